What follows belongs to an exercise in optimizing a design on an open flow for small area; a production flow would make more cautious choices.
At most, simulation tests tie the RTL to the original design; equivalence was not proved.
Runs are listed by start time; runs that overlapped did not see each other's results, and the first one shown may already differ from the original design.
The series may have gaps, and a smaller design here may also do less where the tests do not look.
For run 1, only the layout was checked, not whether the RTL still works.
Power and IR drop assume default switching activity.

<file path="flow/design.v">
module ring_fifo #(
    parameter integer MSG_W = 100,
    parameter integer PTR_W = 3,
    parameter integer IS_TX = 0
) (
    input  wire             clk,
    input  wire             wrst,
    input  wire             wreq,
    input  wire [MSG_W-1:0] wmsg,
    output wire             wr_full,
    output wire             wr_ack,
    output wire             wr_ovf,
    output wire [PTR_W-1:0] wr_count,
    input  wire             rrst,
    input  wire             rreq,
    input  wire             racc,
    output wire             rd_valid,
    output wire [MSG_W-1:0] rd_data,
    output wire             rd_offer,
    output wire             rd_ack,
    output wire             rd_defer,
    output wire [PTR_W-1:0] rd_count
);
    localparam integer N = 1 << PTR_W;
    reg [PTR_W-1:0] head;
    reg [PTR_W-1:0] tail;
    reg [MSG_W-1:0] mem [0:N-1];
    wire [PTR_W-1:0] head_inc = head + 1'b1;
    wire [PTR_W-1:0] tail_inc = tail + 1'b1;
    wire [PTR_W-1:0] count    = head - tail;    
    wire full  = (head_inc == tail);
    wire empty = (head == tail);
    wire enq = !wrst && wreq;
    assign wr_full  = full;
    assign wr_count = count;
    assign wr_ack   = enq && !full;
    assign wr_ovf   = enq && full;
    always @(posedge clk) begin
        if (wrst)
            head <= {PTR_W{1'b0}};
        else if (wr_ack)
            head <= head_inc;
    end
    always @(posedge clk) begin
        if (wr_ack)
            mem[head] <= wmsg;
    end
    wire peek = !rrst && rreq;
    assign rd_valid = !empty;
    assign rd_count = count;
    assign rd_data  = mem[tail];
    assign rd_offer = peek && !empty;
    assign rd_ack   = rd_offer && (IS_TX == 0 || racc);
    assign rd_defer = rd_offer && (IS_TX != 0) && !racc;
    always @(posedge clk) begin
        if (rrst)
            tail <= {PTR_W{1'b0}};
        else if (rd_ack)
            tail <= tail_inc;
    end
endmodule
module relay (
    input  wire         clk,
    input  wire         rst,
    input  wire         tx_wreq,
    input  wire [99:0]  tx_wmsg,
    output wire         tx_wr_full,
    output wire         tx_wr_ack,
    output wire         tx_wr_ovf,
    output wire [2:0]   tx_wr_count,
    input  wire         rx_wreq,
    input  wire [99:0]  rx_wmsg,
    output wire         rx_wr_full,
    output wire         rx_wr_ack,
    output wire         rx_wr_ovf,
    output wire [2:0]   rx_wr_count,
    input  wire         tick,
    input  wire         rxp,
    input  wire         txacc,
    input  wire [31:0]  ts,
    output wire         rx_fetch,
    output wire         tx_offer,
    output wire [99:0]  tx_data,
    output wire         tx_ack,
    output wire         tx_defer,
    output wire         rx_offer,
    output wire [99:0]  rx_data,
    output wire [2:0]   tx_count,
    output wire [2:0]   rx_count
);
    reg  [31:0] last_ts;
    wire tick_cmd   = !rst && tick;
    wire qualifying = tick_cmd && (ts != last_ts);
    wire tx_valid, rx_valid;
    wire rx_ack_unused, rx_defer_unused;
    assign rx_fetch = tick_cmd && rxp;
    always @(posedge clk) begin
        if (rst)
            last_ts <= 32'd0;
        else if (qualifying)
            last_ts <= ts;
    end
    ring_fifo #(.IS_TX(1)) u_tx (
        .clk      (clk),
        .wrst     (rst),
        .wreq     (tx_wreq),
        .wmsg     (tx_wmsg),
        .wr_full  (tx_wr_full),
        .wr_ack   (tx_wr_ack),
        .wr_ovf   (tx_wr_ovf),
        .wr_count (tx_wr_count),
        .rrst     (rst),
        .rreq     (qualifying && tx_valid),
        .racc     (txacc),
        .rd_valid (tx_valid),
        .rd_data  (tx_data),
        .rd_offer (tx_offer),
        .rd_ack   (tx_ack),
        .rd_defer (tx_defer),
        .rd_count (tx_count)
    );
    ring_fifo #(.IS_TX(0)) u_rx (
        .clk      (clk),
        .wrst     (rst),
        .wreq     (rx_wreq),
        .wmsg     (rx_wmsg),
        .wr_full  (rx_wr_full),
        .wr_ack   (rx_wr_ack),
        .wr_ovf   (rx_wr_ovf),
        .wr_count (rx_wr_count),
        .rrst     (rst),
        .rreq     (qualifying && rx_valid),
        .racc     (1'b1),
        .rd_valid (rx_valid),
        .rd_data  (rx_data),
        .rd_offer (rx_offer),
        .rd_ack   (rx_ack_unused),
        .rd_defer (rx_defer_unused),
        .rd_count (rx_count)
    );
endmodule
</file>
<file path="flow/run.sh">
#!/bin/bash
# synth_recipe.tcl (not shown) runs the flow's synth.tcl, then flattens the netlist and writes it again
# the make line also repeats each setting of config.mk as NAME=value (left out here)
make -C /OpenROAD-flow-scripts/flow DESIGN_CONFIG=/design/flow/config.mk WORK_HOME=/design/flow/orfs CLKGATE_MAP_FILE= SYNTH_SCRIPT=/design/flow/synth_recipe.tcl finish
</file>
<file path="flow/config.mk">
export PLATFORM = sky130hd
export DESIGN_NAME = relay
export DESIGN_NICKNAME = relay
export VERILOG_FILES = /design/flow/design.v
export SDC_FILE = /design/flow/constraint.sdc
export NUM_CORES = 4
export LEC_CHECK = 0
export CAP_MARGIN = 20
export CORE_MARGIN = 2
export CORE_UTILIZATION = 40
export SLEW_MARGIN = 20
</file>
<file path="flow/constraint.sdc">
create_clock -name core_clock -period 6.0 [get_ports {clk}]
set_input_delay 1.2000 -clock core_clock [delete_from_list [all_inputs] [get_ports {clk}]]
set_output_delay 1.2000 -clock core_clock [all_outputs]
set_load 0.01 [all_outputs]
</file>
==> results of run 1 <==
worst min path at each step:
stage | startpoint | to | cells after the start
floorplan | last_ts[0] | last_ts[0] | 2
global placement | last_ts[3] | last_ts[3] | 2
detailed placement | last_ts[30] | last_ts[30] | 2
CTS | last_ts[29] | last_ts[29] | 2
global route | last_ts[19] | last_ts[19] | 2
finish | last_ts[29] | last_ts[29] | 2
layout make-up:
type	instances	area, µm²
timing repair buffer	565	5920
clock inverter	102	940
tap	2044	2560
inverter	15	56.3
antenna	12	30.0
multi-input combinational	830	12900
clock buffer	209	4460
sequential	1650	49100
fill	12205	78500
report_power, final:
part	internal [µW]	total (µW)	switching [µW]	leakage [µW]
logic	1740	3140	1400	0.00590
clock network	5870	10200	4290	0.00263
registers	12900	13100	157	0.0149
total	20500	26400	5850	0.0234
cell usage in the layout (no fill, tap or decap), types with 3 or more instances in the layout:
cell type and count:
clkbuf_16 173, nand4_1 8, ha_1 8, buf_4 62, buf_12 42, diode_2 12
edfxtp_1 1600, dfxtp_4 6, clkinvlp_4 4, clkinv_2 25, clkdlybuf4s50_1 461, nor3_4 10
mux2_2 204, inv_1 14, nor2_1 7, nand2_1 80, xnor2_1 37, inv_16 3
mux4_2 400, inv_6 7, mux2i_1 4, and2_1 3, xor2_1 4, dfxtp_1 44
clkinv_1 43, nor2_4 4, clkbuf_1 36, nand3_1 34, bufinv_16 13
flip-flops by register name, summed over array words and instances (netlist names), named ones only:
| name | flops |
|---|---|
| u_tx.mem | 800 |
| u_rx.mem | 800 |
| u_rx.head | 3 |
| u_tx.head | 3 |
| last_ts | 32 |
| u_rx.tail | 3 |
| u_tx.tail | 3 |
routing by layer:
metal / global-route usage / vias up / wire length [µm] / share of wire
li1: - / 12317 / - / -
met1: 0.221 / 15254 / 56200 / 0.40
met2: 0.298 / 696 / 72100 / 0.52
met3: 0.0396 / 216 / 7180 / 0.051
met4: 0.0607 / 18 / 4030 / 0.029
met5: 0 / - / 107 / 0.00077
cells in the mapped netlist (all sizes together) (4+ instances only):
cell / count / area [µm²]
buf: 64 / 334
clkbuf: 68 / 255
dfxtp: 50 / 1000
edfxtp: 1600 / 48000
ha: 8 / 100
inv: 15 / 56.3
mux2: 204 / 2300
mux2i: 4 / 40.0
mux4: 400 / 9010
nand2: 80 / 300
nand3: 34 / 170
nand4: 8 / 50.1
nor2: 11 / 41.3
nor3: 12 / 60.1
xnor2: 37 / 324
xor2: 4 / 35.0
per-stage QoR:
stage | total power, µW | hold WS [ns]
CTS | 26700 | 0.471
global route | 27300 | 0.493
finish | 26400 | 0.468
detailed placement | 16500 | 0.460
floorplan | 15000 | 0.447
global placement | 16500 | 0.457
tightest hold or removal path, cell delays in order, from the launching register on:
cell and delay [ns]:
dfxtp_1 0.32, nand3_1 0.06, nand2_1 0.04
kinds of logic after synthesis:
family                     after synthesis
xor gates and xnor gates                43
DFF                                   1650
buffers and inverters                  147
muxes                                  608
and+or+nand+nor                        157
adders and majority gates               10
AOI/OAI and AO/OA                       12
==> results.ini, run 1 <==
[floorplan]
fp.dieH_um=399
rows=144
fp.coreArea_mm2=0.154
boundaryPins=462
start_util=0.404
die_w_um=399
die_area_mm2=0.159

[worst_setup_path]
r2r-start=u_rx.head[0]
worstPathMaxFanout=43
critPathLaunchType=register
slowest_stage=dfxtp_4
r2r_slack_ns=2.12
critPathCapture=rx_data[31]
crit_chain=buf_4 > mux4_2 > mux2_2 > clkdlybuf4s50_1
crit_family=flip-flops
r2r_cells=8
setup.worst_path.class=reg -> out
arrival_ns=3.67
cp.depth=4
path_buf_inv=2
cp-end-kind=output port
r2r_end=u_rx.mem[6][16]
crit_required_ns=4.80
max_stage_delay_ns=0.96

[finish]
fin_nets=3481
areaGrowthSynthToFinish_pct=21.7
instances_no_fill=5427
utilization=0.492
stdcell_area_mm2=0.0759
drive_gt1_frac=0.287

[placement]
placed_cell_area_mm2=0.0705
hpwl_um=83700
gp_congestion=0.793
port_buffers=461
dp.cells=5104
dp_slack_ns=1.03

[drt]
vias=28501
postRouteAntennaNets=0
drc_errors=0
drt_iter0_drc=1698
routed_via_density=5.25
totalWireLength_um=140000
post_drt_wl_per_cell_um=25.7
first_pass_iters=5

[global_route]
grt_use_total=0.175
grt_max_degree=98
grt.overflow.total=0
grt_pass1_vias=30563
grt_pass1_wl_um=204000
antenna_found_initial=23

[outcome]
status=complete, no violations

[sta]
worst_slack_ns=1.13
hold_viol=0
slew_headroom=0.315
rsz0062_at_grt=false
setup_violations=0
worst_pin_slew_ns=1.03
period_minus_slack_ns=4.87
final_max_slew_viol_count=0
setup_tns_ns=0
finalCritPeriodShare=0.812
clock.fmax_mhz=205
finClkSkew_ns=0.0218

[pwr]
leakage_uw=0.0234
vdd_ir_drop_max_mv=0.251
p_per_area_mw_per_mm2=347

[clock_network]
clkTransAtPathRegs_ns=0.06
clk_path_buf_depth=3
h-tree-depth=4
cts_tree=done
holdBufCountCts=0
cts_setup_buffers=0
clock_latency_ns=0.78
post_cts_resize_count=0
cts_root_buffer=clkbuf_16
cts_buffers=170
cts_sinks=1650

[synth]
syn-cell-area_mm2=0.0624
async_flop_share=0
synth_edf_count=1600
synth_ff_type=edfxtp_1
ys_ff_latch=1650
postSynthCellCount=2627
synth_xor_area_frac=0.00652
synth_mux_area_frac=0.182
synth_cell_types=37
yosys.area_share.simple=0.0114
synth-seq-area-share=0.786
synth_fa_ha_area_frac=0.00225
yosysWarnings=3
synth_compound_area_frac=0.00154
syn_avg_cell_area_um2=23.8
synth_comb_area_leader=multiplexers

[hold_path]
hp-class=reg -> reg

[flow_run]
cap_violations=0

==> run 2: changes to the inputs <==
==> flow/design.v (replaced) <==
module ring_fifo #(
    parameter integer MSG_W = 100
) (
    input  wire             clk,
    input  wire             rst,
    input  wire             wreq,
    input  wire [MSG_W-1:0] wmsg,
    output wire             full,
    output wire             wr_ack,
    output wire             wr_ovf,
    output wire [2:0]       count,
    input  wire             adv,      
    output wire             empty,
    output wire [MSG_W-1:0] rd_data
);
    reg [6:0] head;    
    reg [6:0] tail;    
    reg [2:0] cnt;     
    reg [MSG_W-1:0] mem [0:6];
    assign count  = cnt;
    assign full   = (cnt == 3'd7);
    assign empty  = (cnt == 3'd0);
    wire enq = !rst && wreq;
    assign wr_ack = enq && !full;
    assign wr_ovf = enq && full;
    always @(posedge clk) begin
        if (rst) begin
            head <= 7'b0000001;
            tail <= 7'b0000001;
            cnt  <= 3'd0;
        end else begin
            if (wr_ack)
                head <= {head[5:0], head[6]};
            if (adv)
                tail <= {tail[5:0], tail[6]};
            cnt <= cnt + {2'b00, wr_ack} - {2'b00, adv};
        end
    end
    genvar i;
    generate
        for (i = 0; i < 7; i = i + 1) begin : g_slot
            always @(posedge clk) begin
                if (wr_ack && head[i])
                    mem[i] <= wmsg;
            end
        end
    endgenerate
    reg [MSG_W-1:0] rd_or;
    integer k;
    always @(*) begin
        rd_or = {MSG_W{1'b0}};
        for (k = 0; k < 7; k = k + 1)
            rd_or = rd_or | (mem[k] & {MSG_W{tail[k]}});
    end
    assign rd_data = rd_or;
endmodule
module relay (
    input  wire         clk,
    input  wire         rst,
    input  wire         tx_wreq,
    input  wire [99:0]  tx_wmsg,
    output wire         tx_wr_full,
    output wire         tx_wr_ack,
    output wire         tx_wr_ovf,
    output wire [2:0]   tx_wr_count,
    input  wire         rx_wreq,
    input  wire [99:0]  rx_wmsg,
    output wire         rx_wr_full,
    output wire         rx_wr_ack,
    output wire         rx_wr_ovf,
    output wire [2:0]   rx_wr_count,
    input  wire         tick,
    input  wire         rxp,
    input  wire         txacc,
    input  wire [31:0]  ts,
    output wire         rx_fetch,
    output wire         tx_offer,
    output wire [99:0]  tx_data,
    output wire         tx_ack,
    output wire         tx_defer,
    output wire         rx_offer,
    output wire [99:0]  rx_data,
    output wire [2:0]   tx_count,
    output wire [2:0]   rx_count
);
    reg  [31:0] last_ts;
    wire tick_cmd   = !rst && tick;
    wire qualifying = tick_cmd && (ts != last_ts);
    wire tx_empty, rx_empty;
    wire [2:0] tx_n, rx_n;
    assign rx_fetch = tick_cmd && rxp;
    always @(posedge clk) begin
        if (rst)
            last_ts <= 32'd0;
        else if (tick)
            last_ts <= ts;
    end
    assign tx_offer = qualifying && !tx_empty;
    assign tx_ack   = tx_offer && txacc;
    assign tx_defer = tx_offer && !txacc;
    assign rx_offer = qualifying && !rx_empty;
    assign tx_wr_count = tx_n;
    assign tx_count    = tx_n;
    assign rx_wr_count = rx_n;
    assign rx_count    = rx_n;
    ring_fifo u_tx (
        .clk     (clk),
        .rst     (rst),
        .wreq    (tx_wreq),
        .wmsg    (tx_wmsg),
        .full    (tx_wr_full),
        .wr_ack  (tx_wr_ack),
        .wr_ovf  (tx_wr_ovf),
        .count   (tx_n),
        .adv     (tx_ack),
        .empty   (tx_empty),
        .rd_data (tx_data)
    );
    ring_fifo u_rx (
        .clk     (clk),
        .rst     (rst),
        .wreq    (rx_wreq),
        .wmsg    (rx_wmsg),
        .full    (rx_wr_full),
        .wr_ack  (rx_wr_ack),
        .wr_ovf  (rx_wr_ovf),
        .count   (rx_n),
        .adv     (rx_offer),
        .empty   (rx_empty),
        .rd_data (rx_data)
    );
endmodule
--- a/flow/config.mk
+++ b/flow/config.mk
@@ -5,6 +5,7 @@
 export SDC_FILE = /design/flow/constraint.sdc
 export NUM_CORES = 4
 export LEC_CHECK = 0
+export ABC_CLOCK_PERIOD_IN_PS = 100000
 export CAP_MARGIN = 20
 export CORE_MARGIN = 2
 export CORE_UTILIZATION = 40
==> run 2 against run 1 <==
Compared with the run above: still clean on timing, DRC and antenna; global-route usage is 1.7 points higher; first-iteration DRC count is 81% higher; via count is 1.8% lower; core utilization is 0.25 points higher; die area is 17% lower; fmax is 0.96% higher; final cell count is 8.8% lower; critical path type is now in -> out; largest cell class unchanged; highest routed layer unchanged.
==> results.ini, run 2 <==
[hold_path]
hp-class=reg -> reg  ; unchanged
hold_path_startpoint=u_tx.head[4]  ; was last_ts[29]

[worst_setup_path]
setup.worst_path.class=in -> out  ; was reg -> out
worstPathMaxFanout=8  ; was 43
arrival_ns=3.63  ; was 3.67 ns
crit_required_ns=4.80  ; about the same
critPathLaunchType=input port  ; was register
r2r-start=u_rx.cnt[1]  ; was u_rx.head[0]
cp-startpoint=ts[19]
cp-end-kind=output port  ; unchanged

[finish]
areaGrowthSynthToFinish_pct=22.2  ; was 21.7%
layout_common_cells=edfxtp_1, clkdlybuf4s50_1, a22oi_1, nand3_1, a222oi_1  ; was edfxtp_1, clkdlybuf4s50_1, mux4_2, mux2_2, clkbuf_16
final_common_cell=edfxtp_1  ; unchanged
drive_gt1_frac=0.0936  ; was 0.287
top_regs=u_rx.mem: 700 flops, u_tx.mem: 700 flops, last_ts: 32 flops  ; was u_rx.mem: 800 flops, u_tx.mem: 800 flops, last_ts: 32 flops
fin_nets=3409  ; was 3481

[clock_network]
clk_path_buf_depth=3  ; unchanged
h-tree-depth=4  ; unchanged
clock_latency_ns=0.77  ; was 0.78 ns
post_cts_resize_count=0  ; unchanged
cts_sinks=1466  ; was 1650
holdBufCountCts=0  ; unchanged
cts_buffers=150  ; was 170
cts_setup_buffers=0  ; unchanged
cts_root_buffer=clkbuf_16  ; unchanged
clkTransAtPathRegs_ns=0.06  ; about the same
cts_tree=done  ; unchanged

[drt]
postRouteAntennaNets=0  ; unchanged
vias=27997  ; was 28501
first_pass_iters=6  ; was 5
drt_iter0_drc=3069  ; was 1698
drc_errors=0  ; unchanged
totalWireLength_um=129000  ; was 140000 µm
post_drt_wl_per_cell_um=26.1  ; was 25.7 µm
routed_via_density=5.66  ; was 5.25

[sta]
hold_slack_ns=0.456  ; was 0.468 ns
setup_tns_ns=0  ; unchanged
hold_viol=0  ; unchanged
final_max_slew_viol_count=0  ; unchanged
period_minus_slack_ns=4.83  ; was 4.87 ns
rsz0062_at_grt=false  ; unchanged
clock.fmax_mhz=207  ; was 205 MHz
finalCritPeriodShare=0.804  ; was 0.812
worst_pin_slew_ns=1.01  ; was 1.03 ns
setup_violations=0  ; unchanged
slew_headroom=0.327  ; was 0.315
finClkSkew_ns=0.0309  ; was 0.0218 ns

[global_route]
grt_use_total=0.193  ; was 0.175
grt.overflow.total=0  ; unchanged
grt_pass1_vias=27829  ; was 30563
grt_max_degree=83  ; was 98
antenna_found_initial=38  ; was 23
grt_pass1_wl_um=188000  ; was 204000 µm

[synth]
synth_cell_types=30  ; was 37
async_flop_share=0  ; unchanged
ys_ff_latch=1466  ; was 1650
ys_top_cells_by_count=edfxtp_1, a22oi_1, nand3_1, a222oi_1, clkbuf_1  ; was edfxtp_1, mux4_2, mux2_2, nand2_1, clkbuf_1
yosys.area.top_type_share=0.813  ; was 0.770
syn-cell-area_mm2=0.0517  ; was 0.0624 mm²
synthTopCellsByArea=edfxtp_1, a22oi_1, a222oi_1  ; was edfxtp_1, mux4_2, mux2_2
yosysMostFrequentCell=edfxtp_1  ; unchanged
synth-seq-area-share=0.839  ; was 0.786
postSynthCellCount=2674  ; was 2627
syn_avg_cell_area_um2=19.3  ; was 23.8 µm²
synth_ff_type=edfxtp_1  ; unchanged
yosysWarnings=3  ; unchanged
yosysTopAreaCell=edfxtp_1  ; unchanged
synth_edf_count=1400  ; was 1600

[floorplan]
die_area_mm2=0.132  ; was 0.159 mm²
fp.dieH_um=364  ; was 399 µm
start_util=0.404  ; about the same
die_w_um=364  ; was 399 µm
boundaryPins=462  ; unchanged
fp.coreArea_mm2=0.128  ; was 0.154 mm²
rows=131  ; was 144

[pwr]
vdd_ir_drop_max_mv=0.265  ; was 0.251 mV
p_per_area_mw_per_mm2=363  ; was 347 mW/mm²
leakage_uw=0.0201  ; was 0.0234 µW

[outcome]
status=complete, no violations  ; unchanged

[flow_run]
cap_violations=0  ; unchanged

[placement]
hpwl_um=70000  ; was 83700 µm
port_buffers=461  ; unchanged
gp_congestion=0.769  ; was 0.793

## run 2: metal layers
metal	part of all wire	vias to the layer above	GRT usage
li1	-	12320	-
met1	0.42	14301	0.260
met2	0.46	1078	0.299
met5	0.0029	-	0
met4	0.020	60	0.0552
met3	0.095	238	0.0618
## run 2: cell type report
| type | instances | area (µm²) |
|---|---|---|
| antenna | 5 | 12.5 |
| inverter | 26 | 128 |
| multi-input combinational | 1009 | 7570 |
| fill | 10436 | 64700 |
| tap | 1662 | 2080 |
| timing repair buffer | 511 | 5180 |
| sequential | 1466 | 43400 |
| clock buffer | 189 | 4050 |
| clock inverter | 79 | 736 |
## run 2: cells by family (layout without fill, tap and decap cells)
| group | count (synthesis) | in the layout | share of synthesized area |
|---|---|---|---|
| mux | 46 | 46 | 0.00987 |
| simple gates | 305 | 305 | 0.0297 |
| compound gates | 616 | 616 | 0.0989 |
| other cells | 0 | 5 | 0 |
| flops | 1466 | 1466 | 0.839 |
| buf+inv | 199 | 805 | 0.0149 |
| xor+xnor | 36 | 36 | 0.00610 |
| fa+ha+maj | 6 | 6 | 0.00174 |
## run 2: through the flow
| stage | area, µm² | cells | utilization | setup slack, ns | power, µW |
|---|---|---|---|---|---|
| global route | 63200 | 4947 | 0.494 | 1.09 | 23700 |
| detailed placement | 58400 | 4674 | 0.457 | 1.17 | 14100 |
| global placement | 58400 | 4674 | 0.457 | 1.19 | 14100 |
| finish | 63200 | 4947 | 0.494 | 1.17 | 22900 |
| floorplan | 51700 | 2674 | - | 1.39 | 12600 |
| CTS | 63200 | 4942 | 0.494 | 1.17 | 23100 |
## run 2: worst paths after layout
kind	depth (start not counted)	to	slack, ns
min	2	u_tx.head[4]	0.46
min reg2reg	2	u_tx.head[4]	0.46
max reg2reg	12	u_rx.cnt[2]	2.74
max	7	rx_offer	1.17
## run 2: critical path, cell delays in order
cell	delay (ns)
clkdlybuf4s50_1	0.45
xor2_1	0.16
nor4_1	0.37
nand4_2	0.25
o21ai_4	0.40
inv_1	0.25
clkdlybuf4s50_1	0.54
## run 2: report_power, final
group	switching (µW)	internal [µW]
clock network	3790	5260
registers	237	11300
logic	1180	1130
==> run 3: changes to the inputs <==
--- a/flow/design.v
+++ b/flow/design.v
@@ -13,7 +13,7 @@
     output wire             empty,
     output wire [MSG_W-1:0] rd_data
 );
-    reg [6:0] head;    
+    reg [2:0] head;    
     reg [6:0] tail;    
     reg [2:0] cnt;     
     reg [MSG_W-1:0] mem [0:6];
@@ -25,12 +25,12 @@
     assign wr_ovf = enq && full;
     always @(posedge clk) begin
         if (rst) begin
-            head <= 7'b0000001;
+            head <= 3'd0;
             tail <= 7'b0000001;
             cnt  <= 3'd0;
         end else begin
             if (wr_ack)
-                head <= {head[5:0], head[6]};
+                head <= (head == 3'd6) ? 3'd0 : head + 3'd1;
             if (adv)
                 tail <= {tail[5:0], tail[6]};
             cnt <= cnt + {2'b00, wr_ack} - {2'b00, adv};
@@ -40,7 +40,7 @@
     generate
         for (i = 0; i < 7; i = i + 1) begin : g_slot
             always @(posedge clk) begin
-                if (wr_ack && head[i])
+                if (wr_ack && head == i)
                     mem[i] <= wmsg;
             end
         end
@@ -83,17 +83,23 @@
     output wire [2:0]   tx_count,
     output wire [2:0]   rx_count
 );
-    reg  [31:0] last_ts;
+    reg  [31:0] ts_q;
+    reg         ts_zero;
     wire tick_cmd   = !rst && tick;
-    wire qualifying = tick_cmd && (ts != last_ts);
+    wire ts_new     = ts_zero ? (ts != 32'd0) : (ts != ts_q);
+    wire qualifying = tick_cmd && ts_new;
     wire tx_empty, rx_empty;
     wire [2:0] tx_n, rx_n;
     assign rx_fetch = tick_cmd && rxp;
     always @(posedge clk) begin
+        if (tick)
+            ts_q <= ts;
+    end
+    always @(posedge clk) begin
         if (rst)
-            last_ts <= 32'd0;
+            ts_zero <= 1'b1;
         else if (tick)
-            last_ts <= ts;
+            ts_zero <= 1'b0;
     end
     assign tx_offer = qualifying && !tx_empty;
     assign tx_ack   = tx_offer && txacc;
==> flow/flow/run.sh (new file) <==
#!/bin/bash
# Own layout flow: the standard ORFS flow (standard.sh, unchanged
# synthesis) with these changes for a smaller layout:
#  - the buffers ABC inserted are removed at floorplan (repair_design later
#    buffers what needs it);
#  - every input and output port still gets a buffer, but the smallest one
#    (buf_1) rather than the delay cell buffer_ports picks by default;
#  - each high-fanout signal net gets one buf_8 before repair_design
#    (flow/pre_resize.tcl);
#  - CTS: a clkbuf_16 root, clkbuf_8 tree buffers and clkbuf_4 leaf
#    buffers driving clusters of up to 9 flip-flops, without dummy loads.
# The make output goes to flow_make.log; each ORFS step writes its own log
# under orfs/logs.
set -euo pipefail
cd "$(dirname "$0")/.."
W=$(pwd)
bash standard.sh \
  REMOVE_ABC_BUFFERS=1 \
  "BUFFER_PORTS_ARGS=-buffer_cell sky130_fd_sc_hd__buf_1" \
  "PRE_RESIZE_TCL=$W/flow/pre_resize.tcl" \
  "CTS_ARGS=-sink_clustering_enable -repair_clock_nets -dont_use_dummy_load -root_buf sky130_fd_sc_hd__clkbuf_16 -buf_list sky130_fd_sc_hd__clkbuf_8 -sink_clustering_buffer sky130_fd_sc_hd__clkbuf_4 -sink_clustering_size 9 -sink_clustering_max_diameter 40" \
  finish > "$W/flow_make.log" 2>&1
==> flow/flow/pre_resize.tcl (new file) <==
# Before repair_design: give each high-fanout signal net (the slot write
# enables, the read selects, reset) one strong buffer at the centroid of its
# loads, instead of the buffer trees repair_design would build.
proc hf_buffer {thr cell} {
  set k 0
  foreach net [get_nets *] {
    if {[get_full_name $net] == "clk"} continue
    set pins [get_pins -of_objects $net]
    if {[llength $pins] <= $thr} continue
    set loads {}
    set sx 0; set sy 0
    foreach p $pins {
      if {[get_property $p direction] == "input"} {
        lappend loads $p
        set bb [[[sta::sta_to_db_pin $p] getInst] getBBox]
        set sx [expr {$sx + ([$bb xMin] + [$bb xMax]) / 2.0}]
        set sy [expr {$sy + ([$bb yMin] + [$bb yMax]) / 2.0}]
      }
    }
    set n [llength $loads]
    if {$n == 0} continue
    set x [expr {$sx / $n / 1000.0}]
    set y [expr {$sy / $n / 1000.0}]
    insert_buffer -buffer_cell $cell -net [get_full_name $net] -location [list $x $y] -buffer_name hfbuf_$k
    incr k
  }
  puts "hf_buffer: inserted $k buffers"
}
hf_buffer 50 sky130_fd_sc_hd__buf_8
==> flow/standard.sh (new file) <==
#!/bin/bash
# synth_recipe.tcl (not shown) runs the flow's synth.tcl, then flattens the netlist and writes it again
# the make line also repeats each setting of config.mk as NAME=value (left out here)
make -C /OpenROAD-flow-scripts/flow DESIGN_CONFIG=/design/flow/config.mk WORK_HOME=/design/flow/orfs CLKGATE_MAP_FILE= SYNTH_SCRIPT=/design/flow/synth_recipe.tcl "${@:-finish}"
--- a/flow/config.mk
+++ b/flow/config.mk
@@ -6,7 +6,8 @@
 export NUM_CORES = 4
 export LEC_CHECK = 0
 export ABC_CLOCK_PERIOD_IN_PS = 100000
-export CAP_MARGIN = 20
+export CAP_MARGIN = 0
 export CORE_MARGIN = 2
 export CORE_UTILIZATION = 40
-export SLEW_MARGIN = 20
+export GPL_TIMING_DRIVEN = 0
+export SLEW_MARGIN = 0
removed: flow/run.sh
==> run 3 against run 2 <==
Compared with the run above: critical path depth fell by 2; final cell count fell by 2.8%; still clean on timing, DRC and antenna; non-clock buffer count fell by 22; first-iteration DRC count fell by 5.0%; hold slack improved by 0.064 ns; wire length rose by 1.1%; die area fell by 0.49%; clock power fell by 48%; register-to-register slack got worse by 0.15 ns; synthesized cell count fell by 1.9%.
==> results.ini, run 3 <==
[placement]
placed_cell_area_mm2=0.0550  ; was 0.0584 mm²
hpwl_um=63500  ; was 70000 µm
gp_congestion=0.731  ; was 0.769
dp_slack_ns=1.51  ; was 1.17 ns
port_buffers=461  ; unchanged
dp.cells=4601  ; was 4674

[sta]
finalCritPeriodShare=0.744  ; was 0.804
worst_slack_ns=1.54  ; was 1.17 ns
setup_violations=0  ; unchanged
setup_tns_ns=0  ; unchanged
final_max_slew_viol_count=0  ; unchanged
period_minus_slack_ns=4.46  ; was 4.83 ns
finClkSkew_ns=0.0944  ; was 0.0309 ns
rsz0062_at_grt=false  ; unchanged
hold_viol=0  ; unchanged
worst_pin_slew_ns=1.06  ; was 1.01 ns
clock.fmax_mhz=224  ; was 207 MHz
slew_headroom=0.296  ; was 0.327

[clock_network]
h-tree-depth=4  ; unchanged
clkTransAtPathRegs_ns=0.09  ; was 0.06 ns
holdBufCountCts=0  ; unchanged
clock_latency_ns=0.75  ; was 0.77 ns
cts_tree=done  ; unchanged
cts_sinks=1459  ; was 1466
post_cts_resize_count=0  ; unchanged
cts_root_buffer=clkbuf_16  ; unchanged
clk_path_buf_depth=3  ; unchanged
cts_buffers=200  ; was 150
cts_setup_buffers=0  ; unchanged

[global_route]
grt_pass1_vias=27856  ; was 27829
grt_max_degree=103  ; was 83
grt_use_total=0.195  ; was 0.193
antenna_found_initial=26  ; was 38
grt.overflow.total=0  ; unchanged
grt_pass1_wl_um=187000  ; was 188000 µm

[drt]
first_pass_iters=8  ; was 6
routed_via_density=5.77  ; was 5.66
totalWireLength_um=131000  ; was 129000 µm
post_drt_wl_per_cell_um=27.2  ; was 26.1 µm
drc_errors=0  ; unchanged
drt_iter0_drc=2916  ; was 3069
vias=27733  ; was 27997
postRouteAntennaNets=0  ; unchanged

[synth]
ys_top_cells_by_count=edfxtp_1, a22oi_1, nand3_1, a222oi_1, clkbuf_1  ; unchanged
synth_edf_count=1432  ; was 1400
synth_cell_types=35  ; was 30
syn_avg_cell_area_um2=19.6  ; was 19.3 µm²
synth_ff_type=edfxtp_1  ; unchanged
yosysMostFrequentCell=edfxtp_1  ; unchanged
synth-seq-area-share=0.846  ; was 0.839
ys_ff_latch=1459  ; was 1466
yosys.area.top_type_share=0.836  ; was 0.813
synthTopCellsByArea=edfxtp_1, a22oi_1, a222oi_1  ; unchanged
yosysTopAreaCell=edfxtp_1  ; unchanged
postSynthCellCount=2622  ; was 2674
yosysWarnings=3  ; unchanged
async_flop_share=0  ; unchanged
syn-cell-area_mm2=0.0514  ; was 0.0517 mm²

[floorplan]
fp.dieH_um=363  ; was 364 µm
die_w_um=363  ; was 364 µm
start_util=0.403  ; was 0.404
die_area_mm2=0.131  ; was 0.132 mm²
rows=131  ; unchanged
boundaryPins=462  ; unchanged
fp.coreArea_mm2=0.128  ; about the same

[pwr]
p_per_area_mw_per_mm2=311  ; was 363 mW/mm²
vdd_ir_drop_max_mv=0.220  ; was 0.265 mV
leakage_uw=0.0169  ; was 0.0201 µW
p_total_uw=17600  ; was 22900 µW

[worst_setup_path]
arrival_ns=3.26  ; was 3.63 ns
cp-end-kind=output port  ; unchanged
r2r_slack_ns=2.59  ; was 2.74 ns
setup.worst_path.class=in -> out  ; unchanged
crit_required_ns=4.80  ; about the same
critPathLaunchType=input port  ; unchanged
worstPathMaxFanout=34  ; was 8

[finish]
layout_common_cells=edfxtp_1, buf_1, a22oi_1, nand3_1, a222oi_1  ; was edfxtp_1, clkdlybuf4s50_1, a22oi_1, nand3_1, a222oi_1
instances_no_fill=4809  ; was 4947
top_regs=u_rx.mem: 700 flops, u_tx.mem: 700 flops, ts_q: 32 flops  ; was u_rx.mem: 700 flops, u_tx.mem: 700 flops, last_ts: 32 flops
drive_gt1_frac=0.0758  ; was 0.0936
stdcell_area_mm2=0.0567  ; was 0.0632 mm²
areaGrowthSynthToFinish_pct=10.1  ; was 22.2%
fin_nets=3388  ; was 3409
final_common_cell=edfxtp_1  ; unchanged

[hold_path]
hp-class=reg -> reg  ; unchanged

[flow_run]
cap_violations=0  ; unchanged

[outcome]
status=complete, no violations  ; unchanged

[run 3: cell types whose count changed in the layout (fill, tap and decap cells not counted), moves of 33 or more]
cell             before  now
buf_1                 0  459
clkdlybuf4s50_1     459    0
clkbuf_4              0  183
clkbuf_16           156    1
mux2i_1              36    0
buf_4                34    0
clkinv_1             33    0
[run 3: power breakdown]
| part | leakage, µW | internal [µW] | total, µW | switching [µW] |
|---|---|---|---|---|
| Clock | 0.000969 | 1680 | 4720 | 3040 |
| Sequential | 0.0132 | 11300 | 11400 | 67.6 |
| Combinational | 0.00271 | 462 | 1530 | 1070 |
| Total | 0.0169 | 13500 | 17600 | 4170 |
[run 3: layer usage]
layer  wire (µm)  vias to the layer above  GRT usage
met4        2610                       40     0.0542
met2       62100                     1101      0.313
met1       52100                    14150      0.250
met3       13600                      234     0.0717
li1            -                    12208          -
met5         270                        -          0
[run 3: critical path, stage by stage]
cell	delay [ns]
buf_2	0.58
nand2b_1	0.30
nor4b_2	0.63
and2_4	0.31
buf_1	0.21
[run 3: per-stage QoR]
stage               utilization  hold slack (ns)
floorplan                     -            0.441
global placement          0.428            0.485
detailed placement        0.431            0.492
CTS                       0.444            0.516
global route              0.444            0.539
finish                    0.444            0.519
[run 3: final cells by class]
cell class	instances	area, µm²
fill	11116	70900
sequential	1459	43500
multi-input combinational	976	7190
timing repair buffer	489	2150
tap	1662	2080
clock buffer	200	1620
inverter	15	56.3
antenna	8	20.0
[run 3: kinds of logic (layout without fill, tap and decap cells)]
| group | Yosys count | in the layout | synth area share |
|---|---|---|---|
| flip-flops | 1459 | 1459 | 0.846 |
| other | 0 | 8 | 0 |
| AO/OA/AOI/OAI | 632 | 632 | 0.101 |
| adder cells (fa/ha/maj) | 8 | 8 | 0.00224 |
| XOR/XNOR | 36 | 36 | 0.00613 |
| AND/OR/NAND/NOR | 300 | 300 | 0.0304 |
| buffers and inverters | 187 | 704 | 0.0142 |
[run 3: final timing paths]
path                  from          end  depth (start not counted)
setup / recovery      tick       tx_ack                          5
hold / removal     ts_zero      ts_zero                          1
setup reg to reg  ts_q[21]  u_tx.cnt[2]                         12
hold reg to reg    ts_zero      ts_zero                          1
==> run 4: changes to the inputs <==
==> flow/flow/run.sh (replaced) <==
#!/bin/bash
# Own layout flow: the standard ORFS flow (standard.sh, unchanged
# synthesis) with these changes for a smaller layout:
#  - the buffers ABC inserted are removed at floorplan (repair_design later
#    buffers what needs it);
#  - every input and output port still gets a buffer, but the smallest one
#    (buf_1) rather than the delay cell buffer_ports picks by default;
#  - each high-fanout signal net gets one buf_6 before repair_design
#    (flow/pre_resize.tcl);
#  - CTS: a clkbuf_16 root, clkbuf_8 tree buffers and clkbuf_4 leaf
#    buffers driving clusters of up to 10 flip-flops, without dummy loads.
# The make output goes to flow_make.log; each ORFS step writes its own log
# under orfs/logs.
set -euo pipefail
cd "$(dirname "$0")/.."
W=$(pwd)
bash standard.sh \
  REMOVE_ABC_BUFFERS=1 \
  "BUFFER_PORTS_ARGS=-buffer_cell sky130_fd_sc_hd__buf_1" \
  "PRE_RESIZE_TCL=$W/flow/pre_resize.tcl" \
  "CTS_ARGS=-sink_clustering_enable -repair_clock_nets -dont_use_dummy_load -root_buf sky130_fd_sc_hd__clkbuf_16 -buf_list sky130_fd_sc_hd__clkbuf_8 -sink_clustering_buffer sky130_fd_sc_hd__clkbuf_4 -sink_clustering_size 10 -sink_clustering_max_diameter 40" \
  finish > "$W/flow_make.log" 2>&1
--- a/flow/flow/pre_resize.tcl
+++ b/flow/flow/pre_resize.tcl
@@ -26,4 +26,4 @@
   }
   puts "hf_buffer: inserted $k buffers"
 }
-hf_buffer 50 sky130_fd_sc_hd__buf_8
+hf_buffer 50 sky130_fd_sc_hd__buf_6
==> run 4 against run 3 <==
Compared with the run above: still clean; flip-flop and latch count is the same; die area stayed put; via count decreased by 0.29%; critical path type unchanged; global-route usage is essentially flat; core utilization down 0.13 points.
==> results.ini, run 4 <==
[worst_setup_path]
worstPathMaxFanout=34  ; unchanged
setup.worst_path.class=in -> out  ; unchanged
cp-end-kind=output port  ; unchanged
arrival_ns=3.26  ; about the same
critPathLaunchType=input port  ; unchanged
crit_required_ns=4.80  ; about the same

[pwr]
p_total_uw=17500  ; was 17600 µW
comb_power_share=0.087  ; about the same
p_per_area_mw_per_mm2=310  ; was 311 mW/mm²
seqPwrFrac=0.650  ; was 0.646
vdd_ir_drop_max_mv=0.219  ; was 0.220 mV
p_int_uw=13400  ; was 13500 µW
pwr-share-clk=0.263  ; was 0.267
power.switching_uw=4170  ; about the same
sw_frac_of_total=0.238  ; was 0.237
leakage_uw=0.0168  ; was 0.0169 µW

[floorplan]
die_w_um=363  ; unchanged
fp.coreArea_mm2=0.128  ; unchanged
boundaryPins=462  ; unchanged
start_util=0.403  ; unchanged
fp.dieH_um=363  ; unchanged
die_area_mm2=0.131  ; unchanged
rows=131  ; unchanged

[synth]
syn_avg_cell_area_um2=19.6  ; unchanged
yosysMostFrequentCell=edfxtp_1  ; unchanged
syn-cell-area_mm2=0.0514  ; unchanged
async_flop_share=0  ; unchanged
ys_ff_latch=1459  ; unchanged
synth-seq-area-share=0.846  ; unchanged
synth_edf_count=1432  ; unchanged
yosysTopAreaCell=edfxtp_1  ; unchanged
yosys.area.top_type_share=0.836  ; unchanged
yosysWarnings=3  ; unchanged
synth_ff_type=edfxtp_1  ; unchanged
ys_top_cells_by_count=edfxtp_1, a22oi_1, nand3_1, a222oi_1, clkbuf_1  ; unchanged
synthTopCellsByArea=edfxtp_1, a22oi_1, a222oi_1  ; unchanged
postSynthCellCount=2622  ; unchanged
synth_cell_types=35  ; unchanged

[sta]
setup_violations=0  ; unchanged
finalCritPeriodShare=0.743  ; was 0.744
rsz0062_at_grt=false  ; unchanged
clock.fmax_mhz=224  ; about the same
slew_headroom=0.125  ; was 0.296
period_minus_slack_ns=4.46  ; about the same
worst_pin_slew_ns=1.31  ; was 1.06 ns
finClkSkew_ns=0.0804  ; was 0.0944 ns
hold_viol=0  ; unchanged
worst_slack_ns=1.54  ; about the same
final_max_slew_viol_count=0  ; unchanged

[drt]
first_pass_iters=8  ; unchanged
postRouteAntennaNets=0  ; unchanged
highest_layer=met5  ; unchanged
met2_length_um=60100  ; was 62100 µm
routed_via_density=5.75  ; was 5.77
wl_met3_um=14800  ; was 13600 µm
totalWireLength_um=131000  ; about the same
drc_errors=0  ; unchanged
post_drt_wl_per_cell_um=27.2  ; about the same
m1WireLength_um=51400  ; was 52100 µm
vias=27652  ; was 27733
drt_iter0_drc=3101  ; was 2916

[global_route]
grt_pass1_vias=27773  ; was 27856
grt_pass1_wl_um=187000  ; about the same
grt.overflow.total=0  ; unchanged
antenna_found_initial=30  ; was 26
grt_use_total=0.195  ; about the same
grt_max_degree=103  ; unchanged

[clock_network]
holdBufCountCts=0  ; unchanged
clk_path_buf_depth=3  ; unchanged
cts_tree=done  ; unchanged
cts_sinks=1459  ; unchanged
cts_root_buffer=clkbuf_16  ; unchanged
post_cts_resize_count=0  ; unchanged
cts_setup_buffers=0  ; unchanged
clock_latency_ns=0.74  ; was 0.75 ns
clkTransAtPathRegs_ns=0.06  ; was 0.09 ns
cts_buffers=187  ; was 200
h-tree-depth=4  ; unchanged

[finish]
drive_gt1_frac=0.0723  ; was 0.0758
final_common_cell=edfxtp_1  ; unchanged
fin_nets=3376  ; was 3388
layout_common_cells=edfxtp_1, buf_1, a22oi_1, nand3_1, a222oi_1  ; unchanged
top_regs=u_rx.mem: 700 flops, u_tx.mem: 700 flops, ts_q: 32 flops  ; unchanged
areaGrowthSynthToFinish_pct=9.82  ; was 10.1%
fill_cells=11156  ; was 11116
instances_no_fill=4808  ; was 4809

[placement]
port_buffers=461  ; unchanged
hpwl_um=63400  ; was 63500 µm
dp.cells=4602  ; was 4601
dp_slack_ns=1.45  ; was 1.51 ns
gp_congestion=0.731  ; unchanged

[outcome]
status=complete, no violations  ; unchanged

[flow_run]
cap_violations=0  ; unchanged

[hold_path]
hp-class=reg -> reg  ; unchanged

run 4: cell counts after synthesis:
Identical to the previous run, type by type.
run 4: layout make-up:
class	count	area [µm²]	area share
Antenna cell	19	47.5	0.000842
Clock buffer	187	1520	0.0269
Inverter	15	56.3	0.000997
Multi-Input combinational cell	976	7190	0.127
Sequential cell	1459	43500	0.771
Tap cell	1662	2080	0.0368
Timing Repair Buffer	490	2060	0.0364
run 4: final timing paths:
check / from / slack (ns) / cells after the start / endpoint
hold / removal: ts_zero / 0.50 / 1 / ts_zero
setup / recovery: tick / 1.54 / 5 / tx_ack
hold reg to reg: ts_zero / 0.50 / 1 / ts_zero
setup reg to reg: u_tx.cnt[1] / 2.60 / 4 / u_tx.mem[6][33]
run 4: kinds of logic (layout without fill, tap and decap cells):
family	Yosys count	after routing	synth area share
AO/OA/AOI/OAI	632	632	0.101
adder cells (fa/ha/maj)	8	8	0.00224
other	0	19	0
flip-flops	1459	1459	0.846
AND/OR/NAND/NOR	300	300	0.0304
XOR/XNOR	36	36	0.00613
buffers and inverters	187	692	0.0142
run 4: metal layers:
| layer | GRT usage | vias up |
|---|---|---|
| met3 | 0.0793 | 246 |
| met5 | 0.00444 | - |
| li1 | - | 12191 |
| met4 | 0.0735 | 38 |
| met1 | 0.246 | 14029 |
| met2 | 0.302 | 1148 |
run 4: metrics by stage:
| step | setup TNS (ns) | util | hold WS (ns) | instance area (µm²) |
|---|---|---|---|---|
| 2_1_floorplan | -2848.62 | - | 0.441 | 50800 |
| 3_3_place_gp | - | 0.428 | 0.485 | 54600 |
| 3_5_place_dp | 0 | 0.431 | 0.494 | 54900 |
| 4_1_cts | 0 | 0.443 | 0.509 | 56400 |
| 5_1_grt | 0 | 0.443 | 0.532 | 56500 |
| 6_report | 0 | 0.443 | 0.503 | 56500 |
run 4: critical path: stages:
cell,delay (ns)
buf_2,0.57
nand2b_1,0.30
nor4b_2,0.63
and2_4,0.32
buf_1,0.21
run 4: power by group through the flow:
stage	Combinational (µW)	Clock, µW	Sequential (µW)
6_report	1520	4620	11400
5_1_grt	1670	5110	11400
4_1_cts	1540	4780	11400
3_5_place_dp	1540	0	11600
3_3_place_gp	1300	0	11900
2_1_floorplan	653	0	11700
==> run 5: changes to the inputs <==
--- a/flow/flow/run.sh
+++ b/flow/flow/run.sh
@@ -8,7 +8,7 @@
 #  - each high-fanout signal net gets one buf_6 before repair_design
 #    (flow/pre_resize.tcl);
 #  - CTS: a clkbuf_16 root, clkbuf_8 tree buffers and clkbuf_4 leaf
-#    buffers driving clusters of up to 10 flip-flops, without dummy loads.
+#    buffers driving clusters of up to 11 flip-flops, without dummy loads.
 # The make output goes to flow_make.log; each ORFS step writes its own log
 # under orfs/logs.
 set -euo pipefail
@@ -18,5 +18,5 @@
   REMOVE_ABC_BUFFERS=1 \
   "BUFFER_PORTS_ARGS=-buffer_cell sky130_fd_sc_hd__buf_1" \
   "PRE_RESIZE_TCL=$W/flow/pre_resize.tcl" \
-  "CTS_ARGS=-sink_clustering_enable -repair_clock_nets -dont_use_dummy_load -root_buf sky130_fd_sc_hd__clkbuf_16 -buf_list sky130_fd_sc_hd__clkbuf_8 -sink_clustering_buffer sky130_fd_sc_hd__clkbuf_4 -sink_clustering_size 10 -sink_clustering_max_diameter 40" \
+  "CTS_ARGS=-sink_clustering_enable -repair_clock_nets -dont_use_dummy_load -root_buf sky130_fd_sc_hd__clkbuf_16 -buf_list sky130_fd_sc_hd__clkbuf_8 -sink_clustering_buffer sky130_fd_sc_hd__clkbuf_4 -sink_clustering_size 11 -sink_clustering_max_diameter 45" \
   finish > "$W/flow_make.log" 2>&1
==> run 5 against run 4 <==
Compared with the run above: count of clock-buffer cells in the layout decreased by 21; power decreased by 1.2%; critical path type unchanged; still clean on timing, DRC and antenna; final cell count decreased by 0.64%; die area is the same; non-clock buffer count unchanged; highest routed layer unchanged; largest cell class unchanged.
==> results.ini, run 5 <==
[worst_setup_path]
slowest_stage=nor4b_2  ; unchanged
crit_required_ns=4.80  ; about the same
critPathLaunchType=input port  ; unchanged
worstPathMaxFanout=34  ; unchanged
arrival_ns=3.28  ; was 3.26 ns
crit_chain=buf_2 > nand2b_1 > nor4b_2 > and2_4 > buf_1  ; unchanged
max_stage_delay_ns=0.65  ; was 0.63 ns
setup.worst_path.class=in -> out  ; unchanged
cp-end-kind=output port  ; unchanged

[sta]
worst_pin_slew_ns=1.30  ; was 1.31 ns
setup_violations=0  ; unchanged
setup_tns_ns=0  ; unchanged
hold_slack_ns=0.525  ; was 0.503 ns
period_minus_slack_ns=4.48  ; was 4.46 ns
clock.fmax_mhz=223  ; was 224 MHz
rsz0062_at_grt=false  ; unchanged
finClkSkew_ns=0.128  ; was 0.0804 ns
finalCritPeriodShare=0.747  ; was 0.743
slew_headroom=0.136  ; was 0.125
hold_viol=0  ; unchanged
final_max_slew_viol_count=0  ; unchanged

[placement]
hpwl_um=63400  ; unchanged
dp.cells=4602  ; unchanged
port_buffers=461  ; unchanged
gp_congestion=0.731  ; unchanged

[pwr]
vdd_ir_drop_max_mv=0.239  ; was 0.219 mV
leakage_uw=0.0167  ; was 0.0168 µW
p_total_uw=17300  ; was 17500 µW
p_per_area_mw_per_mm2=308  ; was 310 mW/mm²

[floorplan]
rows=131  ; unchanged
fp.coreArea_mm2=0.128  ; unchanged
start_util=0.403  ; unchanged
die_area_mm2=0.131  ; unchanged
die_w_um=363  ; unchanged
boundaryPins=462  ; unchanged
fp.dieH_um=363  ; unchanged

[synth]
syn-cell-area_mm2=0.0514  ; unchanged
ys_top_cells_by_count=edfxtp_1, a22oi_1, nand3_1, a222oi_1, clkbuf_1  ; unchanged
synth_ff_type=edfxtp_1  ; unchanged
yosys.area.top_type_share=0.836  ; unchanged
yosysWarnings=3  ; unchanged
yosysTopAreaCell=edfxtp_1  ; unchanged
syn_avg_cell_area_um2=19.6  ; unchanged
ys_ff_latch=1459  ; unchanged
postSynthCellCount=2622  ; unchanged
synth_cell_types=35  ; unchanged
yosysMostFrequentCell=edfxtp_1  ; unchanged
async_flop_share=0  ; unchanged
synthTopCellsByArea=edfxtp_1, a22oi_1, a222oi_1  ; unchanged
synth-seq-area-share=0.846  ; unchanged
synth_edf_count=1432  ; unchanged

[global_route]
antenna_found_initial=31  ; was 30
grt.overflow.total=0  ; unchanged
grt.met2_usage=0.300  ; was 0.302
grt_pass1_wl_um=186000  ; was 187000 µm
grtUsageMet1=0.244  ; was 0.246
grt_pass1_vias=27590  ; was 27773
grt_use_total=0.194  ; was 0.195
use_met3=0.0827  ; was 0.0793
grt_max_degree=103  ; unchanged
top_usage_layer=met2  ; unchanged

[drt]
postRouteAntennaNets=0  ; unchanged
totalWireLength_um=130000  ; was 131000 µm
post_drt_wl_per_cell_um=27.3  ; was 27.2 µm
drt_iter0_drc=3162  ; was 3101
first_pass_iters=6  ; was 8
vias=27615  ; was 27652
drc_errors=0  ; unchanged
routed_via_density=5.78  ; was 5.75

[finish]
layout_common_cells=edfxtp_1, buf_1, a22oi_1, nand3_1, a222oi_1  ; unchanged
top_regs=u_rx.mem: 700 flops, u_tx.mem: 700 flops, ts_q: 32 flops  ; unchanged
fin_nets=3355  ; was 3376
final_common_cell=edfxtp_1  ; unchanged
instances_no_fill=4777  ; was 4808
fill_cells=11151  ; was 11156
drive_gt1_frac=0.0660  ; was 0.0723
areaGrowthSynthToFinish_pct=9.47  ; was 9.82%
utilization=0.442  ; was 0.443

[outcome]
status=complete, no violations  ; unchanged

[clock_network]
cts_buffers=166  ; was 187
cts_sinks=1459  ; unchanged
cts_setup_buffers=0  ; unchanged
clk_path_buf_depth=3  ; unchanged
clock_latency_ns=0.76  ; was 0.74 ns
holdBufCountCts=0  ; unchanged
post_cts_resize_count=0  ; unchanged
cts_root_buffer=clkbuf_16  ; unchanged
cts_tree=done  ; unchanged
clkTransAtPathRegs_ns=0.10  ; was 0.06 ns
h-tree-depth=4  ; unchanged

[flow_run]
cap_violations=0  ; unchanged

[hold_path]
hp-class=reg -> reg  ; unchanged

==> run 5: cell counts after synthesis <==
Identical to the previous run, type by type.
==> run 5: final timing paths <==
kind | startpoint | to | slack, ns | depth (start not counted)
max | tick | tx_ack | 1.52 | 5
min | ts_zero | ts_zero | 0.53 | 1
max reg2reg | u_tx.cnt[1] | u_tx.mem[6][76] | 2.53 | 4
min reg2reg | ts_zero | ts_zero | 0.53 | 1
==> run 5: logic make-up (layout without fill, tap and decap cells) <==
kind of cell,count (synthesis),after routing,synth area share
other,0,9,0
adder cells (fa/ha/maj),8,8,0.00224
buffers and inverters,187,671,0.0142
AND/OR/NAND/NOR,300,300,0.0304
XOR/XNOR,36,36,0.00613
flip-flops,1459,1459,0.846
AO/OA/AOI/OAI,632,632,0.101
==> run 5: power by group <==
part	internal (µW)	total, µW	switching [µW]
combinational	459	1530	1070
sequential	11300	11400	68.1
clock	1420	4400	2980
total	13200	17300	4110
==> run 5: critical path: cells and delay by family <==
| kind | cells | cell delay (ns) |
|---|---|---|
| buf+inv | 2 | 0.80 |
| simple gates | 3 | 1.28 |
==> run 5: cell type report <==
| class | instances | area (µm²) | area share |
|---|---|---|---|
| flip-flops and latches | 1459 | 43500 | 0.773 |
| well taps | 1662 | 2080 | 0.0369 |
| inverters | 15 | 56.3 | 0.00100 |
| repair buffers | 490 | 2060 | 0.0365 |
| clock buffers | 166 | 1360 | 0.0242 |
| multi-input cells | 976 | 7190 | 0.128 |
| diodes | 9 | 22.5 | 0.000400 |
==> run 5: metal layers <==
layer | vias up | routed length [µm]
met1 | 14127 | 51800
met3 | 269 | 14300
met2 | 1041 | 59500
met4 | 48 | 4380
met5 | - | 292
li1 | 12130 | -
==> run 5: through the flow <==
step	setup WS [ns]	instance area, µm²
finish	1.52	56300
global route	1.34	56300
floorplan	-5.87	50800
global placement	-17.58	54600
detailed placement	1.45	54900
CTS	1.51	56300
==> run 6: changes to the inputs <==
--- a/flow/flow/run.sh
+++ b/flow/flow/run.sh
@@ -3,6 +3,9 @@
 # synthesis) with these changes for a smaller layout:
 #  - the buffers ABC inserted are removed at floorplan (repair_design later
 #    buffers what needs it);
+#  - after floorplan, flow/post_floorplan.tcl remaps the combinational logic
+#    for area (OpenROAD restructure, and the read-select AND-OR trees as
+#    a222oi + a222oi + nand2 + nand3); flip-flops are not touched;
 #  - every input and output port still gets a buffer, but the smallest one
 #    (buf_1) rather than the delay cell buffer_ports picks by default;
 #  - each high-fanout signal net gets one buf_6 before repair_design
@@ -17,6 +20,8 @@
 bash standard.sh \
   REMOVE_ABC_BUFFERS=1 \
   "BUFFER_PORTS_ARGS=-buffer_cell sky130_fd_sc_hd__buf_1" \
+  "POST_FLOORPLAN_TCL=$W/flow/post_floorplan.tcl" \
+  FLOW_RESTRUCTURE=1 \
   "PRE_RESIZE_TCL=$W/flow/pre_resize.tcl" \
   "CTS_ARGS=-sink_clustering_enable -repair_clock_nets -dont_use_dummy_load -root_buf sky130_fd_sc_hd__clkbuf_16 -buf_list sky130_fd_sc_hd__clkbuf_8 -sink_clustering_buffer sky130_fd_sc_hd__clkbuf_4 -sink_clustering_size 11 -sink_clustering_max_diameter 45" \
   finish > "$W/flow_make.log" 2>&1
==> flow/flow/post_floorplan.tcl (new file) <==
# After floorplan (before placement): remap logic for area.
#  1. restructure: ABC area remapping of the combinational logic (flip-flops
#     are not touched).
#  2. Read-mux remap: each 7-way AND-OR read-select bit comes out of ABC as
#     a222oi + a22oi + a22oi + nand3; the same function as a222oi + a222oi +
#     nand2 + nand3 is 1.25 um2 smaller per bit.
set lib_file [lindex $::env(LIB_FILES) 0]
if {[env_var_equals FLOW_RESTRUCTURE 1]} {
  file mkdir $::env(OBJECTS_DIR)/restructure
  restructure -target area -liberty_file $lib_file \
    -tielo_port sky130_fd_sc_hd__conb_1/LO -tiehi_port sky130_fd_sc_hd__conb_1/HI \
    -work_dir $::env(OBJECTS_DIR)/restructure -abc_logfile $::env(LOG_DIR)/2_1_restructure_abc.log
}

proc mux_remap {} {
  set db [ord::get_db]
  set block [ord::get_db_block]
  set m222 [$db findMaster sky130_fd_sc_hd__a222oi_1]
  set mnand2 [$db findMaster sky130_fd_sc_hd__nand2_1]
  set k 0
  foreach inst [$block getInsts] {
    if {[[$inst getMaster] getName] != "sky130_fd_sc_hd__nand3_1"} continue
    # the three drivers of the nand3 inputs
    set drv {}
    set ok 1
    foreach pin {A B C} {
      set net [[$inst findITerm $pin] getNet]
      if {$net == "NULL"} { set ok 0; break }
      set d ""
      set nload 0
      foreach it [$net getITerms] {
        if {[$it isOutputSignal]} { set d [$it getInst] } else { incr nload }
      }
      if {$d == "" || $nload != 1 || [llength [$net getBTerms]] != 0} { set ok 0; break }
      lappend drv $d
    }
    if {!$ok} continue
    set a22 {}
    set a222 {}
    foreach d $drv {
      set mn [[$d getMaster] getName]
      if {$mn == "sky130_fd_sc_hd__a22oi_1"} { lappend a22 $d } elseif {$mn == "sky130_fd_sc_hd__a222oi_1"} { lappend a222 $d }
    }
    if {[llength $a22] != 2 || [llength $a222] != 1} continue
    set x [lindex $a22 0]
    set y [lindex $a22 1]
    # pairs: x (A1,A2) (B1,B2); y (A1,A2) (B1,B2)
    set xn {}
    foreach p {A1 A2 B1 B2} { lappend xn [[$x findITerm $p] getNet] }
    set yn {}
    foreach p {A1 A2 B1 B2 Y} { lappend yn [[$y findITerm $p] getNet] }
    set xout [[$x findITerm Y] getNet]
    set loc [$x getLocation]
    set loc2 [$y getLocation]
    # new a222oi: x's two pairs + y's first pair, driving x's output net
    set n1 [odb::dbInst_create $block $m222 "muxr_a_$k"]
    $n1 setLocation [lindex $loc 0] [lindex $loc 1]
    foreach p {A1 A2 B1 B2} n $xn { [$n1 findITerm $p] connect $n }
    [$n1 findITerm C1] connect [lindex $yn 0]
    [$n1 findITerm C2] connect [lindex $yn 1]
    # new nand2: y's second pair, driving y's output net
    set n2 [odb::dbInst_create $block $mnand2 "muxr_b_$k"]
    $n2 setLocation [lindex $loc2 0] [lindex $loc2 1]
    [$n2 findITerm A] connect [lindex $yn 2]
    [$n2 findITerm B] connect [lindex $yn 3]
    odb::dbInst_destroy $x
    odb::dbInst_destroy $y
    [$n1 findITerm Y] connect $xout
    [$n2 findITerm Y] connect [lindex $yn 4]
    # power pins follow the global connections
    incr k
  }
  puts "mux_remap: remapped $k read-select bits"
}
mux_remap
global_connect
==> run 6 against run 5 <==
Compared with the run above: highest routed layer unchanged; largest cell class unchanged; global-route usage hardly changed; first-iteration DRC count is 31% higher; combinational power down 24%; die area did not move; non-clock buffer count is the same.
==> results.ini, run 6 <==
[hold_path]
hp-class=reg -> reg  ; unchanged
worstHoldEndpoint=ts_zero  ; unchanged
hold_path_startpoint=ts_zero  ; unchanged
min_path_cells=2  ; was 1

[clock_network]
h-tree-depth=4  ; unchanged
cts_sinks=1459  ; unchanged
cts_root_buffer=clkbuf_16  ; unchanged
post_cts_resize_count=0  ; unchanged
clock_latency_ns=0.77  ; was 0.76 ns
holdBufCountCts=0  ; unchanged
cts_tree=done  ; unchanged
cts_setup_buffers=0  ; unchanged
clkTransAtPathRegs_ns=0.07  ; was 0.10 ns
cts_buffers=166  ; unchanged
clk_path_buf_depth=3  ; unchanged

[drt]
post_drt_wl_per_cell_um=27.6  ; was 27.3 µm
drc_errors=0  ; unchanged
routed_via_density=5.82  ; was 5.78
totalWireLength_um=132000  ; was 130000 µm
vias=27832  ; was 27615
drt_iter0_drc=4141  ; was 3162
first_pass_iters=9  ; was 6
postRouteAntennaNets=0  ; unchanged

[finish]
stdcell_area_mm2=0.0559  ; was 0.0563 mm²
seq_area_mm2=0.0435  ; unchanged
multi_input_area_mm2=0.00670  ; was 0.00719 mm²
layout_common_cells=edfxtp_1, buf_1, a222oi_1, nand2_1, nand3_1  ; was edfxtp_1, buf_1, a22oi_1, nand3_1, a222oi_1
drive_gt1_frac=0.0640  ; was 0.0660
final_common_cell=edfxtp_1  ; unchanged
instances_no_fill=4779  ; was 4777
top_regs=u_rx.mem: 700 flops, u_tx.mem: 700 flops, ts_q: 32 flops  ; unchanged
fill_cells=11113  ; was 11151
fin_nets=3336  ; was 3355
areaGrowthSynthToFinish_pct=8.74  ; was 9.47%

[placement]
port_buffers=461  ; unchanged
dp.cells=4591  ; was 4602
hpwl_um=66600  ; was 63400 µm
gp_congestion=0.734  ; was 0.731
placed_cell_area_mm2=0.0545  ; was 0.0549 mm²
dp_slack_ns=0.388  ; was 1.45 ns

[sta]
slew_headroom=0.164  ; was 0.136
final_max_slew_viol_count=0  ; unchanged
setup_violations=0  ; unchanged
finClkSkew_ns=0.122  ; was 0.128 ns
clock.fmax_mhz=178  ; was 223 MHz
worst_slack_ns=0.397  ; was 1.52 ns
period_minus_slack_ns=5.60  ; was 4.48 ns
hold_viol=0  ; unchanged
rsz0062_at_grt=false  ; unchanged
worst_pin_slew_ns=1.25  ; was 1.30 ns
finalCritPeriodShare=0.934  ; was 0.747

[synth]
syn-cell-area_mm2=0.0514  ; unchanged
synth_xor_area_frac=0.00613  ; unchanged
synthTopCellsByArea=edfxtp_1, a22oi_1, a222oi_1  ; unchanged
synth_ff_type=edfxtp_1  ; unchanged
synth_compound_area_frac=0.101  ; unchanged
synth_edf_count=1432  ; unchanged
yosys.area.top_type_share=0.836  ; unchanged
ys_top_cells_by_count=edfxtp_1, a22oi_1, nand3_1, a222oi_1, clkbuf_1  ; unchanged
ys_ff_latch=1459  ; unchanged
yosysMostFrequentCell=edfxtp_1  ; unchanged
yosys.area_share.simple=0.0304  ; unchanged
synth-seq-area-share=0.846  ; unchanged
async_flop_share=0  ; unchanged
synth_comb_area_leader=compound AO/OA/AOI/OAI gates  ; unchanged
synth_cell_types=35  ; unchanged
synth_fa_ha_area_frac=0.00224  ; unchanged
postSynthCellCount=2622  ; unchanged
syn_avg_cell_area_um2=19.6  ; unchanged
yosysTopAreaCell=edfxtp_1  ; unchanged
yosysWarnings=3  ; unchanged
synth_mux_area_frac=0  ; unchanged

[global_route]
grt_pass1_vias=26281  ; was 27590
antenna_found_initial=43  ; was 31
grt_use_total=0.194  ; about the same
grt_max_degree=102  ; was 103
grt.overflow.total=0  ; unchanged
grt_pass1_wl_um=187000  ; was 186000 µm

[pwr]
vdd_ir_drop_max_mv=0.223  ; was 0.239 mV
p_per_area_mw_per_mm2=303  ; was 308 mW/mm²
leakage_uw=0.0164  ; was 0.0167 µW

[floorplan]
fp.dieH_um=363  ; unchanged
rows=131  ; unchanged
boundaryPins=462  ; unchanged
die_w_um=363  ; unchanged
die_area_mm2=0.131  ; unchanged
start_util=0.403  ; unchanged
fp.coreArea_mm2=0.128  ; unchanged

[worst_setup_path]
worstPathMaxFanout=10  ; was 34
r2r_cells=10  ; was 4
arrival_ns=4.40  ; was 3.28 ns
r2r-start=ts_q[28]  ; was u_tx.cnt[1]
cp-end-kind=output port  ; unchanged
setup.worst_path.class=in -> out  ; unchanged
crit_required_ns=4.80  ; about the same
r2r_end=u_tx.cnt[1]  ; was u_tx.mem[6][76]
critPathLaunchType=input port  ; unchanged
r2r_slack_ns=2.15  ; was 2.53 ns

[outcome]
status=complete, no violations  ; unchanged

[flow_run]
cap_violations=0  ; unchanged

-- run 6: per-layer routing --
metal / GRT usage / vias up / part of all wire
met4: 0.0506 / 48 / 0.021
met5: 0 / - / 0.0024
met2: 0.302 / 1391 / 0.47
met3: 0.0717 / 236 / 0.12
met1: 0.258 / 14001 / 0.39
li1: - / 12156 / -
-- run 6: cells by family (layout without fill, tap and decap cells) --
kind of cell / Yosys count / count (layout)
buffers and inverters: 187 / 696
AO/OA/AOI/OAI: 632 / 454
adder cells (fa/ha/maj): 8 / 0
XOR/XNOR: 36 / 15
flip-flops: 1459 / 1459
other: 0 / 22
AND/OR/NAND/NOR: 300 / 471
-- run 6: through the flow --
stage / power, µW / utilization / TNS, ns / hold WS [ns]
floorplan: 12400 / - / -2848.62 / 0.441
global placement: 12800 / 0.425 / - / 0.445
detailed placement: 12800 / 0.428 / 0 / 0.446
CTS: 17100 / 0.438 / 0 / 0.467
global route: 17600 / 0.438 / 0 / 0.497
finish: 16900 / 0.439 / 0 / 0.465
-- run 6: how the worst max path moves through the flow --
stage / start / end / slack, ns / cells after the start
CTS: ts[15] / tx_ack / 0.39 / 9
global route: ts[15] / tx_ack / 0.21 / 9
detailed placement: ts[15] / tx_ack / 0.39 / 9
global placement: rst / u_rx.head[2] / -11.84 / 9
finish: ts[15] / tx_ack / 0.40 / 9
floorplan: rst / u_rx.mem[0][0] / -5.87 / 3
-- run 6: where the power goes --
group,leakage (µW),internal (µW),switching [µW]
combinational,0.00244,329,827
clock,0.000813,1420,3000
sequential,0.0132,11300,46.4
-- run 6: area by class of cell --
type	count	share of cell area
multi-input combinational	940	0.120
timing repair buffer	490	0.0367
tap	1662	0.0372
sequential	1459	0.778
antenna	22	0.000984
clock buffer	166	0.0244
inverter	40	0.00268
-- run 6: critical path: stages --
cell and delay, ns:
buf_1 0.11, or4_1 0.58, or4_1 0.51, or4_1 0.46, nor4_1 0.43, nor4_2 0.22, nand2_1 0.42, clkinv_1 0.27
buf_1 0.19
==> run 7: changes to the inputs <==
--- a/flow/flow/run.sh
+++ b/flow/flow/run.sh
@@ -11,7 +11,7 @@
 #  - each high-fanout signal net gets one buf_6 before repair_design
 #    (flow/pre_resize.tcl);
 #  - CTS: a clkbuf_16 root, clkbuf_8 tree buffers and clkbuf_4 leaf
-#    buffers driving clusters of up to 11 flip-flops, without dummy loads.
+#    buffers driving clusters of up to 10 flip-flops, without dummy loads.
 # The make output goes to flow_make.log; each ORFS step writes its own log
 # under orfs/logs.
 set -euo pipefail
@@ -23,5 +23,5 @@
   "POST_FLOORPLAN_TCL=$W/flow/post_floorplan.tcl" \
   FLOW_RESTRUCTURE=1 \
   "PRE_RESIZE_TCL=$W/flow/pre_resize.tcl" \
-  "CTS_ARGS=-sink_clustering_enable -repair_clock_nets -dont_use_dummy_load -root_buf sky130_fd_sc_hd__clkbuf_16 -buf_list sky130_fd_sc_hd__clkbuf_8 -sink_clustering_buffer sky130_fd_sc_hd__clkbuf_4 -sink_clustering_size 11 -sink_clustering_max_diameter 45" \
+  "CTS_ARGS=-sink_clustering_enable -repair_clock_nets -dont_use_dummy_load -root_buf sky130_fd_sc_hd__clkbuf_16 -buf_list sky130_fd_sc_hd__clkbuf_8 -sink_clustering_buffer sky130_fd_sc_hd__clkbuf_4 -sink_clustering_size 10 -sink_clustering_max_diameter 40" \
   finish > "$W/flow_make.log" 2>&1
--- a/flow/config.mk
+++ b/flow/config.mk
@@ -8,6 +8,6 @@
 export ABC_CLOCK_PERIOD_IN_PS = 100000
 export CAP_MARGIN = 0
 export CORE_MARGIN = 2
-export CORE_UTILIZATION = 40
+export CORE_UTILIZATION = 60
 export GPL_TIMING_DRIVEN = 0
 export SLEW_MARGIN = 0
==> run 7 against run 6 <==
Compared with the run above: fmax rose by 3.5%; die area fell by 33%; via count rose by 0.65%.
==> results.ini, run 7 <==
[outcome]
status=complete, no violations  ; unchanged

[sta]
worst_pin_slew_ns=1.25  ; about the same
finClkSkew_ns=0.0645  ; was 0.122 ns
clock.fmax_mhz=185  ; was 178 MHz
final_max_slew_viol_count=0  ; unchanged
setup_tns_ns=0  ; unchanged
finalCritPeriodShare=0.902  ; was 0.934
slew_headroom=0.169  ; was 0.164
hold_viol=0  ; unchanged
period_minus_slack_ns=5.41  ; was 5.60 ns
setup_violations=0  ; unchanged
hold_slack_ns=0.468  ; was 0.465 ns
rsz0062_at_grt=false  ; unchanged

[pwr]
power.switching_uw=3790  ; was 3870 µW
pwr-share-clk=0.264  ; was 0.261
seqPwrFrac=0.670  ; was 0.671
leakage_uw=0.0165  ; was 0.0164 µW
vdd_ir_drop_max_mv=0.254  ; was 0.223 mV
sw_frac_of_total=0.223  ; was 0.228
comb_power_share=0.067  ; was 0.068
p_int_uw=13200  ; was 13100 µW
p_per_area_mw_per_mm2=307  ; was 303 mW/mm²

[synth]
ys_ff_latch=1459  ; unchanged
postSynthCellCount=2622  ; unchanged
synth-seq-area-share=0.846  ; unchanged
ys_top_cells_by_count=edfxtp_1, a22oi_1, nand3_1, a222oi_1, clkbuf_1  ; unchanged
yosysWarnings=3  ; unchanged
yosysMostFrequentCell=edfxtp_1  ; unchanged
syn-cell-area_mm2=0.0514  ; unchanged
synth_cell_types=35  ; unchanged
yosys.area.top_type_share=0.836  ; unchanged
syn_avg_cell_area_um2=19.6  ; unchanged
synthTopCellsByArea=edfxtp_1, a22oi_1, a222oi_1  ; unchanged
synth_ff_type=edfxtp_1  ; unchanged
yosysTopAreaCell=edfxtp_1  ; unchanged
async_flop_share=0  ; unchanged
synth_edf_count=1432  ; unchanged

[placement]
gp_congestion=0.801  ; was 0.734
placed_cell_area_mm2=0.0539  ; was 0.0545 mm²
hpwl_um=62600  ; was 66600 µm
port_buffers=461  ; unchanged
dp.cells=4072  ; was 4591

[global_route]
grt.overflow.total=0  ; unchanged
grt_max_degree=102  ; unchanged
antenna_found_initial=30  ; was 43
grt_pass1_wl_um=182000  ; was 187000 µm
grt_pass1_vias=27395  ; was 26281
grt_use_total=0.282  ; was 0.194

[clock_network]
h-tree-depth=4  ; unchanged
cts_sinks=1459  ; unchanged
post_cts_resize_count=0  ; unchanged
cts_root_buffer=clkbuf_16  ; unchanged
cts_tree=done  ; unchanged
clk_path_buf_depth=3  ; unchanged
cts_setup_buffers=0  ; unchanged
holdBufCountCts=0  ; unchanged
cts_buffers=181  ; was 166
clkTransAtPathRegs_ns=0.09  ; was 0.07 ns
clock_latency_ns=0.71  ; was 0.77 ns

[finish]
areaGrowthSynthToFinish_pct=7.65  ; was 8.74%
drive_gt1_frac=0.0679  ; was 0.0640
instances_no_fill=4269  ; was 4779
top_regs=u_rx.mem: 700 flops, u_tx.mem: 700 flops, ts_q: 32 flops  ; unchanged
fin_nets=3350  ; was 3336
layout_common_cells=edfxtp_1, buf_1, a222oi_1, nand2_1, nand3_1  ; unchanged
final_common_cell=edfxtp_1  ; unchanged
stdcell_area_mm2=0.0554  ; was 0.0559 mm²

[drt]
totalWireLength_um=126000  ; was 132000 µm
drt_iter0_drc=3630  ; was 4141
post_drt_wl_per_cell_um=29.6  ; was 27.6 µm
vias=28013  ; was 27832
first_pass_iters=9  ; unchanged
drc_errors=0  ; unchanged
routed_via_density=6.56  ; was 5.82
postRouteAntennaNets=0  ; unchanged

[hold_path]
hold_path_startpoint=ts_zero  ; unchanged
hp-class=reg -> reg  ; unchanged
min_path_cells=2  ; unchanged
worstHoldEndpoint=ts_zero  ; unchanged

[worst_setup_path]
crit_required_ns=4.80  ; about the same
r2r_slack_ns=2.22  ; was 2.15 ns
setup.worst_path.class=in -> out  ; unchanged
r2r_cells=10  ; unchanged
critPathLaunchType=input port  ; unchanged
r2r-start=ts_q[9]  ; was ts_q[28]
cp-end-kind=output port  ; unchanged
worstPathMaxFanout=10  ; unchanged
arrival_ns=4.21  ; was 4.40 ns
r2r_end=u_tx.cnt[1]  ; unchanged

[floorplan]
rows=107  ; was 131
die_area_mm2=0.0881  ; was 0.131 mm²
boundaryPins=462  ; unchanged
die_w_um=297  ; was 363 µm
fp.dieH_um=297  ; was 363 µm
fp.coreArea_mm2=0.0850  ; was 0.128 mm²
start_util=0.605  ; was 0.403

[flow_run]
cap_violations=0  ; unchanged

## run 7: worst max path at each step
stage | end | slack [ns] | startpoint | depth (start not counted)
global placement | u_rx.head[2] | -11.52 | rst | 9
global route | tx_ack | 0.39 | ts[19] | 9
detailed placement | tx_ack | 0.67 | ts[15] | 9
CTS | tx_ack | 0.65 | ts[15] | 9
floorplan | u_rx.mem[0][0] | -5.87 | rst | 3
finish | tx_ack | 0.59 | ts[19] | 9
## run 7: cells by family (layout without fill, tap and decap cells)
group,count (synthesis),in the layout,synth area share
compound gates,632,454,0.101
xor+xnor,36,15,0.00613
fa+ha+maj,8,0,0.00224
buf+inv,187,710,0.0142
flops,1459,1459,0.846
other cells,0,16,0
simple gates,300,471,0.0304
## run 7: stage by stage
| step | worst slack (ns) | util | power [µW] |
|---|---|---|---|
| final | 0.585 | 0.651 | 17000 |
| after global routing | 0.391 | 0.651 | 17500 |
| after CTS | 0.650 | 0.651 | 17100 |
| after detailed placement | 0.669 | 0.634 | 12700 |
| after global placement | -11.52 | 0.630 | 12800 |
| after floorplan | -5.87 | - | 12400 |
## run 7: worst max-delay path: stages
cell      delay [ns]
buf_1           0.12
or4_1           0.52
or4_1           0.55
or4_1           0.44
nor4_1          0.45
nor4_1          0.16
nand2_1         0.35
clkinv_1        0.25
buf_1           0.18
## run 7: layout make-up
type,instances,area [µm²]
diodes,16,40.0
clock buffers,181,1480
fillers,5891,29600
inverters,40,150
multi-input cells,940,6690
flip-flops and latches,1459,43500
well taps,1144,1430
repair buffers,489,2050
## run 7: power groups by stage
stage / clock network (µW) / registers, µW / logic (µW)
2_1_floorplan: 0 / 11700 / 653
3_3_place_gp: 0 / 11800 / 929
3_5_place_dp: 0 / 11600 / 1140
4_1_cts: 4590 / 11400 / 1150
5_1_grt: 4920 / 11400 / 1220
6_report: 4480 / 11400 / 1140
## run 7: per-layer routing
| layer | track usage | up-vias | routed length [µm] |
|---|---|---|---|
| met4 | 0.0980 | 30 | 3380 |
| met5 | 0 | - | 194 |
| met3 | 0.0782 | 213 | 11900 |
| li1 | - | 12200 | - |
| met2 | 0.464 | 1260 | 63800 |
| met1 | 0.366 | 14310 | 47100 |

-- separate check: timing with driven ports --
The flow's constraints put no driver on any port. The routed layouts listed below were extracted and timed again, unchanged, in two steps. Step 1 sets driving cells, clkbuf_16 on the clock port and buf_2 on the other inputs (assumed; they add their load-dependent delay and slew). Step 2 also shifts input and output timing later by t, the mid clock arrival at the registers, as if the neighbouring blocks saw the same clock. Slacks: ideal ports / drivers / drivers and shift; pairs: ideal ports / drivers.
run	shift t [ns]	setup slack, ns	clock arrival spread, ns	worst slew at a driven data input, ns
run 1	0.849	1.127 / 1.055 / 1.104	0.035 / 0.035	0.13
run 2	0.824	1.173 / 1.151 / 1.151	0.035 / 0.035	0.19
run 3	0.767	1.537 / 1.514 / 1.514	0.100 / 0.100	0.19
run 4	0.784	1.543 / 1.504 / 1.444	0.106 / 0.106	0.21
run 5	0.769	1.516 / 1.493 / 1.449	0.133 / 0.133	0.20
run 6	0.774	0.397 / 0.299 / 0.299	0.145 / 0.145	0.17
run 7	0.750	0.585 / 0.562 / 0.562	0.065 / 0.065	0.13
After both steps every run listed still meets setup and hold. For run 4, which loses most, drivers alone change the setup slack by -0.039 ns; drivers and shift together by -0.099 ns.
